This is an optimization exercise on Yosys and OpenROAD, whose aim is small area, a short achievable clock period and few clock cycles per item, not a production implementation.
At most, simulation tests tie the RTL to the original design; equivalence was not proved.
Order is by start time. A run may have started before the one above it ended, and the first run may already hold edits.
The series may have gaps, and a smaller design here may also do less where the tests do not look.
No functional check of the RTL was part of run 3.

==> config.mk <==
export PLATFORM = sky130hd
export DESIGN_NAME = bf16_arithmetic_unit
export DESIGN_NICKNAME = bf16_arithmetic_unit
export VERILOG_FILES = /design/flow/design.v
export SDC_FILE = /design/flow/constraint.sdc
export NUM_CORES = 4
export LEC_CHECK = 0
export CAP_MARGIN = 20
export CORE_MARGIN = 2
export CORE_UTILIZATION = 40
export SLEW_MARGIN = 20
==> constraint.sdc <==
create_clock -name core_clock -period 16.0 [get_ports {CLK}]
set_input_delay 3.2000 -clock core_clock [delete_from_list [all_inputs] [get_ports {CLK}]]
set_output_delay 3.2000 -clock core_clock [all_outputs]
set_load 0.01 [all_outputs]
==> design.v <==
module bf16_arithmetic_unit (
    input  wire        CLK,
    input  wire        RST,
    input  wire        REQ_VALID,
    input  wire [3:0]  REQ_OP,
    input  wire [31:0] REQ_A,
    input  wire [31:0] REQ_B,
    output wire        REQ_READY,
    input  wire        RSP_READY,
    output wire        RSP_VALID,
    output wire [63:0] RSP_R,
    output wire        RSP_FLAG,
    output wire        RSP_ILLEGAL
);
    localparam [3:0] OP_ADD    = 4'h0;
    localparam [3:0] OP_SUB    = 4'h1;
    localparam [3:0] OP_MUL    = 4'h2;
    localparam [3:0] OP_DIV    = 4'h3;
    localparam [3:0] OP_ISNAN  = 4'h4;
    localparam [3:0] OP_ISINF  = 4'h5;
    localparam [3:0] OP_ISZERO = 4'h6;
    localparam [3:0] OP_IMUL   = 4'h8;
    localparam [3:0] OP_IDIV   = 4'h9;
    localparam [3:0] OP_IMOD   = 4'hA;
    localparam [3:0] OP_LZC    = 4'hB;
    localparam [3:0] OP_RSQRT  = 4'hC;
    localparam [1:0] ST_IDLE = 2'b00;
    localparam [1:0] ST_BUSY = 2'b01;
    localparam [1:0] ST_DONE = 2'b10;
    localparam [15:0] CANON_NAN = 16'h7FC0;
    function is_nan;
        input [15:0] v;
        is_nan = (v[14:7] == 8'hFF) && (v[6:0] != 7'd0);
    endfunction
    function is_inf;
        input [15:0] v;
        is_inf = (v[14:7] == 8'hFF) && (v[6:0] == 7'd0);
    endfunction
    function is_zero;
        input [15:0] v;
        is_zero = (v[14:0] == 15'd0);
    endfunction
    function [15:0] bf16_add;
        input [15:0] a;
        input [15:0] b;
        reg        sa, sb, rs;
        reg [7:0]  ea, eb;
        reg [8:0]  ma, mb, rm;
        reg signed [10:0] d, re;
        reg [3:0]  k;
        begin
            sa = a[15]; sb = b[15];
            ea = a[14:7]; eb = b[14:7];
            ma = {2'b00, a[6:0]}; mb = {2'b00, b[6:0]};
            if (is_nan(a))
                bf16_add = a;
            else if (is_nan(b))
                bf16_add = b;
            else if (is_inf(a))
                bf16_add = (is_inf(b) && (sa != sb)) ? CANON_NAN : a;
            else if (is_inf(b))
                bf16_add = b;
            else if (is_zero(a))
                bf16_add = b;
            else if (is_zero(b))
                bf16_add = a;
            else begin
                if (ea != 8'd0) ma = ma | 9'h080;
                if (eb != 8'd0) mb = mb | 9'h080;
                d = $signed({3'b000, ea}) - $signed({3'b000, eb});
                if (d > 11'sd8)
                    bf16_add = a;
                else if (d < -11'sd8)
                    bf16_add = b;
                else begin
                    if (d > 11'sd0) begin
                        re = {3'b000, ea};
                        mb = mb >> d;
                    end else if (d < 11'sd0) begin
                        re = {3'b000, eb};
                        ma = ma >> (-d);
                    end else begin
                        re = {3'b000, ea};
                    end
                    bf16_add = 16'h0000;
                    if (sa == sb) begin
                        rs = sa;
                        rm = ma + mb;
                        if (rm >= 9'h100) begin
                            rm = rm >> 1;
                            re = re + 11'sd1;
                        end
                        if (re >= 11'sd255)
                            bf16_add = CANON_NAN;
                        else
                            bf16_add = {rs, re[7:0], rm[6:0]};
                    end else begin
                        if (ma >= mb) begin
                            rs = sa; rm = ma - mb;
                        end else begin
                            rs = sb; rm = mb - ma;
                        end
                        if (rm == 9'd0)
                            bf16_add = 16'h0000;
                        else begin
                            k = lzc8(rm[7:0]);
                            if (re - $signed({7'd0, k}) <= 11'sd0)
                                bf16_add = 16'h0000;
                            else
                                bf16_add = {rs, re[7:0] - {4'd0, k}, rm[6:0] << k};
                        end
                    end
                end
            end
        end
    endfunction
    function [15:0] bf16_mul;
        input [15:0] a;
        input [15:0] b;
        reg        rs;
        reg [7:0]  ma, mb;
        reg [6:0]  rm;
        reg [15:0] p;
        reg signed [10:0] ea, eb, adj, re;
        reg [3:0]  k;
        begin
            rs = a[15] ^ b[15];
            ea = {3'b000, a[14:7]}; eb = {3'b000, b[14:7]};
            ma = {1'b0, a[6:0]};    mb = {1'b0, b[6:0]};
            if (is_nan(a))
                bf16_mul = a;
            else if (is_nan(b))
                bf16_mul = b;
            else if (is_inf(a))
                bf16_mul = is_zero(b) ? CANON_NAN : {rs, 8'hFF, 7'd0};
            else if (is_inf(b))
                bf16_mul = is_zero(a) ? CANON_NAN : {rs, 8'hFF, 7'd0};
            else if (is_zero(a) || is_zero(b))
                bf16_mul = {rs, 15'd0};
            else begin
                adj = 11'sd0;
                if (ea == 11'sd0) begin
                    k   = lzc8(ma);
                    ma  = ma << k;
                    adj = adj - $signed({7'd0, k});
                    ea  = 11'sd1;
                end else begin
                    ma = ma | 8'h80;
                end
                if (eb == 11'sd0) begin
                    k   = lzc8(mb);
                    mb  = mb << k;
                    adj = adj - $signed({7'd0, k});
                    eb  = 11'sd1;
                end else begin
                    mb = mb | 8'h80;
                end
                p  = ma * mb;
                re = ea + eb - 11'sd127 + adj;
                if (p[15]) begin
                    rm = p[14:8];
                    re = re + 11'sd1;
                end else begin
                    rm = p[13:7];
                end
                if (re >= 11'sd255)
                    bf16_mul = {rs, 8'hFF, 7'd0};
                else if (re < -11'sd6)
                    bf16_mul = {rs, 15'd0};
                else if (re <= 11'sd0)
                    bf16_mul = {rs, 8'd0, rm >> (11'sd1 - re)};
                else
                    bf16_mul = {rs, re[7:0], rm};
            end
        end
    endfunction
    function [15:0] bf16_div_finish;
        input [15:0] a;
        input [15:0] b;
        input [15:0] q_in;
        reg        rs;
        reg [15:0] q;
        reg signed [10:0] re;
        reg [4:0]  k;
        begin
            rs = a[15] ^ b[15];
            q  = q_in;
            if (is_nan(a))
                bf16_div_finish = a;
            else if (is_nan(b))
                bf16_div_finish = b;
            else if (is_inf(b))
                bf16_div_finish = is_inf(a) ? CANON_NAN : {rs, 15'd0};
            else if (is_zero(b))
                bf16_div_finish = is_zero(a) ? CANON_NAN : {rs, 8'hFF, 7'd0};
            else if (is_inf(a))
                bf16_div_finish = {rs, 8'hFF, 7'd0};
            else if (is_zero(a))
                bf16_div_finish = {rs, 15'd0};
            else begin
                re = $signed({3'b000, a[14:7]}) - $signed({3'b000, b[14:7]}) + 11'sd127;
                if (a[14:7] == 8'd0) re = re - 11'sd1;
                if (b[14:7] == 8'd0) re = re + 11'sd1;
                k = lzc16(q);
                if (re <= 11'sd1)
                    k = 5'd0;
                else if ($signed({6'd0, k}) > re - 11'sd1)
                    k = re[4:0] - 5'd1;
                q  = q << k;
                re = re - $signed({6'd0, k});
                if (re >= 11'sd255)
                    bf16_div_finish = {rs, 8'hFF, 7'd0};
                else if (re <= 11'sd0)
                    bf16_div_finish = {rs, 15'd0};
                else
                    bf16_div_finish = {rs, re[7:0], q[14:8]};
            end
        end
    endfunction
    function [3:0] lzc8;
        input [7:0] x;
        integer i;
        begin
            lzc8 = 4'd8;
            for (i = 0; i < 8; i = i + 1)
                if (x[i]) lzc8 = 4'd7 - i[3:0];
        end
    endfunction
    function [4:0] lzc16;
        input [15:0] x;
        integer i;
        begin
            lzc16 = 5'd16;
            for (i = 0; i < 16; i = i + 1)
                if (x[i]) lzc16 = 5'd15 - i[4:0];
        end
    endfunction
    function [5:0] lzc32;
        input [31:0] x;
        integer i;
        begin
            lzc32 = 6'd32;
            for (i = 0; i < 32; i = i + 1)
                if (x[i]) lzc32 = 6'd31 - i[5:0];
        end
    endfunction
    function [31:0] rsqrt_rom;
        input [4:0] e;
        begin
            case (e)
                5'd0:  rsqrt_rom = 32'd65536;
                5'd1:  rsqrt_rom = 32'd46341;
                5'd2:  rsqrt_rom = 32'd32768;
                5'd3:  rsqrt_rom = 32'd23170;
                5'd4:  rsqrt_rom = 32'd16384;
                5'd5:  rsqrt_rom = 32'd11585;
                5'd6:  rsqrt_rom = 32'd8192;
                5'd7:  rsqrt_rom = 32'd5793;
                5'd8:  rsqrt_rom = 32'd4096;
                5'd9:  rsqrt_rom = 32'd2896;
                5'd10: rsqrt_rom = 32'd2048;
                5'd11: rsqrt_rom = 32'd1448;
                5'd12: rsqrt_rom = 32'd1024;
                5'd13: rsqrt_rom = 32'd724;
                5'd14: rsqrt_rom = 32'd512;
                5'd15: rsqrt_rom = 32'd362;
                5'd16: rsqrt_rom = 32'd256;
                5'd17: rsqrt_rom = 32'd181;
                5'd18: rsqrt_rom = 32'd128;
                5'd19: rsqrt_rom = 32'd91;
                5'd20: rsqrt_rom = 32'd64;
                5'd21: rsqrt_rom = 32'd45;
                5'd22: rsqrt_rom = 32'd32;
                5'd23: rsqrt_rom = 32'd23;
                5'd24: rsqrt_rom = 32'd16;
                5'd25: rsqrt_rom = 32'd11;
                5'd26: rsqrt_rom = 32'd8;
                5'd27: rsqrt_rom = 32'd6;
                5'd28: rsqrt_rom = 32'd4;
                5'd29: rsqrt_rom = 32'd3;
                5'd30: rsqrt_rom = 32'd2;
                default: rsqrt_rom = 32'd1;
            endcase
        end
    endfunction
    reg [1:0]  st;
    reg [3:0]  op_q;
    reg [31:0] a_q, b_q;
    reg [63:0] r_q;
    reg        flag_q, illegal_q;
    reg [5:0]  cnt;             
    reg [31:0] div_n, div_q, div_r;
    reg [22:0] fdiv_n, fdiv_d;
    reg [15:0] fdiv_q;
    reg [31:0] rs_y, rs_t, rs_f;
    reg        rs_pow2;
    assign REQ_READY   = (st == ST_IDLE);
    assign RSP_VALID   = (st == ST_DONE);
    assign RSP_R       = r_q;
    assign RSP_FLAG    = flag_q;
    assign RSP_ILLEGAL = illegal_q;
    wire [5:0]  x_lzc  = lzc32(a_q);
    wire [4:0]  x_exp  = 5'd31 - x_lzc[4:0];
    wire [31:0] y_tab  = rsqrt_rom(x_exp);
    wire [31:0] y_next = (x_exp == 5'd31) ? 32'd0 : rsqrt_rom(x_exp + 5'd1);
    wire [31:0] delta  = y_tab - y_next;
    wire [31:0] x_pow2 = 32'd1 << x_exp;
    wire [47:0] frac_w = ({16'd0, a_q - x_pow2} << 16) >> x_exp;
    wire [31:0] frac   = {16'd0, frac_w[15:0]};
    reg  [31:0] mul_a, mul_b;
    wire [63:0] prod = mul_a * mul_b;
    always @(*) begin
        mul_a = a_q;
        mul_b = b_q;
        if (op_q == OP_RSQRT) begin
            case (cnt)
                6'd1:       begin mul_a = rs_t; mul_b = rs_f;           end
                6'd2, 6'd5: begin mul_a = rs_y; mul_b = rs_y;           end
                6'd3, 6'd6: begin mul_a = a_q;  mul_b = rs_t;           end
                default:    begin mul_a = rs_y; mul_b = 32'h00030000 - rs_t; end
            endcase
        end
    end
    wire [15:0] a16 = a_q[15:0];
    wire [15:0] b16 = b_q[15:0];
    wire [15:0] add_res = bf16_add(a16, b16);
    wire [15:0] sub_res = bf16_add(a16, b16 ^ 16'h8000);
    wire [15:0] mul_res = bf16_mul(a16, b16);
    wire [32:0] div_sh  = {div_r, div_n[31]};
    wire        div_ge  = (div_sh >= {1'b0, b_q});
    wire [31:0] div_r_n = div_ge ? (div_sh[31:0] - b_q) : div_sh[31:0];
    wire [31:0] div_q_n = {div_q[30:0], div_ge};
    wire        fdiv_ge  = (fdiv_n >= fdiv_d);
    wire [22:0] fdiv_n_n = fdiv_ge ? (fdiv_n - fdiv_d) : fdiv_n;
    wire [15:0] fdiv_q_n = {fdiv_q[14:0], fdiv_ge};
    wire [15:0] fdiv_res = bf16_div_finish(a16, b16, fdiv_q_n);
    always @(posedge CLK) begin
        if (RST) begin
            st <= ST_IDLE;
        end else begin
            case (st)
                ST_IDLE: begin
                    if (REQ_VALID) begin
                        op_q <= REQ_OP;
                        a_q  <= REQ_A;
                        b_q  <= REQ_B;
                        cnt  <= 6'd0;
                        st   <= ST_BUSY;
                    end
                end
                ST_BUSY: begin
                    cnt <= cnt + 6'd1;
                    case (op_q)
                        OP_ADD, OP_SUB, OP_MUL, OP_ISNAN, OP_ISINF, OP_ISZERO,
                        OP_IMUL, OP_LZC: begin
                            flag_q    <= 1'b0;
                            illegal_q <= 1'b0;
                            case (op_q)
                                OP_ADD:    r_q <= {48'd0, add_res};
                                OP_SUB:    r_q <= {48'd0, sub_res};
                                OP_MUL:    r_q <= {48'd0, mul_res};
                                OP_ISNAN:  begin r_q <= {63'd0, is_nan(a16)};  flag_q <= is_nan(a16);  end
                                OP_ISINF:  begin r_q <= {63'd0, is_inf(a16)};  flag_q <= is_inf(a16);  end
                                OP_ISZERO: begin r_q <= {63'd0, is_zero(a16)}; flag_q <= is_zero(a16); end
                                OP_IMUL:   r_q <= prod;
                                default:   r_q <= {58'd0, x_lzc};
                            endcase
                            st <= ST_DONE;
                        end
                        OP_IDIV, OP_IMOD: begin
                            if (cnt == 6'd0) begin
                                div_n <= a_q;
                                div_q <= 32'd0;
                                div_r <= 32'd0;
                            end else begin
                                div_n <= {div_n[30:0], 1'b0};
                                div_q <= div_q_n;
                                div_r <= div_r_n;
                                if (cnt == 6'd32) begin
                                    flag_q    <= 1'b0;
                                    illegal_q <= 1'b0;
                                    if (b_q == 32'd0)
                                        r_q <= 64'd0;
                                    else if (op_q == OP_IDIV)
                                        r_q <= {div_r_n, div_q_n};
                                    else
                                        r_q <= {32'd0, div_r_n};
                                    st <= ST_DONE;
                                end
                            end
                        end
                        OP_DIV: begin
                            if (cnt == 6'd0) begin
                                fdiv_n <= {(a_q[14:7] != 8'd0), a_q[6:0], 15'd0};
                                fdiv_d <= {(b_q[14:7] != 8'd0), b_q[6:0], 15'd0};
                                fdiv_q <= 16'd0;
                            end else begin
                                fdiv_n <= fdiv_n_n;
                                fdiv_d <= fdiv_d >> 1;
                                fdiv_q <= fdiv_q_n;
                                if (cnt == 6'd16) begin
                                    flag_q    <= 1'b0;
                                    illegal_q <= 1'b0;
                                    r_q       <= {48'd0, fdiv_res};
                                    st        <= ST_DONE;
                                end
                            end
                        end
                        OP_RSQRT: begin
                            case (cnt)
                                6'd0: begin              
                                    rs_y    <= y_tab;
                                    rs_t    <= delta;
                                    rs_f    <= frac;
                                    rs_pow2 <= (a_q == x_pow2);
                                end
                                6'd1:       if (!rs_pow2) rs_y <= rs_y - prod[47:16];  
                                6'd2, 6'd5: rs_t <= prod[31:0];                       
                                6'd3, 6'd6: rs_t <= prod[47:16];                      
                                default:    rs_y <= prod[48:17];                      
                            endcase
                            if (cnt == 6'd7) begin
                                flag_q    <= 1'b0;
                                illegal_q <= 1'b0;
                                if (a_q == 32'd0)
                                    r_q <= 64'h00000000FFFFFFFF;
                                else if (a_q == 32'd1)
                                    r_q <= 64'h0000000000010000;
                                else
                                    r_q <= {32'd0, prod[48:17]};
                                st <= ST_DONE;
                            end
                        end
                        default: begin   
                            r_q       <= 64'd0;
                            flag_q    <= 1'b0;
                            illegal_q <= 1'b1;
                            st        <= ST_DONE;
                        end
                    endcase
                end
                ST_DONE: begin
                    if (RSP_READY)
                        st <= ST_IDLE;
                end
                default: st <= ST_IDLE;
            endcase
        end
    end
endmodule
==> run.sh <==
#!/bin/bash
# synth_recipe.tcl (not shown) runs the flow's synth.tcl, then flattens the netlist and writes it again
# the make line also repeats each setting of config.mk as NAME=value (left out here)
make -C /OpenROAD-flow-scripts/flow DESIGN_CONFIG=/design/flow/config.mk WORK_HOME=/design/flow/orfs CLKGATE_MAP_FILE= SYNTH_SCRIPT=/design/flow/synth_recipe.tcl finish
==> results.sh, run 1 <==
export IMPL_status="timing/DRC/antenna clean"
export IMPL_max_cap_violations=0
export IMPL_tns_ns=0
export IMPL_required_ns=16.39
export IMPL_initial_utilization_pct=40.25
export IMPL_post_dp_hpwl_mm=224.7
export IMPL_drt_iter0_markers=7356
export IMPL_root_buffer="clkbuf_16"
export IMPL_die_h_um=425.0
export IMPL_num_io_pins=140
export IMPL_first_pass_iters=9
export IMPL_dieWidth_um=425.0
export IMPL_hold_path_class="reg -> reg"
export IMPL_min_period_ns=14.59
export IMPL_holdCritStartpoint="div_n[24]"
export IMPL_rr_worst_depth=52
export IMPL_post_route_period_util_pct=91.16
export IMPL_mostFrequentLayoutCells="nand2_1, inv_1, fa_1"
export IMPL_path_max_fanout=14
export IMPL_r2r_slack_ns=1.41
export IMPL_synth_cell_types=117
export IMPL_r2r_end="rs_y[30]"
export IMPL_drive_gt1_share_pct=5.733
export IMPL_cts_tree="done"
export IMPL_reg2reg_from="rs_t[2]"
export IMPL_start_kind="flip-flop"
export IMPL_whs_path_depth=2
export IMPL_syn_inst=8491
export IMPL_grt_usage_pct=31.19
export IMPL_slew_headroom_pct=19.91
export IMPL_worstPathArrival_ns=14.97
export IMPL_post_cts_setup_buffer_count=0
export IMPL_cts_max_level=2
export IMPL_wl_per_cell_um=26.07
export IMPL_port_buffers=139
export IMPL_crit_start="rs_t[2]"
export IMPL_worst_path_max_delay_cell="o21ai_2"
export IMPL_ys_seq_area_share_pct=16.03
export IMPL_grt_overflow=0
export IMPL_gp_congestion=1.041
export IMPL_rows=154
export IMPL_async_flop_share_pct=0
export IMPL_antenna_found_initial=11
export IMPL_syn_to_final_growth_pct=8.965
export IMPL_hold_end="div_n[25]"
export IMPL_placed_area_um2=75660
export IMPL_totalWireLength_mm=282.5
export IMPL_synth_nets=10040
export IMPL_cts_sinks=379
export IMPL_clkLatencyLatePin_ns=0.66
export IMPL_final_common_cell="nand2_1"
export IMPL_syn_cell_area_um2=70890
export IMPL_skew_ns=0.02974
export IMPL_via_per_inst=5.902
export IMPL_grt_pass1_vias=63530
export IMPL_hold_violations=0
export IMPL_yosysWarnings=1
export IMPL_cts_path_max_buffers=3
export IMPL_holdWs_ns=0.5201
export IMPL_vias=63970
export IMPL_numCtsBuffers=45
export IMPL_ys_flop_type="edfxtp_1"
export IMPL_grt_max_degree=90
export IMPL_coreArea_um2=176100
export IMPL_avgSynthCellArea_um2=8.349
export IMPL_clkTransAtPathRegs_ns=0.07
export IMPL_grt_pass1_wl_mm=421.1
export IMPL_fmax_mhz=68.56
export IMPL_ys_ff_latch=379
export IMPL_tightest_slew_ns=1.194
export IMPL_cpPeakStageDelay_ns=0.65
export IMPL_final_antenna_net_count=0
export IMPL_fin_area_um2=77240
export IMPL_die_area_um2=180600
export IMPL_rsz0062_at_grt="no"
export IMPL_worstSetupPathType="reg -> reg"
export IMPL_fin_nets=10010
export IMPL_slew_viol_final=0
export IMPL_post_route_drc_count=0
export IMPL_cts_resized=0
export IMPL_fin_util_pct=43.86
export IMPL_cts_hold_buf=0
export IMPL_fill_cells=17550
export IMPL_cp_common_cell="fa_1"
export IMPL_cp_end_kind="flip-flop"
export IMPL_finalSetupViolCount=0
export IMPL_synth_edff_count=377
[per-layer routing]
layer	share of wire [%]	track usage, %	wire length [um]
met5	0.021	0	59
met4	5.8	14.98	16250
met3	9.6	5.791	27000
met2	43	46.67	120900
met1	42	43.38	118300
[worst max path at each step]
stage | to | slack [ns] | depth (start not counted)
5_1_grt | rs_y[30] | 0.68 | 52
2_1_floorplan | rs_y[30] | 3.65 | 54
3_3_place_gp | rs_y[30] | 1.90 | 48
4_1_cts | rs_y[30] | 1.74 | 52
6_report | rs_y[30] | 1.41 | 52
3_5_place_dp | rs_y[30] | 1.82 | 52
[synthesized netlist by cell type, drive strengths merged, types with 20 or more instances]
cell | number | area share, %
a31oi | 42 | 0.37
a211o | 21 | 0.26
and3 | 57 | 0.50
xor2 | 80 | 1.0
nor2 | 675 | 3.6
a21boi | 29 | 0.31
o22ai | 76 | 0.68
nand3 | 134 | 0.95
nand2 | 1327 | 7.0
a211oi | 65 | 0.71
ha | 528 | 9.3
a21oi | 412 | 2.9
nand4 | 40 | 0.37
mux2i | 78 | 1.1
nor2b | 51 | 0.45
o221ai | 46 | 0.57
a222oi | 25 | 0.35
o211ai | 58 | 0.62
clkbuf | 382 | 2.0
o31ai | 41 | 0.43
or3 | 42 | 0.37
edfxtp | 377 | 16
xnor2 | 181 | 2.3
a22oi | 55 | 0.58
fa | 951 | 27
buf | 48 | 0.30
mux2 | 30 | 0.48
o21bai | 35 | 0.37
nor4 | 39 | 0.44
inv | 1274 | 6.7
a2111oi | 20 | 0.26
or2 | 23 | 0.20
a221oi | 29 | 0.36
and2 | 148 | 1.3
o21a | 75 | 0.80
nor3 | 146 | 1.1
nand2b | 79 | 0.71
o21ai | 433 | 3.1
a21o | 120 | 1.3
[metrics by stage]
| stage | instances | setup slack (ns) |
|---|---|---|
| 6_report | 10840 | 1.414 |
| 5_1_grt | 10840 | 0.6779 |
| 4_1_cts | 10830 | 1.736 |
| 3_5_place_dp | 10750 | 1.819 |
| 3_3_place_gp | 10750 | 1.896 |
| 2_1_floorplan | 8491 | 3.652 |
[critical path, delay by kind of cell (launching register included)]
kind	cells	cell delay (ns)
adders and majority gates	10	4.25
DFF	1	0.44
xor gates and xnor gates	2	0.72
AOI/OAI and AO/OA	17	4.03
buffers and inverters	6	0.58
and+or+nand+nor	17	4.29
[flip-flops by register name, summed over array words and instances (netlist names), 2 cells and up]
name	count
st	2
div_r	32
fdiv_n	23
cnt	6
fdiv_q	15
b_q	32
a_q	32
div_n	32
rs_y	32
div_q	31
fdiv_d	23
r_q	64
op_q	4
rs_f	16
rs_t	32
[cell type report]
class                      instances  area, um^2  area share, %
multi-input combinational       6407       53640          69.45
sequential                       379       11360          14.71
inverter                        1275        4787          6.197
timing repair buffer             349        2972          3.847
tap                             2340        2928          3.790
clock buffer                      46        1130          1.463
clock inverter                    38       409.1         0.5297
antenna                            5       12.51        0.01620
[logic make-up after synthesis]
| family | after synthesis | synth area share [%] |
|---|---|---|
| adder cells (fa/ha/maj) | 1479 | 36.18 |
| buffers and inverters | 1705 | 9.076 |
| AND/OR/NAND/NOR | 2812 | 17.60 |
| XOR/XNOR | 261 | 3.309 |
| multiplexers | 111 | 1.714 |
| flip-flops | 379 | 16.03 |
| AO/OA/AOI/OAI | 1744 | 16.10 |
Testbench counts, summed over its fixed seeds: cycles 43,563, items 4,800.
Power of run 1 is not shown: default switching activity piles up to over one toggle a cycle in this logic, so the estimate is an artifact.
==> run 2, diff against run 1 <==
==> design.v (replaced) <==
module bf16_arithmetic_unit (
    input  wire        CLK,
    input  wire        RST,
    input  wire        REQ_VALID,
    input  wire [3:0]  REQ_OP,
    input  wire [31:0] REQ_A,
    input  wire [31:0] REQ_B,
    output wire        REQ_READY,
    input  wire        RSP_READY,
    output wire        RSP_VALID,
    output wire [63:0] RSP_R,
    output wire        RSP_FLAG,
    output wire        RSP_ILLEGAL
);
    localparam [3:0] OP_ADD    = 4'h0;
    localparam [3:0] OP_SUB    = 4'h1;
    localparam [3:0] OP_MUL    = 4'h2;
    localparam [3:0] OP_DIV    = 4'h3;
    localparam [3:0] OP_ISNAN  = 4'h4;
    localparam [3:0] OP_ISINF  = 4'h5;
    localparam [3:0] OP_ISZERO = 4'h6;
    localparam [3:0] OP_IMUL   = 4'h8;
    localparam [3:0] OP_IDIV   = 4'h9;
    localparam [3:0] OP_IMOD   = 4'hA;
    localparam [3:0] OP_LZC    = 4'hB;
    localparam [3:0] OP_RSQRT  = 4'hC;
    localparam [1:0] ST_IDLE = 2'b00;
    localparam [1:0] ST_BUSY = 2'b01;
    localparam [1:0] ST_DONE = 2'b10;
    localparam [15:0] CANON_NAN = 16'h7FC0;
    localparam integer DK = 2;             
    localparam integer DW = 32 + DK - 1;   
    localparam integer FD_C1 = (9 + DK - 1) / DK;    
    localparam integer FD_C2 = (18 + DK - 1) / DK;   
    function is_nan;
        input [15:0] v;
        is_nan = (v[14:7] == 8'hFF) && (v[6:0] != 7'd0);
    endfunction
    function is_inf;
        input [15:0] v;
        is_inf = (v[14:7] == 8'hFF) && (v[6:0] == 7'd0);
    endfunction
    function is_zero;
        input [15:0] v;
        is_zero = (v[14:0] == 15'd0);
    endfunction
    function [3:0] lzc8;
        input [7:0] x;
        integer i;
        begin
            lzc8 = 5'd8;
            for (i = 0; i < 8; i = i + 1)
                if (x[i]) lzc8 = 5'd7 - i[3:0];
        end
    endfunction
    function [4:0] lzc16;
        input [15:0] x;
        integer i;
        begin
            lzc16 = 5'd16;
            for (i = 0; i < 16; i = i + 1)
                if (x[i]) lzc16 = 5'd15 - i[4:0];
        end
    endfunction
    function [5:0] lzc32;
        input [31:0] x;
        integer i;
        begin
            lzc32 = 6'd32;
            for (i = 0; i < 32; i = i + 1)
                if (x[i]) lzc32 = 6'd31 - i[5:0];
        end
    endfunction
    function [54:0] bf16_add_pre;
        input [15:0] a;
        input [15:0] b;
        reg        sw, fin, hx, hy;
        reg [15:0] x, y, res;
        reg [7:0]  d;
        begin
            sw = (b[14:0] > a[14:0]);
            x  = sw ? b : a;
            y  = sw ? a : b;
            d  = x[14:7] - y[14:7];
            hx = (x[14:7] != 8'd0);
            hy = (y[14:7] != 8'd0);
            fin = 1'b1;
            if (is_nan(a))
                res = a;
            else if (is_nan(b))
                res = b;
            else if (is_inf(a))
                res = (is_inf(b) && (a[15] != b[15])) ? CANON_NAN : a;
            else if (is_inf(b))
                res = b;
            else if (is_zero(a))
                res = b;
            else if (is_zero(b))
                res = a;
            else begin
                res = x;
                fin = (d > 8'd8);
            end
            bf16_add_pre = {fin, res, x, y, d[3:0], hx, hy};
        end
    endfunction
    function [15:0] bf16_add_core;
        input [15:0] x;
        input [15:0] y;
        input [3:0]  d;
        input        hx;
        input        hy;
        reg [7:0]  ex, mx, my, mys, df, dn;
        reg [8:0]  sm;
        reg [3:0]  k;
        begin
            ex  = x[14:7];
            mx  = {hx, x[6:0]};
            my  = {hy, y[6:0]};
            mys = my >> d;
            sm  = {1'b0, mx} + {1'b0, mys};
            df  = mx - mys;
            k   = lzc8(df);
            dn  = df << k[2:0];
            if (x[15] == y[15]) begin
                if (sm[8])
                    bf16_add_core = (ex == 8'd254) ? CANON_NAN : {x[15], ex + 8'd1, sm[7:1]};
                else
                    bf16_add_core = {x[15], ex, sm[6:0]};
            end else begin
                if (df == 8'd0 || {4'd0, ex} <= {4'd0, k})
                    bf16_add_core = 16'h0000;
                else
                    bf16_add_core = {x[15], ex - {4'd0, k}, dn[6:0]};
            end
        end
    endfunction
    function [43:0] bf16_mul_pre;
        input [15:0] a;
        input [15:0] b;
        reg        rs, fin;
        reg [15:0] res;
        reg [7:0]  ma, mb;
        reg [3:0]  ka, kb;
        reg [9:0]  e0;
        begin
            rs = a[15] ^ b[15];
            fin = 1'b1;
            if (is_nan(a))
                res = a;
            else if (is_nan(b))
                res = b;
            else if (is_inf(a))
                res = is_zero(b) ? CANON_NAN : {rs, 8'hFF, 7'd0};
            else if (is_inf(b))
                res = is_zero(a) ? CANON_NAN : {rs, 8'hFF, 7'd0};
            else if (is_zero(a) || is_zero(b))
                res = {rs, 15'd0};
            else begin
                res = 16'd0;
                fin = 1'b0;
            end
            ka = lzc8({1'b0, a[6:0]});
            kb = lzc8({1'b0, b[6:0]});
            ma = (a[14:7] != 8'd0) ? {1'b1, a[6:0]} : ({1'b0, a[6:0]} << ka[2:0]);
            mb = (b[14:7] != 8'd0) ? {1'b1, b[6:0]} : ({1'b0, b[6:0]} << kb[2:0]);
            e0 = ((a[14:7] != 8'd0) ? {2'd0, a[14:7]} : (10'd1 - {6'd0, ka}))
               + ((b[14:7] != 8'd0) ? {2'd0, b[14:7]} : (10'd1 - {6'd0, kb}))
               - 10'd127;
            bf16_mul_pre = {fin, res, ma, mb, e0, rs};
        end
    endfunction
    function [15:0] bf16_mul_pack;
        input [9:0] re;
        input [6:0] rm;
        input       rs;
        reg   [9:0] sh;
        begin
            sh = 10'd1 - re;
            if (!re[9] && re >= 10'd255)
                bf16_mul_pack = {rs, 8'hFF, 7'd0};
            else if (re[9] && re < 10'h3FA)            
                bf16_mul_pack = {rs, 15'd0};
            else if (re[9] || re == 10'd0)             
                bf16_mul_pack = {rs, 8'd0, rm >> sh[2:0]};
            else
                bf16_mul_pack = {rs, re[7:0], rm};
        end
    endfunction
    function [15:0] bf16_mul_core;
        input [7:0] ma;
        input [7:0] mb;
        input [9:0] e0;
        input       rs;
        reg [15:0] p;
        begin
            p = ma * mb;
            bf16_mul_core = p[15] ? bf16_mul_pack(e0 + 10'd1, p[14:8], rs)
                                  : bf16_mul_pack(e0, p[13:7], rs);
        end
    endfunction
    function [15:0] bf16_div_special;
        input [15:0] a;
        input [15:0] b;
        reg rs;
        begin
            rs = a[15] ^ b[15];
            if (is_nan(a))
                bf16_div_special = a;
            else if (is_nan(b))
                bf16_div_special = b;
            else if (is_inf(b))
                bf16_div_special = is_inf(a) ? CANON_NAN : {rs, 15'd0};
            else if (is_zero(b))
                bf16_div_special = is_zero(a) ? CANON_NAN : {rs, 8'hFF, 7'd0};
            else if (is_inf(a))
                bf16_div_special = {rs, 8'hFF, 7'd0};
            else
                bf16_div_special = {rs, 15'd0};
        end
    endfunction
    function [15:0] bf16_div_pack;
        input        rs;
        input [9:0]  re;
        input [6:0]  rm;
        begin
            if (!re[9] && re >= 10'd255)
                bf16_div_pack = {rs, 8'hFF, 7'd0};
            else if (re[9] || re == 10'd0)
                bf16_div_pack = {rs, 15'd0};
            else
                bf16_div_pack = {rs, re[7:0], rm};
        end
    endfunction
    function [47:0] rsqrt_set;
        input [4:0] e;
        begin
            case (e)
                5'd0: rsqrt_set = 48'h00014AFB4AFA;
                5'd1: rsqrt_set = 48'hB50635053504;
                5'd2: rsqrt_set = 48'h8001257E257D;
                5'd3: rsqrt_set = 48'h5A831A821A81;
                5'd4: rsqrt_set = 48'h400112BF12BE;
                5'd5: rsqrt_set = 48'h2D420D410D40;
                5'd6: rsqrt_set = 48'h2001095F095E;
                5'd7: rsqrt_set = 48'h16A206A106A0;
                5'd8: rsqrt_set = 48'h100104B004AF;
                5'd9: rsqrt_set = 48'h0B510350034F;
                5'd10: rsqrt_set = 48'h080102580257;
                5'd11: rsqrt_set = 48'h05A901A801A7;
                5'd12: rsqrt_set = 48'h0401012C012B;
                5'd13: rsqrt_set = 48'h02D500D400D3;
                5'd14: rsqrt_set = 48'h020100960095;
                5'd15: rsqrt_set = 48'h016B006A0069;
                5'd16: rsqrt_set = 48'h0101004B004A;
                5'd17: rsqrt_set = 48'h00B600350034;
                5'd18: rsqrt_set = 48'h008100250024;
                5'd19: rsqrt_set = 48'h005C001B001A;
                5'd20: rsqrt_set = 48'h004100130012;
                5'd21: rsqrt_set = 48'h002E000D000C;
                5'd22: rsqrt_set = 48'h002100090008;
                5'd23: rsqrt_set = 48'h001800070006;
                5'd24: rsqrt_set = 48'h001100050004;
                5'd25: rsqrt_set = 48'h000C00030002;
                5'd26: rsqrt_set = 48'h000900020001;
                5'd27: rsqrt_set = 48'h000700020001;
                5'd28: rsqrt_set = 48'h000500010000;
                5'd29: rsqrt_set = 48'h000400010000;
                5'd30: rsqrt_set = 48'h000300010000;
                5'd31: rsqrt_set = 48'h000200010000;
                default: rsqrt_set = 48'd0;
            endcase
        end
    endfunction
    function [4:0] div_cycles;
        input [4:0] s;
        begin
            div_cycles = ({1'b0, s} + 6'd1 + DK - 1) / DK;
        end
    endfunction
    reg [1:0]    st;
    reg [3:0]    op_q;
    reg [4:0]    cnt;
    reg          ph;           
    reg [31:0]   a_q;
    reg [DW-1:0] b_q;
    reg [63:0]   r_q;
    reg          ha_q, hb_q;    
    wire reserved = (op_q == 4'h7) || (op_q[3:2] == 2'b11 && op_q[1:0] != 2'b00);
    wire is_class = (op_q == OP_ISNAN) || (op_q == OP_ISINF) || (op_q == OP_ISZERO);
    assign REQ_READY   = (st == ST_IDLE);
    assign RSP_VALID   = (st == ST_DONE);
    assign RSP_R       = r_q;
    assign RSP_FLAG    = is_class & r_q[0];
    assign RSP_ILLEGAL = reserved;
    wire [15:0] a16 = a_q[15:0];
    wire [15:0] b16 = b_q[15:0];
    reg         sel_ma, sel_nhi, sel_cim, sel_crs, sel_ty;
    wire [31:0] mul_m   = sel_ma ? a_q : r_q[31:0];
    wire [15:0] mul_n   = sel_nhi ? b_q[31:16] : b_q[15:0];
    wire [15:0] rs_y    = b_q[15:0];
    wire [31:0] mul_c   = sel_cim ? r_q[47:16] : sel_crs ? r_q[63:32] : sel_ty ? {rs_y, rs_y} : 32'd0;
    wire [15:0] mul_y   = sel_ty ? rs_y : 16'd0;
    wire [47:0] prod    = mul_m * mul_n + mul_c + {mul_y, 17'd0};
    wire [15:0] rs_ynew = {prod[32] ^ rs_y[0], prod[31:17]};
    reg [31:0]   dv_r [0:DK];
    reg [DK-1:0] dv_q;
    reg [DW:0]   dv_diff;
    integer j;
    always @(*) begin
        dv_r[0] = r_q[63:32];
        for (j = 0; j < DK; j = j + 1) begin
            dv_diff = {1'b0, {(DW-32){1'b0}}, dv_r[j]} - {1'b0, (b_q >> j)};
            dv_q[DK-1-j] = ~dv_diff[DW];
            dv_r[j+1] = dv_diff[DW] ? dv_r[j] : dv_diff[31:0];
        end
    end
    wire [31:0] dv_rem = dv_r[DK];
    wire [31:0] dv_quo = {r_q[31-DK:0], dv_q};
    wire [54:0] rq_add  = bf16_add_pre(REQ_A[15:0], REQ_B[15:0] ^ {REQ_OP[0], 15'd0});
    wire [43:0] rq_mul  = bf16_mul_pre(REQ_A[15:0], REQ_B[15:0]);
    wire [15:0] add_res = r_q[16] ? r_q[15:0] : bf16_add_core(a_q[15:0], b_q[15:0], b_q[19:16], ha_q, hb_q);
    wire [15:0] mul_res = r_q[16] ? r_q[15:0] : bf16_mul_core(a_q[26:19], a_q[18:11], a_q[10:1], a_q[0]);
    wire        cls_res = (op_q == OP_ISNAN) ? is_nan(a16) :
                          (op_q == OP_ISINF) ? is_inf(a16) : is_zero(a16);
    wire [5:0]    rq_lzcb = lzc32(REQ_B);
    wire [5:0]    rq_dsh  = rq_lzcb - rq_lzc;
    wire [4:0]    dv_n    = div_cycles(r_q[4:0]);
    wire [5:0]    dv_spad = dv_n * DK - 1;
    wire [DW-1:0] dv_d0   = {{(DW-32){1'b0}}, b_q[31:0]} << dv_spad;
    wire [15:0] fa16    = a_q[15:0];
    wire [15:0] fb16    = a_q[31:16];
    wire        fd_spec = is_nan(fa16) || is_nan(fb16) || is_inf(fa16) || is_inf(fb16) ||
                          is_zero(fa16) || is_zero(fb16);
    wire        fd_n0   = (fa16[14:7] != 8'd0) && (fb16[14:7] != 8'd0);
    wire [9:0]  fd_re0  = {2'd0, fa16[14:7]} - {2'd0, fb16[14:7]} + 10'd127
                        - {9'd0, (fa16[14:7] == 8'd0)} + {9'd0, (fb16[14:7] == 8'd0)};
    wire        fd_norm = a_q[11];
    wire        fd_rs   = a_q[10];
    wire [9:0]  fd_re   = a_q[9:0];
    wire [15:0] fd_q    = fd_norm ? {r_q[FD_C1*DK-1 -: 9], 7'd0} : r_q[FD_C2*DK-1 -: 16];
    wire        fd_le1  = fd_re[9] || fd_re <= 10'd1;           
    wire        fd_le2  = fd_re[9] || fd_re <= 10'd2;
    wire        fd_fin0 = fd_q[15] || fd_le1;
    wire        fd_fin1 = fd_q[14] || fd_le2;
    wire [15:0] fd_res  = fd_fin0 ? bf16_div_pack(fd_rs, fd_re, fd_q[14:8])
                                  : bf16_div_pack(fd_rs, fd_re - 10'd1, fd_q[13:7]);
    wire [5:0]  rq_lzc  = lzc32(REQ_A);
    wire [4:0]  rq_e    = 5'd31 - rq_lzc[4:0];
    wire [47:0] rq_set  = rsqrt_set(rq_e);
    wire [31:0] rq_xn   = REQ_A << rq_lzc[4:0];
    wire [15:0] rq_frac = rq_xn[30:15];
    always @(posedge CLK) begin
        if (RST) begin
            st <= ST_IDLE;
        end else begin
            case (st)
                ST_IDLE: begin
                    if (REQ_VALID) begin
                        op_q <= REQ_OP;
                        cnt  <= 5'd0;
                        ph   <= 1'b0;
                        st   <= ST_BUSY;
                        ha_q <= rq_add[1];
                        hb_q <= rq_add[0];
                        sel_ma  <= (REQ_OP != OP_RSQRT);
                        sel_nhi <= (REQ_OP == OP_RSQRT);
                        sel_cim <= 1'b0;
                        sel_crs <= (REQ_OP == OP_RSQRT);
                        sel_ty  <= 1'b0;
                        if (REQ_OP == OP_DIV) begin
                            a_q <= {REQ_B[15:0], REQ_A[15:0]};
                            b_q <= {{(DW-25){1'b0}}, (REQ_B[14:7] != 8'd0), REQ_B[6:0], 17'd0};
                            r_q <= {7'd0, (REQ_A[14:7] != 8'd0), REQ_A[6:0], 17'd0, 32'd0};
                        end else if (REQ_OP == OP_RSQRT) begin
                            a_q <= REQ_A;
                            b_q <= {{(DW-32){1'b0}}, rq_set[31:16], 16'd0};
                            r_q <= {rq_set[47:32], rq_set[15:0], 16'hFFFF, ~rq_frac};
                        end else if (REQ_OP == OP_ADD || REQ_OP == OP_SUB) begin
                            a_q <= {16'd0, rq_add[37:22]};
                            b_q <= {{(DW-20){1'b0}}, rq_add[5:2], rq_add[21:6]};
                            r_q <= {47'd0, rq_add[54:38]};
                        end else if (REQ_OP == OP_MUL) begin
                            a_q <= {5'd0, rq_mul[26:0]};
                            r_q <= {47'd0, rq_mul[43:27]};
                        end else begin
                            a_q <= REQ_A;
                            b_q <= {{(DW-32){1'b0}}, REQ_B};
                            if (REQ_OP == OP_LZC)
                                r_q <= {58'd0, rq_lzc};
                            else
                                r_q <= {57'd0, rq_lzcb[5], (rq_lzcb < rq_lzc), rq_dsh[4:0]};
                        end
                    end
                end
                ST_BUSY: begin
                    cnt <= cnt + 5'd1;
                    case (op_q)
                        OP_IMUL: begin
                            ph <= 1'b1;
                            sel_nhi <= 1'b1;
                            sel_cim <= 1'b1;
                            if (!ph) begin
                                r_q[47:0] <= prod;
                            end else begin
                                r_q[63:16] <= prod;
                                st <= ST_DONE;
                            end
                        end
                        OP_IDIV, OP_IMOD: begin
                            if (!ph) begin
                                ph <= 1'b1;
                                cnt <= dv_n;
                                if (r_q[6]) begin
                                    r_q <= 65'd0;
                                    st  <= ST_DONE;
                                end else if (r_q[5]) begin
                                    r_q <= (op_q == OP_IDIV) ? {a_q, 32'd0} : {32'd0, a_q};
                                    st  <= ST_DONE;
                                end else begin
                                    r_q <= {a_q, 32'd0};
                                    b_q <= dv_d0;
                                end
                            end else begin
                                cnt <= cnt - 5'd1;
                                b_q <= b_q >> DK;
                                if (cnt == 5'd1) begin
                                    r_q <= (op_q == OP_IDIV) ? {dv_rem, dv_quo} : {32'd0, dv_rem};
                                    st  <= ST_DONE;
                                end else begin
                                    r_q <= {dv_rem, dv_quo};
                                end
                            end
                        end
                        OP_DIV: begin
                            if (cnt == 5'd0 && fd_spec) begin
                                r_q <= {48'd0, bf16_div_special(fa16, fb16)};
                                st  <= ST_DONE;
                            end else if (!ph) begin
                                if (cnt == 5'd0)
                                    a_q[11:0] <= {fd_n0, fa16[15] ^ fb16[15], fd_re0};
                                b_q <= b_q >> DK;
                                r_q <= {dv_rem, dv_quo};
                                if (cnt == ((cnt == 5'd0 ? fd_n0 : fd_norm) ? FD_C1 - 1 : FD_C2 - 1))
                                    ph <= 1'b1;
                            end else if (fd_fin0 || fd_fin1) begin
                                r_q <= {48'd0, fd_res};
                                st  <= ST_DONE;
                            end else begin
                                r_q[17:2] <= {fd_q[14:0], 1'b0};
                                a_q[9:0]  <= fd_re - 10'd1;
                            end
                        end
                        OP_RSQRT: begin
                            sel_ma  <= (cnt == 5'd0 || cnt == 5'd3);
                            sel_nhi <= 1'b0;
                            sel_crs <= 1'b0;
                            sel_ty  <= (cnt == 5'd2 || cnt == 5'd5);
                            case (cnt)
                                5'd0: b_q[15:0] <= prod[31:16];
                                5'd1, 5'd4: r_q[31:0] <= prod[31:0];
                                5'd2, 5'd5: r_q[31:0] <= {14'h3FFF, ~prod[33:16]};
                                5'd3: b_q[15:0] <= rs_ynew;
                                default: begin
                                    if (a_q == 32'd0)
                                        r_q <= 64'h00000000FFFFFFFF;
                                    else if (a_q == 32'd1)
                                        r_q <= 64'h0000000000010000;
                                    else
                                        r_q <= {48'd0, rs_ynew};
                                    st <= ST_DONE;
                                end
                            endcase
                        end
                        OP_ADD, OP_SUB: begin
                            r_q <= {48'd0, add_res};
                            st  <= ST_DONE;
                        end
                        OP_MUL: begin
                            r_q <= {48'd0, mul_res};
                            st  <= ST_DONE;
                        end
                        OP_ISNAN, OP_ISINF, OP_ISZERO: begin
                            r_q <= {63'd0, cls_res};
                            st  <= ST_DONE;
                        end
                        OP_LZC: begin
                            st  <= ST_DONE;            
                        end
                        default: begin
                            r_q <= 65'd0;
                            st  <= ST_DONE;
                        end
                    endcase
                end
                ST_DONE: begin
                    if (RSP_READY)
                        st <= ST_IDLE;
                end
                default: st <= ST_IDLE;
            endcase
        end
    end
endmodule
--- a/config.mk
+++ b/config.mk
@@ -9,3 +9,4 @@
 export CORE_MARGIN = 2
-export CORE_UTILIZATION = 40
+export CORE_UTILIZATION = 55
+export SETUP_SLACK_MARGIN = 5
 export SLEW_MARGIN = 20
==> results.sh, run 2 <==
export IMPL_synth_compound_area_share_pct=22.90
export IMPL_vias=50840
export IMPL_start_kind="flip-flop"
export IMPL_num_io_pins=140
export IMPL_cp_end_kind="flip-flop"
export IMPL_grt_usage_pct=52.22
export IMPL_synth_nets=6960
export IMPL_status="timing/DRC/antenna clean"
export IMPL_post_route_drc_count=0
export IMPL_min_period_ns=9.389
export IMPL_synth_edff_count=146
export IMPL_grt_pass1_vias=48130
export IMPL_skew_ns=0.02513
export IMPL_synth_top_cells_by_area="fa_1, edfxtp_1, ha_1"
export IMPL_slew_headroom_pct=15.69
export IMPL_avgSynthCellArea_um2=7.756
export IMPL_final_common_cell="nand2_1"
export IMPL_async_flop_share_pct=0
export IMPL_max_cap_violations=0
export IMPL_yosys_area_share_simple_pct=18.11
export IMPL_hold_violations=0
export IMPL_cts_sinks=148
export IMPL_cts_max_level=4
export IMPL_totalWireLength_mm=231.5
export IMPL_via_per_inst=7.104
export IMPL_synth_top_cells_by_count="nand2_1, inv_1, nor2_1"
export IMPL_grt_overflow=0
export IMPL_cts_tree="done"
export IMPL_grt_pass1_wl_mm=331.1
export IMPL_worstPathArrival_ns=9.59
export IMPL_worstSetupPathType="reg -> reg"
export IMPL_path_max_fanout=66
export IMPL_post_route_period_util_pct=58.68
export IMPL_drt_iter0_markers=7915
export IMPL_wl_per_cell_um=32.35
export IMPL_syn_inst=6039
export IMPL_synth_xor_area_share_pct=3.478
export IMPL_largest_reg_flops=64
export IMPL_required_ns=16.20
export IMPL_syn_cell_area_um2=46840
export IMPL_coreArea_um2=84750
export IMPL_die_area_um2=87510
export IMPL_synth_cell_types=110
export IMPL_antenna_found_initial=36
export IMPL_rr_worst_depth=25
export IMPL_regMostFlops="r_q"
export IMPL_syn_to_final_growth_pct=7.114
export IMPL_rsz0062_at_grt="no"
export IMPL_gp_congestion=1.173
export IMPL_hold_path_class="reg -> reg"
export IMPL_first_pass_iters=10
export IMPL_synth_top_area_cell="fa_1"
export IMPL_ys_flop_type="edfxtp_1"
export IMPL_clkLatencyLatePin_ns=0.48
export IMPL_synth_comb_area_leader="adder cells"
export IMPL_clkTransAtPathRegs_ns=0.07
export IMPL_numCtsBuffers=17
export IMPL_port_buffers=139
export IMPL_tightest_slew_ns=1.260
export IMPL_mostFrequentLayoutCells="nand2_1, inv_1, nor2_1"
export IMPL_ys_seq_area_share_pct=9.446
export IMPL_reg_largest_list="r_q (64), b_q (33), a_q (32)"
export IMPL_grt_max_degree=72
export IMPL_muxShareOfSynthArea_pct=6.257
export IMPL_tns_ns=0
export IMPL_synth_most_common_cell="nand2_1"
export IMPL_rows=107
export IMPL_yosysWarnings=2
export IMPL_fin_nets=6894
export IMPL_drive_gt1_share_pct=6.716
export IMPL_cts_path_max_buffers=2
export IMPL_final_antenna_net_count=0
export IMPL_finalSetupViolCount=0
export IMPL_synthAdderAreaFrac_pct=30.87
export IMPL_ys_ff_latch=148
export IMPL_whs_path_depth=2
export IMPL_cts_resized=0
export IMPL_post_dp_hpwl_mm=177.6
export IMPL_fmax_mhz=106.5
export IMPL_die_h_um=295.8
export IMPL_synth_top_area_share_pct=21.84
export IMPL_cts_hold_buf=0
export IMPL_dieWidth_um=295.8
export IMPL_post_cts_setup_buffer_count=0
export IMPL_initial_utilization_pct=55.27
export IMPL_slew_viol_final=0
export IMPL_root_buffer="clkbuf_16"
==> run 2: cell count changes after synthesis, moves of 35 or more <==
cell | before | now
inv_1 | 1269 | 686
nor3_1 | 142 | 98
xnor2_1 | 178 | 120
nand2_1 | 1327 | 797
a21oi_1 | 410 | 375
and2_1 | 147 | 67
nor2_1 | 672 | 541
edfxtp_1 | 377 | 146
fa_1 | 951 | 511
ha_1 | 528 | 338
a21o_1 | 119 | 67
a221oi_1 | 29 | 69
mux2i_1 | 76 | 151
clkbuf_1 | 382 | 314
==> run 2: final timing paths <==
check	from	to	slack (ns)
worst max-delay path	sel_ma	r_q[44]	6.61
worst min-delay path	st[0]	st[0]	0.79
worst max register to register	sel_ma	r_q[44]	6.61
worst min register to register	st[0]	st[0]	0.79
==> run 2: cell type report <==
| class | instances | area, um^2 |
|---|---|---|
| Inverter | 698 | 2623 |
| Timing Repair Buffer | 306 | 2645 |
| Fill cell | 7926 | 34580 |
| Antenna cell | 27 | 67.56 |
| Tap cell | 1144 | 1431 |
| Multi-Input combinational cell | 4802 | 38410 |
| Clock buffer | 18 | 429.2 |
| Clock inverter | 14 | 133.9 |
| Sequential cell | 148 | 4424 |
==> run 2: cell families (layout without fill, tap and decap cells) <==
kind of cell,count (synthesis),after routing
muxes,246,246
and+or+nand+nor,1909,1909
DFF,148,148
xor gates and xnor gates,186,186
AOI/OAI and AO/OA,1612,1612
other,0,27
buffers and inverters,1089,1036
adders and majority gates,849,849
==> run 2: per-stage QoR <==
step	cells	hold WS, ns	setup WS (ns)	area [um^2]	util [%]
after floorplan	6039	0.5381	8.089	46840	-
after global placement	7097	0.7171	6.935	49490	58.40
after detailed placement	7097	0.7249	6.990	49500	58.40
after CTS	7129	0.7395	6.926	50060	59.07
after global routing	7132	0.7637	6.434	50110	59.13
final	7157	0.7901	6.611	50170	59.20
==> run 2: worst max-delay path, stage by stage, from the launching register on <==
cell and delay (ns):
edfxtp_1 0.32, buf_4 0.75, mux2_2 0.62, nand2_1 0.15, fa_1 0.60, inv_1 0.07
fa_1 0.54, inv_1 0.05, fa_1 0.48, fa_1 0.55, inv_1 0.07, fa_1 0.49
inv_1 0.05, fa_1 0.49, inv_1 0.05, ha_1 0.44, and3_1 0.28, nand3_1 0.16
nor4_1 0.48, a21oi_1 0.29, o31ai_1 0.80, a41oi_1 0.33, o21bai_1 0.28, a21boi_1 0.11
xor2_1 0.39, o311ai_1 0.13
==> run 2: routing by layer <==
metal	up-vias	GRT usage [%]	wire length (um)
met5	-	1.164	391
met1	24180	63.63	79670
met2	4442	73.71	92780
met4	32	39.10	22080
met3	1244	21.07	36600
li1	20950	-	-
Testbench counts for the RTL of run 2, summed over its fixed seeds: cycles 22,449, items 4,800.
Power of run 2 is left out for the same reason.
==> run 3, diff against run 2 <==
--- a/design.v
+++ b/design.v
@@ -32,4 +32,4 @@
     localparam integer DW = 32 + DK - 1;   
-    localparam integer FD_C1 = (9 + DK - 1) / DK;    
-    localparam integer FD_C2 = (18 + DK - 1) / DK;   
+    localparam integer FD_C1 = (8 + DK - 1) / DK;
+    localparam integer FD_C2 = (17 + DK - 1) / DK;
     function is_nan;
@@ -340,3 +340,3 @@
     wire [9:0]  fd_re   = a_q[9:0];
-    wire [15:0] fd_q    = fd_norm ? {r_q[FD_C1*DK-1 -: 9], 7'd0} : r_q[FD_C2*DK-1 -: 16];
+    wire [15:0] fd_q    = fd_norm ? {r_q[FD_C1*DK -: 9], 7'd0} : r_q[FD_C2*DK -: 16];
     wire        fd_le1  = fd_re[9] || fd_re <= 10'd1;           
@@ -347,2 +347,6 @@
                                   : bf16_div_pack(fd_rs, fd_re - 10'd1, fd_q[13:7]);
+    wire [7:0]  rq_fma  = {(REQ_A[14:7] != 8'd0), REQ_A[6:0]};
+    wire [7:0]  rq_fmb  = {(REQ_B[14:7] != 8'd0), REQ_B[6:0]};
+    wire        rq_fge  = (rq_fma >= rq_fmb);
+    wire [7:0]  rq_fr0  = rq_fge ? rq_fma - rq_fmb : rq_fma;
     wire [5:0]  rq_lzc  = lzc32(REQ_A);
@@ -372,4 +376,4 @@
                             a_q <= {REQ_B[15:0], REQ_A[15:0]};
-                            b_q <= {{(DW-25){1'b0}}, (REQ_B[14:7] != 8'd0), REQ_B[6:0], 17'd0};
-                            r_q <= {7'd0, (REQ_A[14:7] != 8'd0), REQ_A[6:0], 17'd0, 32'd0};
+                            b_q <= {{(DW-24){1'b0}}, rq_fmb, 16'd0};
+                            r_q <= {7'd0, rq_fr0, 17'd0, 31'd0, rq_fge};
                         end else if (REQ_OP == OP_RSQRT) begin
@@ -414,3 +418,3 @@
                                 if (r_q[6]) begin
-                                    r_q <= 65'd0;
+                                    r_q <= 64'd0;
                                     st  <= ST_DONE;
@@ -449,3 +453,3 @@
                             end else begin
-                                r_q[17:2] <= {fd_q[14:0], 1'b0};
+                                r_q[FD_C2*DK -: 16] <= {fd_q[14:0], 1'b0};
                                 a_q[9:0]  <= fd_re - 10'd1;
@@ -490,3 +494,3 @@
                         default: begin
-                            r_q <= 65'd0;
+                            r_q <= 64'd0;
                             st  <= ST_DONE;
==> flow/run.sh (new file) <==
#!/bin/bash
set -e
bash standard.sh SETUP_SLACK_MARGIN=10 finish > standard.log 2>&1
==> standard.sh (new file) <==
#!/bin/bash
# synth_recipe.tcl (not shown) runs the flow's synth.tcl, then flattens the netlist and writes it again
# the make line also repeats each setting of config.mk as NAME=value (left out here)
make -C /OpenROAD-flow-scripts/flow DESIGN_CONFIG=/design/flow/config.mk WORK_HOME=/design/flow/orfs CLKGATE_MAP_FILE= SYNTH_SCRIPT=/design/flow/synth_recipe.tcl "${@:-finish}"
--- a/config.mk
+++ b/config.mk
@@ -7,2 +7,3 @@
 export LEC_CHECK = 0
+export ABC_AREA = 1
 export CAP_MARGIN = 20
removed: run.sh
==> results.sh, run 3 <==
export IMPL_status="did not finish"
export IMPL_lastStage="global routing (5_1_grt)"
export IMPL_error="[ERROR GRT-0116] Global routing finished with congestion. Check the congestion regions in the DRC Viewer."
export IMPL_post_dp_hpwl_mm=193.5
export IMPL_port_buffers=139
export IMPL_num_io_pins=140
export IMPL_async_flop_share_pct=0
export IMPL_numCtsBuffers=17
export IMPL_root_buffer="clkbuf_16"
export IMPL_synth_top_area_cell="fa_1"
export IMPL_cts_path_max_buffers=2
export IMPL_grt_usage_pct=77.74
export IMPL_grt_max_degree=65
export IMPL_synth_top_cells_by_count="nand2_1, inv_1, o21ai_0"
export IMPL_avgSynthCellArea_um2=6.630
export IMPL_synth_top_area_share_pct=22.01
export IMPL_rows=106
export IMPL_grt_overflow=269
export IMPL_ys_seq_area_share_pct=9.501
export IMPL_synth_edff_count=146
export IMPL_syn_cell_area_um2=46570
export IMPL_grt_pass1_wl_mm=489.5
export IMPL_synth_cell_types=70
export IMPL_cts_hold_buf=0
export IMPL_ys_flop_type="edfxtp_1"
export IMPL_grt_pass1_vias=66210
export IMPL_dieWidth_um=295.0
export IMPL_synth_top_cells_by_area="fa_1, nand2_1, inv_1"
export IMPL_cts_sinks=148
export IMPL_die_h_um=295.0
export IMPL_yosysWarnings=2
export IMPL_synth_most_common_cell="nand2_1"
export IMPL_gp_congestion=1.132
export IMPL_initial_utilization_pct=55.64
export IMPL_syn_inst=7023
export IMPL_ys_ff_latch=148
export IMPL_synth_nets=7953
export IMPL_cts_max_level=4
-- run 3: cell count changes after synthesis, moves of 51 or more --
cell      previous run  this run
nand2b_1            51         0
mux2_2              58         0
xnor2_1            120        39
a21o_1              67        12
o211ai_1            46       111
and2_1              67         5
a22oi_1             77        21
o21ai_0            354       608
mux2i_1            151         4
inv_1              686      1210
nand3_1            108       378
nand2_1            797      1625
-- run 3: per-layer routing --
metal  global-route usage, %  GRT overflow
met1                   81.37            40
met3                   64.11            32
met2                   90.76           110
met5                   43.74             4
met4                   70.32            83
-- run 3: kinds of logic after synthesis --
family	Yosys count	share of synthesized area, %
and+or+nand+nor	2783	24.45
buffers and inverters	1568	12.77
AOI/OAI and AO/OA	1523	19.27
adders and majority gates	858	31.31
DFF	148	9.501
xor gates and xnor gates	139	2.614
muxes	4	0.08599
-- run 3: what timing repair did --
item                       in CTS
gates cloned                   35
setup endpoints to repair     114
pin swaps                     233
resized for setup             974
setup buffers                 350
-- run 3: how the worst max path moves through the flow --
stage | from | end | slack (ns) | depth (start not counted)
after floorplan | a_q[8] | r_q[15] | 9.26 | 36
after global placement | REQ_A[3] | r_q[49] | 7.18 | 16
after detailed placement | sel_nhi | r_q[46] | 7.05 | 32
after CTS | sel_nhi | r_q[46] | 8.59 | 37
-- run 3: per-stage QoR --
| stage | utilization, % | hold WS [ns] | setup slack [ns] | cell area (um^2) | std cells |
|---|---|---|---|---|---|
| floorplan | - | 0.5731 | 9.258 | 47650 | 7023 |
| global placement | 59.50 | 0.5935 | 7.185 | 49790 | 8102 |
| detailed placement | 59.50 | 0.6448 | 7.047 | 49800 | 8102 |
| CTS | 68.30 | 0.7120 | 8.586 | 57160 | 8519 |
==> run 4, diff against run 3 <==
--- a/design.v
+++ b/design.v
@@ -297,7 +297,7 @@
     wire [15:0] b16 = b_q[15:0];
-    reg         sel_ma, sel_nhi, sel_cim, sel_crs, sel_ty;
-    wire [31:0] mul_m   = sel_ma ? a_q : r_q[31:0];
-    wire [15:0] mul_n   = sel_nhi ? b_q[31:16] : b_q[15:0];
+    reg         sel_c, sel_ty;
+    wire [31:0] mul_m   = r_q[31:0];
+    wire [15:0] mul_n   = b_q[15:0];
     wire [15:0] rs_y    = b_q[15:0];
-    wire [31:0] mul_c   = sel_cim ? r_q[47:16] : sel_crs ? r_q[63:32] : sel_ty ? {rs_y, rs_y} : 32'd0;
+    wire [31:0] mul_c   = sel_c ? r_q[63:32] : sel_ty ? {rs_y, rs_y} : 32'd0;
     wire [15:0] mul_y   = sel_ty ? rs_y : 16'd0;
@@ -369,6 +369,3 @@
                         hb_q <= rq_add[0];
-                        sel_ma  <= (REQ_OP != OP_RSQRT);
-                        sel_nhi <= (REQ_OP == OP_RSQRT);
-                        sel_cim <= 1'b0;
-                        sel_crs <= (REQ_OP == OP_RSQRT);
+                        sel_c   <= (REQ_OP == OP_RSQRT);
                         sel_ty  <= 1'b0;
@@ -380,3 +377,3 @@
                             a_q <= REQ_A;
-                            b_q <= {{(DW-32){1'b0}}, rq_set[31:16], 16'd0};
+                            b_q <= {{(DW-16){1'b0}}, rq_set[31:16]};
                             r_q <= {rq_set[47:32], rq_set[15:0], 16'hFFFF, ~rq_frac};
@@ -394,2 +391,4 @@
                                 r_q <= {58'd0, rq_lzc};
+                            else if (REQ_OP == OP_IMUL)
+                                r_q <= {32'd0, REQ_A};
                             else
@@ -404,8 +403,8 @@
                             ph <= 1'b1;
-                            sel_nhi <= 1'b1;
-                            sel_cim <= 1'b1;
+                            sel_c <= 1'b1;
                             if (!ph) begin
-                                r_q[47:0] <= prod;
+                                r_q[63:32] <= prod[47:16];
+                                b_q[31:0]  <= {prod[15:0], b_q[31:16]};
                             end else begin
-                                r_q[63:16] <= prod;
+                                r_q <= {prod, b_q[31:16]};
                                 st <= ST_DONE;
@@ -458,11 +457,15 @@
                         OP_RSQRT: begin
-                            sel_ma  <= (cnt == 5'd0 || cnt == 5'd3);
-                            sel_nhi <= 1'b0;
-                            sel_crs <= 1'b0;
+                            sel_c   <= 1'b0;
                             sel_ty  <= (cnt == 5'd2 || cnt == 5'd5);
                             case (cnt)
-                                5'd0: b_q[15:0] <= prod[31:16];
+                                5'd0: begin
+                                    b_q[15:0] <= prod[31:16];
+                                    r_q[31:0] <= a_q;
+                                end
                                 5'd1, 5'd4: r_q[31:0] <= prod[31:0];
                                 5'd2, 5'd5: r_q[31:0] <= {14'h3FFF, ~prod[33:16]};
-                                5'd3: b_q[15:0] <= rs_ynew;
+                                5'd3: begin
+                                    b_q[15:0] <= rs_ynew;
+                                    r_q[31:0] <= a_q;
+                                end
                                 default: begin
==> flow/run.sh (replaced) <==
#!/bin/bash
set -e
bash standard.sh SETUP_SLACK_MARGIN=9 finish > standard.log 2>&1
==> results.sh, run 4 <==
export IMPL_status="did not finish"
export IMPL_lastStage="global routing (5_1_grt)"
export IMPL_error="[ERROR GRT-0232] Routing congestion too high. Check the congestion heatmap in the GUI."
export IMPL_rows=106
export IMPL_placedCellCount=7986
export IMPL_synth_most_common_cell="nand2_1"
export IMPL_port_buffers=139
export IMPL_synth_edff_count=143
export IMPL_dieWidth_um=294.2
export IMPL_synth_top_area_share_pct=22.13
export IMPL_ys_flop_type="edfxtp_1"
export IMPL_avgSynthCellArea_um2=6.623
export IMPL_grt_max_degree=61
export IMPL_cts_hold_buf=0
export IMPL_async_flop_share_pct=0
export IMPL_cts_sinks=145
export IMPL_synth_top_cells_by_count="nand2_1, inv_1, o21ai_0"
export IMPL_ys_seq_area_share_pct=9.359
export IMPL_synth_top_cells_by_area="fa_1, nand2_1, inv_1"
export IMPL_num_io_pins=140
export IMPL_ys_ff_latch=145
export IMPL_root_buffer="clkbuf_16"
export IMPL_die_h_um=294.2
export IMPL_initial_utilization_pct=55.42
export IMPL_cts_path_max_buffers=2
export IMPL_grt_overflow=1
export IMPL_syn_cell_area_um2=46310
export IMPL_numCtsBuffers=17
export IMPL_pre_cts_slack_ns=6.771
export IMPL_placed_area_um2=48720
export IMPL_grt_usage_pct=63.27
export IMPL_gp_congestion=1.191
export IMPL_yosysWarnings=2
export IMPL_post_dp_hpwl_mm=181.5
export IMPL_synth_nets=7922
export IMPL_synth_cell_types=70
export IMPL_synth_top_area_cell="fa_1"
export IMPL_cts_max_level=4
export IMPL_syn_inst=6992
## run 4: changes by cell type after synthesis, moves of 17 or more
| cell | previous run | this run |
|---|---|---|
| buf_1 | 12 | 40 |
| inv_1 | 1210 | 1282 |
| nor2_1 | 578 | 368 |
| nor3_1 | 69 | 52 |
| o21ai_1 | 63 | 31 |
| clkbuf_1 | 268 | 296 |
| o21ai_0 | 608 | 587 |
| o221ai_1 | 48 | 79 |
| o22ai_1 | 83 | 54 |
| nand2_1 | 1625 | 1761 |
| a21oi_1 | 344 | 367 |
## run 4: per-stage QoR
step | hold WS (ns) | utilization [%]
after floorplan | 0.5131 | -
after global placement | 0.5768 | 58.29
after detailed placement | 0.5926 | 58.31
after CTS | 0.6018 | 62.63
## run 4: logic make-up after synthesis
| logic type | after synthesis | synth area share, % |
|---|---|---|
| flip-flops | 145 | 9.359 |
| AO/OA/AOI/OAI | 1483 | 19.05 |
| buffers and inverters | 1679 | 13.71 |
| adder cells (fa/ha/maj) | 858 | 31.48 |
| multiplexers | 4 | 0.08646 |
| XOR/XNOR | 144 | 2.740 |
| AND/OR/NAND/NOR | 2679 | 23.57 |
## run 4: metal layers
metal  GRT usage [%]  GRT overflow
met5           17.75             0
met3           40.00             0
met2           82.72             0
met1           67.65             1
met4           58.20             0
## run 4: what timing repair did
item	CTS
gates resized for setup	497
setup endpoints to repair	94
hold endpoints to repair	0
gates cloned	11
pin swaps	105
setup buffers	163
## run 4: how the worst max path moves through the flow
stage,start,endpoint,slack [ns],cells after the start
global placement,REQ_A[1],r_q[5],6.72,44
floorplan,r_q[11],r_q[61],9.06,30
detailed placement,REQ_A[1],r_q[5],6.77,44
CTS,b_q[3],r_q[8],8.73,34
Testbench counts for the RTL of run 4, summed over its fixed seeds: cycles 22,166, items 4,800.
==> run 5, diff against run 4 <==
--- a/config.mk
+++ b/config.mk
@@ -10,3 +10,3 @@
 export CORE_MARGIN = 2
-export CORE_UTILIZATION = 55
+export CORE_UTILIZATION = 45
 export SETUP_SLACK_MARGIN = 5
==> results.sh, run 5 <==
export IMPL_status="timing/DRC/antenna clean"
export IMPL_final_antenna_net_count=0
export IMPL_worstSetupPathType="reg -> reg"
export IMPL_worst_path_max_delay_cell="fa_1"
export IMPL_cts_path_max_buffers=2
export IMPL_seq_area_um2=4334
export IMPL_required_ns=16.26
export IMPL_reg_largest_list="r_q (64), b_q (33), a_q (32)"
export IMPL_fill_cells=9983
export IMPL_crit_buf_inv=6
export IMPL_numCtsBuffers=17
export IMPL_tns_ns=0
export IMPL_rsz0062_at_grt="yes"
export IMPL_antenna_found_initial=16
export IMPL_grt_max_degree=49
export IMPL_syn_to_final_growth_pct=19.75
export IMPL_port_buffers=139
export IMPL_hold_violations=0
export IMPL_slew_headroom_pct=21.35
export IMPL_gp_congestion=1.104
export IMPL_cts_sinks=145
export IMPL_cts_max_level=4
export IMPL_first_pass_iters=11
export IMPL_avgSynthCellArea_um2=6.623
export IMPL_crit_family="adder cells"
export IMPL_synth_top_area_cell="fa_1"
export IMPL_async_flop_share_pct=0
export IMPL_synth_top_area_share_pct=22.13
export IMPL_coreArea_um2=101900
export IMPL_initial_utilization_pct=45.45
export IMPL_fmax_mhz=135.0
export IMPL_final_common_cell="nand2_1"
export IMPL_grt_overflow=0
export IMPL_ys_flop_type="edfxtp_1"
export IMPL_yosysWarnings=2
export IMPL_ys_ff_latch=145
export IMPL_syn_inst=6992
export IMPL_die_h_um=324.8
export IMPL_multi_input_area_um2=38070
export IMPL_largest_reg_flops=64
export IMPL_path_max_fanout=21
export IMPL_wl_per_cell_um=30.55
export IMPL_fin_nets=8142
export IMPL_via_per_inst=6.305
export IMPL_synth_most_common_cell="nand2_1"
export IMPL_post_dp_hpwl_mm=197.1
export IMPL_grt_pass1_wl_mm=368.0
export IMPL_hold_path_class="reg -> reg"
export IMPL_start_kind="flip-flop"
export IMPL_cts_hold_buf=0
export IMPL_slew_viol_final=0
export IMPL_rows=117
export IMPL_tightest_slew_ns=1.176
export IMPL_cpPeakStageDelay_ns=0.51
export IMPL_min_period_ns=7.409
export IMPL_finalSetupViolCount=0
export IMPL_synth_top_cells_by_count="nand2_1, inv_1, o21ai_0"
export IMPL_post_route_period_util_pct=46.31
export IMPL_cts_tree="done"
export IMPL_vias=54210
export IMPL_synth_cell_types=70
export IMPL_synth_top_cells_by_area="fa_1, nand2_1, inv_1"
export IMPL_clkTransAtPathRegs_ns=0.07
export IMPL_drt_iter0_markers=7988
export IMPL_grt_pass1_vias=51680
export IMPL_totalWireLength_mm=262.7
export IMPL_grt_usage_pct=48.16
export IMPL_dieWidth_um=324.8
export IMPL_die_area_um2=105500
export IMPL_drive_gt1_share_pct=12.84
export IMPL_synth_nets=7922
export IMPL_skew_ns=0.02002
export IMPL_ys_seq_area_share_pct=9.359
export IMPL_synth_edff_count=143
export IMPL_mostFrequentLayoutCells="nand2_1, inv_1, fa_1"
export IMPL_cp_end_kind="flip-flop"
export IMPL_worstPathArrival_ns=7.67
export IMPL_post_route_drc_count=0
export IMPL_root_buffer="clkbuf_16"
export IMPL_fin_util_pct=54.43
export IMPL_max_cap_violations=0
export IMPL_syn_cell_area_um2=46310
export IMPL_cp_common_cell="fa_1"
export IMPL_regMostFlops="r_q"
export IMPL_clkLatencyLatePin_ns=0.51
export IMPL_num_io_pins=140
[run 5: worst register-to-register path: cells and delay by family (launching register included)]
family / cells / cell delay (ns)
adder cells (fa/ha/maj): 7 / 3.32
AND/OR/NAND/NOR: 7 / 1.27
AO/OA/AOI/OAI: 7 / 1.21
buffers and inverters: 6 / 0.83
flip-flops: 1 / 0.34
XOR/XNOR: 1 / 0.22
[run 5: area by class of cell]
| class | count | area share (%) |
|---|---|---|
| Multi-Input combinational cell | 5173 | 68.65 |
| Timing Repair Buffer | 554 | 10.15 |
| Clock buffer | 18 | 0.7739 |
| Sequential cell | 145 | 7.816 |
| Inverter | 1321 | 9.212 |
| Clock inverter | 14 | 0.2911 |
| Tap cell | 1368 | 3.087 |
| Antenna cell | 5 | 0.02256 |
[run 5: what timing repair did]
action                     4_1_cts  5_1_grt
cloned                          22        4
hold endpoints to repair         0        0
setup buffers                  156       81
gates resized for setup        583      306
pin swaps                      103      123
setup endpoints to repair       95       85
[run 5: metrics by stage]
stage          hold WS [ns]  std cells  area [um^2]  worst slack (ns)
6_report             0.6007       8598        55450             8.591
5_1_grt              0.6603       8595        55450             8.471
4_1_cts              0.6014       8507        53630             8.693
3_5_place_dp         0.5900       8297        49290             6.872
3_3_place_gp         0.5832       8297        49280             6.900
2_1_floorplan        0.5131       6992        46310             9.060
[run 5: final timing paths]
check	startpoint	slack, ns	end	cells past startpoint
worst max-delay path	r_q[2]	8.59	r_q[16]	28
worst max register to register	r_q[2]	8.59	r_q[16]	28
worst min-delay path	st[1]	0.60	st[1]	2
worst min register to register	st[1]	0.60	st[1]	2
[run 5: layer usage]
metal  part of all wire [%]  vias up  wire, um  global-route usage [%]
met2                     42     4030    109500                   71.47
met1                     36    25880     95330                   59.74
met3                     12     1168     31430                   12.19
met5                  0.035        -        92                       0
met4                     10       14     26290                   37.63
li1                       -    23120         -                       -
[run 5: cell families after synthesis]
kind of cell,count (synthesis),share of synthesized area [%]
AO/OA/AOI/OAI,1483,19.05
XOR/XNOR,144,2.740
buffers and inverters,1679,13.71
multiplexers,4,0.08646
flip-flops,145,9.359
AND/OR/NAND/NOR,2679,23.57
adder cells (fa/ha/maj),858,31.48
Power of run 5 is left out for the same reason.
==> run 6, diff against run 5 <==
--- a/design.v
+++ b/design.v
@@ -303,3 +303,28 @@
     wire [15:0] mul_y   = sel_ty ? rs_y : 16'd0;
-    wire [47:0] prod    = mul_m * mul_n + mul_c + {mul_y, 17'd0};
+    localparam [47:0] BOOTH_K = 48'h0 - (48'h1 << 33) - (48'h1 << 35) - (48'h1 << 37)
+                              - (48'h1 << 39) - (48'h1 << 41) - (48'h1 << 43)
+                              - (48'h1 << 45) - (48'h1 << 47);
+    wire [18:0] bth_n = {2'b00, mul_n, 1'b0};
+    reg  [47:0] bth_row [0:8];
+    reg  [47:0] bth_neg;
+    reg  [2:0]  bth_t;
+    reg         bth_one, bth_two, bth_sub;
+    reg  [33:0] bth_mag, bth_pp;
+    integer bi;
+    always @(*) begin
+        bth_neg = 48'd0;
+        for (bi = 0; bi < 9; bi = bi + 1) begin
+            bth_t   = bth_n[2*bi +: 3];
+            bth_one = bth_t[0] ^ bth_t[1];
+            bth_two = (bth_t == 3'b011) || (bth_t == 3'b100);
+            bth_sub = bth_t[2] & ~(bth_t[1] & bth_t[0]);
+            bth_mag = bth_one ? {2'b00, mul_m} : bth_two ? {1'b0, mul_m, 1'b0} : 34'd0;
+            bth_pp  = bth_sub ? ~bth_mag : bth_mag;
+            bth_row[bi] = ({14'd0, ~bth_pp[33], bth_pp[32:0]} << (2*bi)) | (bth_neg << 2*bi >> 2);
+            bth_neg = {47'd0, bth_sub};
+        end
+    end
+    wire [47:0] prod    = bth_row[0] + bth_row[1] + bth_row[2] + bth_row[3] + bth_row[4]
+                        + bth_row[5] + bth_row[6] + bth_row[7] + bth_row[8]
+                        + (BOOTH_K | {31'd0, bth_neg[0], 16'd0}) + mul_c + {mul_y, 17'd0};
     wire [15:0] rs_ynew = {prod[32] ^ rs_y[0], prod[31:17]};
--- a/config.mk
+++ b/config.mk
@@ -13 +13,2 @@
 export SLEW_MARGIN = 20
+export TNS_END_PERCENT = 20
==> results.sh, run 6 <==
export IMPL_cts_tree="done"
export IMPL_dieWidth_um=314.9
export IMPL_first_pass_iters=10
export IMPL_whs_path_depth=4
export IMPL_antenna_found_initial=16
export IMPL_tns_ns=0
export IMPL_min_period_ns=7.490
export IMPL_drt_iter0_markers=9188
export IMPL_multi_input_area_um2=36410
export IMPL_port_buffers=139
export IMPL_tightest_slew_ns=1.238
export IMPL_largest_reg_flops=64
export IMPL_async_flop_share_pct=0
export IMPL_gp_congestion=1.175
export IMPL_fill_cells=9633
export IMPL_post_route_period_util_pct=46.81
export IMPL_path_depth=28
export IMPL_cts_sinks=145
export IMPL_syn_to_final_growth_pct=19.07
export IMPL_crit_family="adder cells"
export IMPL_num_io_pins=140
export IMPL_synth_top_cells_by_count="nand2_1, inv_1, o21ai_0"
export IMPL_synth_cell_types=75
export IMPL_ys_seq_area_share_pct=9.967
export IMPL_avgSynthCellArea_um2=6.568
export IMPL_yosysWarnings=3
export IMPL_initial_utilization_pct=45.17
export IMPL_wl_per_cell_um=32.78
export IMPL_synth_top_area_cell="fa_1"
export IMPL_cp_end_kind="flip-flop"
export IMPL_rsz0062_at_grt="yes"
export IMPL_synth_most_common_cell="nand2_1"
export IMPL_ys_flop_type="edfxtp_1"
export IMPL_hold_violations=0
export IMPL_mostFrequentLayoutCells="nand2_1, inv_1, o21ai_0"
export IMPL_worstSetupPathType="reg -> reg"
export IMPL_ys_ff_latch=145
export IMPL_cp_common_cell="a21oi_4"
export IMPL_fin_util_pct=53.78
export IMPL_crit_buf_inv=7
export IMPL_coreArea_um2=96280
export IMPL_hold_path_class="reg -> reg"
export IMPL_grt_usage_pct=51.16
export IMPL_rows=114
export IMPL_synth_nets=7338
export IMPL_fin_nets=7489
export IMPL_die_area_um2=99140
export IMPL_syn_cell_area_um2=43490
export IMPL_rr_worst_depth=28
export IMPL_synth_edff_count=143
export IMPL_fmax_mhz=133.5
export IMPL_grt_max_degree=64
export IMPL_status="timing/DRC/antenna clean"
export IMPL_skew_ns=0.02778
export IMPL_slew_viol_final=0
export IMPL_finalSetupViolCount=0
export IMPL_max_cap_violations=0
export IMPL_die_h_um=314.9
export IMPL_numCtsBuffers=17
export IMPL_reg_largest_list="r_q (64), b_q (33), a_q (32)"
export IMPL_seq_area_um2=4334
export IMPL_regMostFlops="r_q"
export IMPL_grt_pass1_vias=49110
export IMPL_final_common_cell="nand2_1"
export IMPL_drive_gt1_share_pct=12.96
export IMPL_grt_pass1_wl_mm=362.1
export IMPL_synth_top_cells_by_area="fa_1, nand2_1, edfxtp_1"
export IMPL_post_dp_hpwl_mm=192.9
export IMPL_worstPathArrival_ns=7.75
export IMPL_required_ns=16.26
export IMPL_post_route_drc_count=0
export IMPL_clkLatencyLatePin_ns=0.52
export IMPL_start_kind="flip-flop"
export IMPL_cts_path_max_buffers=2
export IMPL_cpPeakStageDelay_ns=0.57
export IMPL_path_max_fanout=16
export IMPL_slew_headroom_pct=16.58
export IMPL_vias=53790
export IMPL_cts_max_level=4
export IMPL_totalWireLength_mm=264.7
export IMPL_clkTransAtPathRegs_ns=0.08
export IMPL_root_buffer="clkbuf_16"
export IMPL_syn_inst=6621
export IMPL_via_per_inst=6.662
export IMPL_grt_overflow=0
export IMPL_cts_hold_buf=0
export IMPL_synth_top_area_share_pct=14.18
export IMPL_final_antenna_net_count=0
export IMPL_worst_path_max_delay_cell="inv_1"
run 6: worst paths after layout:
| check | from | endpoint | slack, ns |
|---|---|---|---|
| min reg2reg | st[1] | st[1] | 0.67 |
| max | r_q[4] | r_q[10] | 8.51 |
| min | st[1] | st[1] | 0.67 |
| max reg2reg | r_q[4] | r_q[10] | 8.51 |
run 6: worst reg2reg max path, delay by kind of cell, from the launching register on:
kind	cells	cell delay [ns]
adder cells (fa/ha/maj)	6	2.47
buffers and inverters	7	1.46
XOR/XNOR	2	0.42
AO/OA/AOI/OAI	11	2.00
AND/OR/NAND/NOR	2	0.55
flip-flops	1	0.33
run 6: logic make-up (layout without fill, tap and decap cells):
kind of cell,after synthesis,in the layout,share of synthesized area [%]
AND/OR/NAND/NOR,2397,2398,23.32
AO/OA/AOI/OAI,1771,1771,23.80
buffers and inverters,1282,1445,11.35
adder cells (fa/ha/maj),645,645,23.88
XOR/XNOR,379,379,7.633
flip-flops,145,145,9.967
multiplexers,2,2,0.05179
other,0,13,0
run 6: cell type report:
class,instances,area share [%]
Multi-Input combinational cell,5195,70.33
Sequential cell,145,8.371
Clock inverter,15,0.3528
Timing Repair inverter,3,0.04350
Clock buffer,17,0.8216
Timing Repair Buffer,506,9.915
Inverter,904,7.022
Tap cell,1276,3.083
Antenna cell,13,0.06283
run 6: per-stage QoR:
| stage | cells | hold WS [ns] | area, um^2 | worst slack, ns |
|---|---|---|---|---|
| final | 8074 | 0.6738 | 51780 | 8.510 |
| after global routing | 8061 | 0.7347 | 51750 | 8.505 |
| after CTS | 7958 | 0.6724 | 49860 | 8.706 |
| after detailed placement | 7794 | 0.6576 | 46050 | 7.067 |
| after global placement | 7794 | 0.6665 | 46040 | 7.175 |
| after floorplan | 6621 | 0.5698 | 43490 | 8.990 |
run 6: metal layers:
metal  part of all wire [%]  global-route usage (%)
met1                     35                   62.08
met2                     39                   71.79
met3                     15                   19.79
met4                     11                   40.91
met5                  0.075                 0.04836
run 6: timing repair:
| item | 4_1_cts | 5_1_grt |
|---|---|---|
| gates cloned | 19 | 11 |
| pin swaps | 118 | 123 |
| setup buffers | 113 | 92 |
| resized for setup | 510 | 239 |
| setup endpoints to repair | 104 | 89 |
Testbench counts for the RTL of run 6, summed over its fixed seeds: cycles 22,166, items 4,800.
Power of run 6 is left out for the same reason.
==> run 7, diff against run 6 <==
--- a/config.mk
+++ b/config.mk
@@ -13,2 +13,2 @@
 export SLEW_MARGIN = 20
-export TNS_END_PERCENT = 20
+export TNS_END_PERCENT = 5
==> results.sh, run 7 <==
export IMPL_placed_area_um2=46050
export IMPL_ys_ff_latch=145
export IMPL_wl_per_cell_um=32.47
export IMPL_fin_area_um2=50170
export IMPL_synth_top_area_cell="fa_1"
export IMPL_rows=114
export IMPL_drive_gt1_share_pct=10.16
export IMPL_start_kind="flip-flop"
export IMPL_slew_headroom_pct=16.50
export IMPL_grt_pass1_wl_mm=356.6
export IMPL_tightest_slew_ns=1.239
export IMPL_root_buffer="clkbuf_16"
export IMPL_final_cells=7992
export IMPL_synth_nets=7338
export IMPL_numCtsBuffers=17
export IMPL_grt_max_degree=64
export IMPL_status="timing/DRC/antenna clean"
export IMPL_tns_ns=0
export IMPL_drt_iter0_markers=8778
export IMPL_cp_end_kind="flip-flop"
export IMPL_post_dp_hpwl_mm=192.9
export IMPL_skew_ns=0.02761
export IMPL_totalWireLength_mm=259.5
export IMPL_holdWs_ns=0.6747
export IMPL_largest_reg_flops=64
export IMPL_clkLatencyLatePin_ns=0.52
export IMPL_grt_pass1_vias=48470
export IMPL_reg_largest_list="r_q (64), b_q (33), a_q (32)"
export IMPL_post_route_period_util_pct=47.70
export IMPL_wl_met2_mm=102.8
export IMPL_path_max_fanout=16
export IMPL_cpPeakStageDelay_ns=0.73
export IMPL_cp_common_cell="fa_1"
export IMPL_fin_nets=7408
export IMPL_fmax_mhz=131.0
export IMPL_wl_met3_mm=36.20
export IMPL_mostFrequentLayoutCells="nand2_1, inv_1, o21ai_0"
export IMPL_hold_violations=0
export IMPL_avgSynthCellArea_um2=6.568
export IMPL_final_antenna_net_count=0
export IMPL_synth_cell_types=75
export IMPL_async_flop_share_pct=0
export IMPL_synth_top_cells_by_count="nand2_1, inv_1, o21ai_0"
export IMPL_vias=52970
export IMPL_worstPathArrival_ns=7.89
export IMPL_hold_path_class="reg -> reg"
export IMPL_syn_inst=6621
export IMPL_coreArea_um2=96280
export IMPL_synth_top_area_share_pct=14.18
export IMPL_synth_top_cells_by_area="fa_1, nand2_1, edfxtp_1"
export IMPL_min_period_ns=7.632
export IMPL_max_cap_violations=0
export IMPL_rsz0062_at_grt="yes"
export IMPL_ys_seq_area_share_pct=9.967
export IMPL_synth_most_common_cell="nand2_1"
export IMPL_cts_path_max_buffers=2
export IMPL_rr_worst_depth=27
export IMPL_synth_edff_count=143
export IMPL_die_area_um2=99140
export IMPL_ys_flop_type="edfxtp_1"
export IMPL_cts_tree="done"
export IMPL_port_buffers=139
export IMPL_first_pass_iters=9
export IMPL_gp_congestion=1.175
export IMPL_finalSetupViolCount=0
export IMPL_final_common_cell="nand2_1"
export IMPL_grt_usage_pct=50.38
export IMPL_fill_cells=9876
export IMPL_top_layer="met5"
export IMPL_whs_path_depth=4
export IMPL_wl_met1_mm=93.87
export IMPL_clkTransAtPathRegs_ns=0.08
export IMPL_cts_sinks=145
export IMPL_antenna_found_initial=17
export IMPL_die_h_um=314.9
export IMPL_slew_viol_final=0
export IMPL_worstSetupPathType="reg -> reg"
export IMPL_regMostFlops="r_q"
export IMPL_syn_cell_area_um2=43490
export IMPL_via_per_inst=6.628
export IMPL_initial_utilization_pct=45.17
export IMPL_required_ns=16.26
export IMPL_post_route_drc_count=0
export IMPL_cts_max_level=4
export IMPL_syn_to_final_growth_pct=15.36
export IMPL_worst_path_max_delay_cell="xnor2_1"
export IMPL_placedCellCount=7794
export IMPL_grt_overflow=0
export IMPL_dieWidth_um=314.9
export IMPL_num_io_pins=140
export IMPL_yosysWarnings=3
-- run 7: cell type report --
| cell class | count | area (um^2) | share of cell area, % |
|---|---|---|---|
| Antenna cell | 12 | 30.03 | 0.05986 |
| Timing Repair Buffer | 428 | 4257 | 8.485 |
| Multi-Input combinational cell | 5195 | 35740 | 71.24 |
| Tap cell | 1276 | 1597 | 3.183 |
| Clock buffer | 17 | 425.4 | 0.8480 |
| Sequential cell | 145 | 4334 | 8.640 |
| Clock inverter | 15 | 182.7 | 0.3641 |
| Inverter | 904 | 3603 | 7.183 |
-- run 7: what timing repair did --
action	in CTS	in global routing
setup buffers	71	63
hold buffers	0	0
pin swaps	65	71
gates cloned	11	9
setup endpoints to repair	104	89
resized for setup	380	175
-- run 7: cells by family after synthesis --
logic type,count (synthesis),share of synthesized area [%]
AND/OR/NAND/NOR,2397,23.32
adder cells (fa/ha/maj),645,23.88
flip-flops,145,9.967
multiplexers,2,0.05179
buffers and inverters,1282,11.35
XOR/XNOR,379,7.633
AO/OA/AOI/OAI,1771,23.80
-- run 7: path summary, 6_finish.rpt --
check | start | end | slack [ns]
setup / recovery | b_q[5] | r_q[5] | 8.37
hold / removal | st[1] | st[1] | 0.67
setup reg to reg | b_q[5] | r_q[5] | 8.37
hold reg to reg | st[1] | st[1] | 0.67
-- run 7: per-layer routing --
metal / GRT usage [%] / up-vias
met5: 0.2418 / -
met1: 62.11 / 24950
li1: - / 22610
met2: 70.63 / 4255
met4: 39.92 / 10
met3: 18.19 / 1134
-- run 7: metrics by stage --
step | setup slack, ns | util, %
detailed placement | 7.067 | 47.83
CTS | 8.697 | 50.67
global route | 8.344 | 52.08
finish | 8.368 | 52.10
global placement | 7.175 | 47.82
floorplan | 8.990 | -
-- run 7: critical path: cells and delay by family (launching register included) --
kind                       cells  cell delay [ns]
adders and majority gates      7             3.12
AOI/OAI and AO/OA              7             1.28
and+or+nand+nor                4             0.56
xor gates and xnor gates       2             0.92
buffers and inverters          7             0.93
DFF                            1             0.54
Power of run 7 is left out for the same reason.

## static timing again, ports no longer ideal
The results above use ideal ports. As a check the final layouts listed here were re-extracted and re-timed, cells and wires unchanged.
Step 1, drivers: a clkbuf_16 drives CLK and a buf_2 each remaining input, both assumed.
Step 2, shift: input delay + t, output delay - t, t = (earliest + latest rising clock arrival at the registers) / 2. This alone moves slack from input paths to output paths.
Slacks: ideal / step 1 / step 2; pairs: ideal / step 1.
run | shift t [ns] | slack for setup (ns) | hold WS [ns] | clock arrival spread, ns | slew at the worst register clock pin (ns)
run 1 | 0.712 | 1.414 / 1.414 / 1.414 | 0.520 / 0.520 / 0.520 | 0.029 / 0.029 | 0.07 / 0.07
run 2 | 0.522 | 6.611 / 6.611 / 6.611 | 0.790 / 0.790 / 0.790 | 0.025 / 0.025 | 0.09 / 0.09
run 5 | 0.577 | 8.591 / 8.591 / 8.367 | 0.601 / 0.601 / 0.601 | 0.020 / 0.020 | 0.09 / 0.09
run 6 | 0.576 | 8.510 / 8.510 / 8.154 | 0.674 / 0.674 / 0.674 | 0.028 / 0.027 | 0.09 / 0.09
run 7 | 0.572 | 8.368 / 8.368 / 8.079 | 0.675 / 0.675 / 0.675 | 0.027 / 0.028 | 0.09 / 0.09
After both steps setup and hold are still met in every run listed. The setup slack of run 6, which loses most, moves by 0.000 ns with the drivers and by -0.356 ns with both steps.
